This is an optimization exercise on Yosys and OpenROAD, whose aim is small area, not a production implementation. Only simulation tests tie the RTL to the original design; equivalence was not proved. Runs are listed by start time; runs that overlapped did not see each other's results, and the first one shown may already differ from the original design. The series may have gaps, and a smaller design here may also do less where the tests do not look.

[design/flow/run.sh]
#!/bin/bash
# synth_recipe.tcl (not shown) runs the flow's synth.tcl, then flattens the netlist and writes it again
# the make line also repeats each setting of config.mk as NAME=value (left out here)
make -C /OpenROAD-flow-scripts/flow DESIGN_CONFIG=/design/flow/config.mk WORK_HOME=/design/flow/orfs CLKGATE_MAP_FILE= SYNTH_SCRIPT=/design/flow/synth_recipe.tcl finish
[design/flow/design.v]
module split_enc #(
    parameter CW  = 10,    
    parameter POS = 6,     
    parameter W   = 1,     
    parameter F   = 256    
) (
    input  wire [CW-1:0]      c,
    output wire [POS+W-1:0]   v
);
    wire [CW-1:0] major0 = c / F;
    wire [CW-1:0] minor0 = c % F;
    wire          carry  = (minor0 > ((1 << POS) - 1));
    wire [CW:0]   major1 = {1'b0, major0} + carry;
    /*verilator lint_off UNUSEDSIGNAL*/
    wire [CW-1:0] minor1 = carry ? {CW{1'b0}} : minor0;
    /*verilator lint_on UNUSEDSIGNAL*/
    wire          sat    = (major1 > ((1 << W) - 1));
    assign v = sat ? {(POS+W){1'b1}} : {major1[W-1:0], minor1[POS-1:0]};
endmodule
module nand_timing_unit (
    input  wire        clk,
    input  wire        rst,
    input  wire        wr_en,
    input  wire [4:0]  wr_addr,
    input  wire [31:0] wr_data,
    input  wire        start,
    input  wire [1:0]  op,
    input  wire        bus16,
    input  wire [31:0] mck_hz,
    output wire        ready,
    output wire        done,
    output reg  [7:0]  answer,
    output wire        unsupported,
    output wire [31:0] result,
    output wire [31:0] setup_reg,
    output wire [31:0] pulse_reg,
    output wire [31:0] cycle_reg,
    output wire [31:0] timings_reg,
    output wire [31:0] mode_reg
);
    localparam OP_NTC = 2'd0;
    localparam OP_PER = 2'd1;
    localparam OP_CYC = 2'd2;
    localparam [31:0] PS_LO = 32'hD4A5_1000;
    localparam [31:0] PS_HI = 32'd232;
    reg  [4:0]  ph;         
    reg         busy;
    reg  [3:0]  j;          
    reg  [1:0]  op_r;
    reg         bus16_r;
    wire ph0  = (ph == 5'd0);
    wire ph31 = (ph == 5'd31);
    wire per  = (op_r == OP_PER);
    wire ntc  = (op_r == OP_NTC);
    wire cyc  = (op_r == OP_CYC);
    assign ready = ~busy & ph31;
    wire   wr    = wr_en & ready;
    wire   go    = start & ready;
    reg [31:0] p_r;
    reg [31:0] w [1:22];
    always @(posedge clk) begin
        if (wr && wr_addr == 5'd0)
            p_r <= wr_data;
    end
    genvar g;
    generate
        for (g = 1; g <= 22; g = g + 1) begin : g_w
            always @(posedge clk) begin
                if (wr && wr_addr == g)
                    w[g] <= wr_data;
                else
                    w[g] <= {w[g][30:0], w[g][31]};
            end
        end
    endgenerate
    reg [4:0] s;
    always @(*) begin
        s = 5'd0;
        case (op_r)
            OP_PER: s[0] = PS_LO[~ph];
            OP_CYC: s[0] = w[22][31];
            default: begin
                case (j)
                    4'd0:  s[0] = w[1][31];
                    4'd1:  s[3:0] = {w[5][31], w[4][31], w[3][31], w[2][31]};
                    4'd2:  s = {w[10][31], w[9][31], w[8][31], w[7][31], w[6][31]};
                    4'd3:  s[0] = w[11][31];
                    4'd4:  s[1:0] = {w[13][31], w[12][31]};
                    4'd5:  s[0] = w[14][31];
                    4'd6:  s[0] = w[15][31];
                    4'd7:  s[0] = w[16][31];
                    4'd8:  s[0] = w[17][31];
                    4'd9:  s[0] = w[18][31];
                    4'd10: s[0] = w[19][31];
                    4'd11: s[0] = w[20][31];
                    default: s[0] = w[21][31];
                endcase
            end
        endcase
    end
    reg  [4:0] alive;
    wire       m = |(alive & s);
    always @(posedge clk)
        alive <= ph31 ? 5'b11111 : (alive & (s | {5{~m}}));
    reg  [31:0] R;          
    reg  [31:0] Q;          
    reg  [31:0] X;          
    reg         iX;         
    wire [31:0] d    = per ? X : p_r;
    wire [31:0] r_in = ph0 ? (per ? PS_HI : 32'd0) : R;
    wire [32:0] rs   = {r_in, m};
    wire [33:0] df   = {1'b0, rs} - {2'b0, d};
    wire        ge   = ~df[33];
    always @(posedge clk) begin
        R <= ge ? df[31:0] : rs[31:0];
        Q <= {Q[30:0], ge};
    end
    wire        rem  = |R;
    wire [3:0]  k    = j - 4'd1;         
    wire [9:0]  c10  = ((|Q[31:10]) | (&Q[9:0])) ? 10'd1023 : (Q[9:0] + {9'd0, rem});
    wire [32:0] qx   = {1'b0, Q} - {1'b0, X};
    wire [9:0]  qx10 = (|qx[31:10]) ? 10'd1023 : qx[9:0];
    wire [11:0] dd   = {2'b0, qx10} + {11'd0, rem} - {11'd0, iX};
    wire        pos  = ~qx[32] & ~dd[11] & (dd != 12'd0);
    wire [9:0]  dp   = pos ? (dd[10] ? 10'd1023 : dd[9:0]) : 10'd0;
    reg  [9:0]  A;          
    wire [9:0]  mx   = (c10 > A) ? c10 : A;
    wire [9:0]  V    = (k == 4'd1) ? dp : ((k == 4'd3 || k == 4'd7) ? mx : c10);
    wire [10:0] asum = {1'b0, A} + {1'b0, V};
    wire [9:0]  anew = asum[10] ? 10'd1023 : asum[9:0];
    wire [5:0] e_s;
    wire [6:0] e_p;
    wire [8:0] e_c;
    wire [3:0] e_m;
    split_enc #(.CW(10), .POS(5), .W(1), .F(128)) u_enc_s (.c(V), .v(e_s));
    split_enc #(.CW(10), .POS(6), .W(1), .F(256)) u_enc_p (.c(V), .v(e_p));
    split_enc #(.CW(10), .POS(7), .W(2), .F(256)) u_enc_c (.c(V), .v(e_c));
    split_enc #(.CW(10), .POS(3), .W(1), .F(64))  u_enc_m (.c(V), .v(e_m));
    reg [5:0] f_s;
    reg [6:0] f_p0, f_p1, f_p2, f_p3;
    reg [8:0] f_c0, f_c1;
    reg [3:0] f_m0, f_m1, f_m2, f_m3;
    reg [3:0] tdf;
    wire post = busy & ph0 & ntc;
    always @(posedge clk) begin
        if (go && op == OP_PER)
            X <= mck_hz;
        if (post) begin
            case (k)
                4'd0: begin f_p0 <= e_p; A <= c10; X <= Q; iX <= rem; end
                4'd1: begin f_s  <= e_s; A <= anew; end
                4'd2: begin A <= anew; end
                4'd3: begin f_p1 <= e_p; f_c0 <= e_c; end
                4'd4: begin A <= c10; X <= Q; iX <= rem; end
                4'd5: begin tdf <= pos ? ((|dp[9:4]) ? 4'd15 : dp[3:0]) : 4'd1; end
                4'd6: begin f_p2 <= e_p; A <= anew; end
                4'd7: begin f_p3 <= e_p; f_c1 <= e_c; end
                4'd8: f_m0 <= e_m;
                4'd9: f_m1 <= e_m;
                4'd10: f_m2 <= e_m;
                4'd11: f_m3 <= e_m;
                default: ;
            endcase
        end
    end
    wire last = ntc ? (j == 4'd13) : (j == 4'd1);
    assign done = busy & ph0 & last;
    always @(posedge clk) begin
        if (rst) begin
            ph   <= 5'd0;
            busy <= 1'b0;
        end else begin
            ph <= ph + 5'd1;
            if (go) begin
                busy    <= 1'b1;
                j       <= 4'd0;
                op_r    <= op;
                bus16_r <= bus16;
            end else if (busy) begin
                if (ph31)
                    j <= j + 4'd1;
                if (done)
                    busy <= 1'b0;
            end
        end
    end
    always @(*) begin
        case (op_r)
            OP_PER:  answer = (X == 32'd0) ? 8'h13 : ((X < 32'd233) ? 8'h14 : 8'h00);
            2'd3:    answer = 8'h12;
            default: answer = (p_r == 32'd0) ? 8'h15 : 8'h00;
        endcase
    end
    assign unsupported = (w[16] < 32'd30000);
    assign result      = Q + {31'd0, rem & cyc};
    assign setup_reg   = {26'd0, f_s};
    assign pulse_reg   = {1'b0, f_p3, 1'b0, f_p2, 1'b0, f_p1, 1'b0, f_p0};
    assign cycle_reg   = {7'd0, f_c1, 7'd0, f_c0};
    assign timings_reg = {1'b1, 3'd0, e_m, 4'd0, f_m3, 4'd0, f_m2, f_m1, f_m0};
    assign mode_reg    = {11'd0, 1'b1, tdf, 2'd0, 1'b0, bus16_r, 10'd0, 2'b11};
endmodule
[design/flow/config.mk]
export PLATFORM = sky130hd
export DESIGN_NAME = nand_timing_unit
export DESIGN_NICKNAME = nand_timing_unit
export VERILOG_FILES = /design/flow/design.v
export SDC_FILE = /design/flow/constraint.sdc
export NUM_CORES = 4
export LEC_CHECK = 0
export CAP_MARGIN = 20
export CORE_MARGIN = 2
export CORE_UTILIZATION = 40
export PLACE_DENSITY = 0.6
export SLEW_MARGIN = 20
[design/flow/constraint.sdc]
create_clock -name core_clock -period 12.0 [get_ports {clk}]
set_input_delay 2.4000 -clock core_clock [delete_from_list [all_inputs] [get_ports {clk}]]
set_output_delay 2.4000 -clock core_clock [all_outputs]
set_load 0.01 [all_outputs]
==> notes.md, run 1 <==
* Final ANT Viol Nets at 0
* Final std cells w/o fill at 4,813
* Post-Syn Area at 38,500 um2
* Maxcap violations at 0
* Routability Congestion at 0.893
* Slew of the pin with the lowest slew margin at 1160 ps
* Worst skew pair latency at 670 ps
* Yosys Warn Count at 2
* DRC viols at 0
* GR Layer Usage met2 at 0.327
* Critical Path Fanout Max at 9
* Vias per inst at 5.08
* Synth top area share at 0.422
* Most common cell on crit path: ha_1
* GRT Max-Usage Layer: met2
* Number of top-level pins at 279
* Root Driver: clkbuf_16
* Via Count at 24,470
* DP Cell Count at 4,632
* Gr usage total at 0.192
* Die width at 314 um
* Clock Skew at 39.4 ps
* Row cnt at 113
* Avg Cell Area, Syn at 11.7 um2
* Status: complete, no violations
* Met3 Track Usage GR at 0.0281
* Final WS setup at 555 ps
* Effective utilization at floorplan at 0.405
* Detailed placer's ending HPWL at 65,300 um
* TritonCTS clock tree: done
* Pre-antenna DRT Iters at 6
* CP endpoint kind: primary output
* Vias in the first global route at 24,163
* CP max-delay cell: or4_1
* Initial DRC Count at 1,458
* WP data arrival at 9050 ps
* Worst setup SP type: flip-flop
* Setup WS pre-CTS at 305 ps
* Final hold violations at 0
* Distinct cell type count after synthesis at 82
* Layout Area Growth over Synthesis at 16.6%
* Port Buffers at 191
* HP Class: reg -> reg
* TritonCTS Buffers at 96
* Clk buf depth at 3
* Post-Syn Instances at 3,302
* Per-cell routed wire length at 20.0 um
* Max incr delay on CP at 540 ps
* CTS sink cnt at 933
* Core area at 95,200 um2
* Max_slew headroom at 0.216
* Cell taking the most area after synthesis: dfxtp_1
* Worst EP required at 9600 ps
* Fillers at 8,681
* Drt total wl at 96,400 um
* Antenna violations before repair at 3
* Tcrit/Tclk final at 0.954
* Asr flop ratio synth at 0
* Sequential area share after synthesis at 0.517
* Top FF cell, synth: dfxtp_1
* Area contributors post-synth: dfxtp_1, mux2_2, edfxtp_1
* Final #Nets at 3,674
* Die Ht at 314 um
* Most frequent cells in the layout: dfxtp_1, mux2_2, clkdlybuf4s50_1
* H-tree depth at 3
* Setup Crit Path Kind: reg -> out
* Commonest non-fill, non-tap cell in the layout: dfxtp_1
* Die footprint at 98,800 um2
* First-pass GRT wire length at 146,000 um
* Reg clk slew, reported paths at 60 ps
* Min cycle time layout at 11,450 ps
* Post-synth EDFFs at 122
* Layout cell share with drive strength beyond 1 at 0.286
* Largest net degree at the start of global routing at 67
* Total gr overflow at 0
* Fmax at 87.4 MHz
* GRT met1 Usage at 0.254
* Slew Viols, Final at 0
* Seq cells post-synth at 933
* Finish-stage setup viols at 0
-- synth_stat cells (78+ instances only) --
cell and instances:
nand2_1 138, mux2i_1 78, mux2_2 715, ha_1 123, a21oi_1 116, o21ai_0 78, inv_1 103, dfxtp_1 811
buf_4 88, clkbuf_1 106, edfxtp_1 122, nor2_1 127
-- logic make-up after synthesis --
| kind of cell | count (synthesis) | synth area share |
|---|---|---|
| fa+ha+maj | 127 | 0.0420 |
| compound gates | 379 | 0.0632 |
| other cells | 2 | 0.000195 |
| mux | 794 | 0.230 |
| buf+inv | 385 | 0.0473 |
| simple gates | 582 | 0.0773 |
| flops | 933 | 0.517 |
| xor+xnor | 100 | 0.0234 |
-- flip-flops by register name, indices dropped and copies added (netlist names), 7 cells and up --
signal and flops:
w 704, A 10, f_c0 9, Q 32, f_c1 9, f_p0 7
X 32, f_p1 7, p_r 32, R 32, f_p3 7, f_p2 7
-- per-layer routing --
| layer | part of all wire | vias to the layer above |
|---|---|---|
| li1 | - | 11838 |
| met1 | 0.45 | 12025 |
| met2 | 0.49 | 482 |
| met3 | 0.039 | 123 |
| met4 | 0.022 | 2 |
| met5 | 0.00012 | - |
-- worst max-delay path: cells and delay by family, from the launching register on --
kind                     cells  cell delay (ps)
flip-flops                   1              470
XOR/XNOR                     1              240
buffers and inverters        4              450
adder cells (fa/ha/maj)      6             1540
AND/OR/NAND/NOR             16             3770
AO/OA/AOI/OAI                8             1850
multiplexers                 1               90
-- repair_timing --
item | 4_1_cts | 5_1_grt
setup endpoints to repair | 4 | 4
gates resized for setup | 5 | 25
setup buffers | 3 | 3
pin swaps | 3 | 4
hold buffers | 0 | 0
cloned | 0 | 0
-- through the flow --
stage	hold slack, ps	cell area, um2	util	TNS, ps
after floorplan	354	38800	-	0
after global placement	409	41500	0.436	0
after detailed placement	422	41500	0.436	0
after CTS	433	44800	0.471	0
after global routing	405	44900	0.472	-28.0
final	395	44900	0.472	0
-- layout make-up --
cell class / count / area, um2 / share of cell area
inverters: 103 / 387 / 0.00861
clock buffers: 138 / 2770 / 0.0617
flip-flops and latches: 933 / 19900 / 0.443
well taps: 1265 / 1580 / 0.0352
repair buffers: 268 / 2470 / 0.0550
diodes: 1 / 2.50 / 0.0000557
clock inverters: 36 / 487 / 0.0108
multi-input cells: 2069 / 17300 / 0.385
-- path summary, 6_finish.rpt --
path | from | end | slack (ps) | cells past startpoint
max | X[14] | timings_reg[24] | 550 | 36
min | Q[0] | Q[1] | 400 | 0
max reg2reg | X[14] | A[0] | 1850 | 44
min reg2reg | Q[0] | Q[1] | 400 | 0
Power of run 1 is not shown: the default activity estimate is doubtful for this run.
==> inputs of run 2 (changes only) <==
--- a/design/flow/design.v
+++ b/design/flow/design.v
@@ -56,21 +56,29 @@
     assign ready = ~busy & ph31;
     wire   wr    = wr_en & ready;
     wire   go    = start & ready;
-    reg [31:0] p_r;
-    reg [31:0] w [1:22];
-    always @(posedge clk) begin
-        if (wr && wr_addr == 5'd0)
-            p_r <= wr_data;
+    reg [31:0] w [0:22];
+    reg [31:0] w_nx [0:22];    
+    reg [31:0] B;           
+    reg        b_v;
+    reg [4:0]  b_a;
+    always @(posedge clk) begin
+        if (!busy)
+            B <= ph31 ? (start ? ((op == OP_PER) ? mck_hz : w_nx[0]) : wr_data)
+                      : {B[30:0], 1'b0};
+        if (rst)
+            b_v <= 1'b0;
+        else if (ph31)
+            b_v <= wr;
+        if (ph31)
+            b_a <= wr_addr;
     end
     genvar g;
     generate
-        for (g = 1; g <= 22; g = g + 1) begin : g_w
-            always @(posedge clk) begin
-                if (wr && wr_addr == g)
-                    w[g] <= wr_data;
-                else
-                    w[g] <= {w[g][30:0], w[g][31]};
-            end
+        for (g = 0; g <= 22; g = g + 1) begin : g_w
+            always @(*)
+                w_nx[g] = {w[g][30:0], (b_v && b_a == g) ? B[31] : w[g][31]};
+            always @(posedge clk)
+                w[g] <= w_nx[g];
         end
     endgenerate
     reg [4:0] s;
@@ -104,57 +112,60 @@
         alive <= ph31 ? 5'b11111 : (alive & (s | {5{~m}}));
     reg  [31:0] R;          
     reg  [31:0] Q;          
-    reg  [31:0] X;          
-    reg         iX;         
-    wire [31:0] d    = per ? X : p_r;
     wire [31:0] r_in = ph0 ? (per ? PS_HI : 32'd0) : R;
     wire [32:0] rs   = {r_in, m};
-    wire [33:0] df   = {1'b0, rs} - {2'b0, d};
+    wire [33:0] df   = {1'b0, rs} - {2'b0, B};
     wire        ge   = ~df[33];
     always @(posedge clk) begin
         R <= ge ? df[31:0] : rs[31:0];
         Q <= {Q[30:0], ge};
     end
+    reg  signed [9:0]  dq;
+    wire signed [10:0] dq2 = (ph0 ? 11'sd0 : {dq, 1'b0}) + $signed({1'b0, ge}) - $signed({1'b0, Q[31]});
+    always @(posedge clk)
+        dq <= (dq2 < -11'sd2) ? -10'sd2 : ((dq2 > 11'sd300) ? 10'sd300 : dq2[9:0]);
     wire        rem  = |R;
     wire [3:0]  k    = j - 4'd1;         
+    reg         rem0;                    
     wire [9:0]  c10  = ((|Q[31:10]) | (&Q[9:0])) ? 10'd1023 : (Q[9:0] + {9'd0, rem});
-    wire [32:0] qx   = {1'b0, Q} - {1'b0, X};
-    wire [9:0]  qx10 = (|qx[31:10]) ? 10'd1023 : qx[9:0];
-    wire [11:0] dd   = {2'b0, qx10} + {11'd0, rem} - {11'd0, iX};
-    wire        pos  = ~qx[32] & ~dd[11] & (dd != 12'd0);
-    wire [9:0]  dp   = pos ? (dd[10] ? 10'd1023 : dd[9:0]) : 10'd0;
+    wire signed [10:0] dd = {dq[9], dq} + $signed({1'b0, rem}) - $signed({1'b0, rem0});
+    wire        pos  = (dd > 11'sd0);
+    wire [7:0]  ws8  = pos ? ((dd > 11'sd255) ? 8'd255 : dd[7:0]) : 8'd0;
     reg  [9:0]  A;          
     wire [9:0]  mx   = (c10 > A) ? c10 : A;
-    wire [9:0]  V    = (k == 4'd1) ? dp : ((k == 4'd3 || k == 4'd7) ? mx : c10);
-    wire [10:0] asum = {1'b0, A} + {1'b0, V};
+    wire [10:0] asum = {1'b0, A} + {1'b0, c10};
     wire [9:0]  anew = asum[10] ? 10'd1023 : asum[9:0];
+    wire [9:0]  V    = (k == 4'd3 || k == 4'd7) ? mx : c10;
     wire [5:0] e_s;
     wire [6:0] e_p;
     wire [8:0] e_c;
     wire [3:0] e_m;
-    split_enc #(.CW(10), .POS(5), .W(1), .F(128)) u_enc_s (.c(V), .v(e_s));
-    split_enc #(.CW(10), .POS(6), .W(1), .F(256)) u_enc_p (.c(V), .v(e_p));
-    split_enc #(.CW(10), .POS(7), .W(2), .F(256)) u_enc_c (.c(V), .v(e_c));
-    split_enc #(.CW(10), .POS(3), .W(1), .F(64))  u_enc_m (.c(V), .v(e_m));
+    split_enc #(.CW(8),  .POS(5), .W(1), .F(128)) u_enc_s (.c(ws8), .v(e_s));
+    split_enc #(.CW(10), .POS(6), .W(1), .F(256)) u_enc_p (.c(V),   .v(e_p));
+    split_enc #(.CW(10), .POS(7), .W(2), .F(256)) u_enc_c (.c(V),   .v(e_c));
+    split_enc #(.CW(10), .POS(3), .W(1), .F(64))  u_enc_m (.c(V),   .v(e_m));
+    function [6:0] c2p(input [8:0] c);
+        c2p = (c[8] || (c[7] && c[6])) ? 7'h7f : (c[6] ? 7'h40 : {c[7], c[5:0]});
+    endfunction
     reg [5:0] f_s;
-    reg [6:0] f_p0, f_p1, f_p2, f_p3;
+    reg [6:0] f_p0, f_p2;
     reg [8:0] f_c0, f_c1;
     reg [3:0] f_m0, f_m1, f_m2, f_m3;
     reg [3:0] tdf;
     wire post = busy & ph0 & ntc;
     always @(posedge clk) begin
-        if (go && op == OP_PER)
-            X <= mck_hz;
+        if (ph0)
+            rem0 <= rem;
         if (post) begin
             case (k)
-                4'd0: begin f_p0 <= e_p; A <= c10; X <= Q; iX <= rem; end
-                4'd1: begin f_s  <= e_s; A <= anew; end
+                4'd0: begin f_p0 <= e_p; A <= c10; end
+                4'd1: begin f_s  <= e_s; A <= mx; end
                 4'd2: begin A <= anew; end
-                4'd3: begin f_p1 <= e_p; f_c0 <= e_c; end
-                4'd4: begin A <= c10; X <= Q; iX <= rem; end
-                4'd5: begin tdf <= pos ? ((|dp[9:4]) ? 4'd15 : dp[3:0]) : 4'd1; end
+                4'd3: begin f_c0 <= e_c; end
+                4'd4: begin A <= c10; end
+                4'd5: begin tdf <= pos ? ((dd > 11'sd15) ? 4'd15 : dd[3:0]) : 4'd1; end
                 4'd6: begin f_p2 <= e_p; A <= anew; end
-                4'd7: begin f_p3 <= e_p; f_c1 <= e_c; end
+                4'd7: begin f_c1 <= e_c; end
                 4'd8: f_m0 <= e_m;
                 4'd9: f_m1 <= e_m;
                 4'd10: f_m2 <= e_m;
@@ -184,17 +195,18 @@
             end
         end
     end
+    wire b_zero = (B == 32'd0);
     always @(*) begin
         case (op_r)
-            OP_PER:  answer = (X == 32'd0) ? 8'h13 : ((X < 32'd233) ? 8'h14 : 8'h00);
+            OP_PER:  answer = b_zero ? 8'h13 : ((B < 32'd233) ? 8'h14 : 8'h00);
             2'd3:    answer = 8'h12;
-            default: answer = (p_r == 32'd0) ? 8'h15 : 8'h00;
+            default: answer = b_zero ? 8'h15 : 8'h00;
         endcase
     end
     assign unsupported = (w[16] < 32'd30000);
     assign result      = Q + {31'd0, rem & cyc};
     assign setup_reg   = {26'd0, f_s};
-    assign pulse_reg   = {1'b0, f_p3, 1'b0, f_p2, 1'b0, f_p1, 1'b0, f_p0};
+    assign pulse_reg   = {1'b0, c2p(f_c1), 1'b0, f_p2, 1'b0, c2p(f_c0), 1'b0, f_p0};
     assign cycle_reg   = {7'd0, f_c1, 7'd0, f_c0};
     assign timings_reg = {1'b1, 3'd0, e_m, 4'd0, f_m3, 4'd0, f_m2, f_m1, f_m0};
     assign mode_reg    = {11'd0, 1'b1, tdf, 2'd0, 1'b0, bus16_r, 10'd0, 2'b11};
==> run 2 against run 1 <==
Effect of this change:
- register-to-register slack improved by 3000 ps
- final area fell by 24%
- clock-buffer cell count shrank 11
- critical path depth fell by 14
- global-route usage fell by 4.1 points
- sequential share of layout area up 14 points
- maximum frequency rose by 20%
- routed wire length shrank 42%
- still clean on timing, DRC and antenna
- non-clock buffer count is 70 lower
- utilization is 1.0 points higher
- synthesized area down 26%
==> notes.md, run 2 <==
* WP data arrival at 7140 ps (was 9050 ps)
* Vias in the first global route at 16,130 (was 24,163)
* Slew Viols, Final at 0 (unchanged)
* Critical Path Fanout Max at 11 (was 9)
* Antenna violations before repair at 8 (was 3)
* Commonest non-fill, non-tap cell in the layout: dfxtp_1 (unchanged)
* Drt total wl at 56,000 um (was 96,400 um)
* Number of flip-flops in the largest register at 736 (was 704)
* CTS sink cnt at 935 (was 933)
* Asr flop ratio synth at 0 (unchanged)
* Commonest cells post-synth: dfxtp_1, nand2_1, edfxtp_1, inv_1, o21ai_0 (was dfxtp_1, mux2_2, nand2_1, nor2_1, ha_1)
* Via Count at 16,446 (was 24,470)
* Effective utilization at floorplan at 0.402 (was 0.405)
* Slew of the pin with the lowest slew margin at 1030 ps (was 1160 ps)
* DRC viols at 0 (unchanged)
* Layout cell share with drive strength beyond 1 at 0.0714 (was 0.286)
* Distinct cell type count after synthesis at 80 (was 82)
* Final WS setup at 2460 ps (was 555 ps)
* Fmax at 105 MHz (was 87.4 MHz)
* H-tree depth at 3 (unchanged)
* Top reg by flops: w (unchanged)
* Cell taking the most area after synthesis: dfxtp_1 (unchanged)
* Worst skew pair latency at 640 ps (was 670 ps)
* Count leader, synth: dfxtp_1 (unchanged)
* Final #Nets at 2,680 (was 3,674)
* Setup Crit Path Kind: reg -> out (unchanged)
* Core area at 71,100 um2 (was 95,200 um2)
* Number of top-level pins at 279 (unchanged)
* Finish-stage setup viols at 0 (unchanged)
* Top FF cell, synth: dfxtp_1 (unchanged)
* Post-CTS sizing at 0 (was 5)
* Post-CTS Hold Fix Bufs at 0 (unchanged)
* Post-Syn Instances at 2,274 (was 3,302)
* Clock Skew at 24.3 ps (was 39.4 ps)
* Clk buf depth at 3 (unchanged)
* Final ANT Viol Nets at 0 (unchanged)
* Hold WS at 311 ps (was 395 ps)
* Largest net degree at the start of global routing at 75 (was 67)
* Yosys Warn Count at 3 (was 2)
* Synth top area share at 0.576 (was 0.422)
* First-pass GRT wire length at 88,400 um (was 146,000 um)
* Tcrit/Tclk final at 0.795 (was 0.954)
* TritonCTS clock tree: done (unchanged)
* Seq cells post-synth at 935 (was 933)
* Layout Area Growth over Synthesis at 20.0% (was 16.6%)
* Post-CTS setup repair buffer count at 0 (was 3)
* Maxcap violations at 0 (unchanged)
* Die width at 271 um (was 314 um)
* Root Driver: clkbuf_16 (unchanged)
* Die Ht at 271 um (was 314 um)
* Setup WS pre-CTS at 3080 ps (was 305 ps)
* Sequential area share after synthesis at 0.694 (was 0.517)
* Per-cell routed wire length at 15.9 um (was 20.0 um)
* Post-synth EDFFs at 113 (was 122)
* Total gr overflow at 0 (unchanged)
* Post-Syn Area at 28,600 um2 (was 38,500 um2)
* Vias per inst at 4.66 (was 5.08)
* Min cycle time layout at 9540 ps (was 11,450 ps)
* Port Buffers at 191 (unchanged)
* Area contributors post-synth: dfxtp_1, edfxtp_1, ha_1 (was dfxtp_1, mux2_2, edfxtp_1)
* Most frequent cells in the layout: dfxtp_1, clkdlybuf4s50_1, nand2_1 (was dfxtp_1, mux2_2, clkdlybuf4s50_1)
* CP endpoint kind: primary output (unchanged)
* RSZ-0062 raised after global routing: false
* Max_slew headroom at 0.311 (was 0.216)
* Gr usage total at 0.150 (was 0.192)
* Setup tns final at 0 ps (unchanged)
* Worst EP required at 9600 ps (about the same)
* Routability Congestion at 0.844 (was 0.893)
* Reg clk slew, reported paths at 60 ps (about the same)
* Detailed placer's ending HPWL at 39,000 um (was 65,300 um)
* Row cnt at 98 (was 113)
* Initial DRC Count at 1,015 (was 1,458)
* Die footprint at 73,600 um2 (was 98,800 um2)
* Worst setup SP type: flip-flop (unchanged)
* Pre-antenna DRT Iters at 6 (unchanged)
* TritonCTS Buffers at 88 (was 96)
* Status: complete, no violations (unchanged)
* Final hold violations at 0 (unchanged)
* HP Class: reg -> reg (unchanged)
* Avg Cell Area, Syn at 12.6 um2 (was 11.7 um2)
-- run 2: changes by cell type after synthesis, moves of 14 or more --
cell and delta:
o21ai_0 +26, mux2_2 -706, clkbuf_1 -73, ha_1 -30
mux2_1 +24, mux2i_1 -30, buf_1 -64, o211ai_1 +28
a21o_1 -20, nand3_1 -14, a21oi_1 -57, nor2_1 -31
xnor2_1 -20
-- run 2: area by class of cell --
class / instances / area, um2
inverters: 108 / 405
fillers: 6280 / 36800
clock buffers: 127 / 2690
diodes: 3 / 7.51
repair buffers: 198 / 1960
flip-flops and latches: 935 / 19800
multi-input cells: 1177 / 7810
well taps: 950 / 1190
clock inverters: 33 / 405
-- run 2: critical path, cell delays in order, from the launching register on --
cell             delay (ps)
dfxtp_1                 310
nor4_1                  370
nand4_1                 200
nor2_1                  350
inv_1                   120
ha_1                    210
ha_1                    230
nand3_1                 100
nor2_1                   50
xnor2_1                 170
nand2_1                 140
ha_1                    420
nand4_1                 180
a211oi_1                 60
a2111oi_0               560
o211ai_1                170
buf_4                   240
a31oi_1                 840
ha_1                    390
nor4_1                  320
a22o_1                  240
o21ai_0                 260
clkdlybuf4s50_1         570
-- run 2: metal layers --
metal / up-vias / global-route usage / routed length [um]
met3: 100 / 0.0347 / 2910
li1: 8106 / - / -
met2: 406 / 0.228 / 24200
met1: 7824 / 0.210 / 27500
met4: 10 / 0.0541 / 1420
met5: - / 0 / 65
-- run 2: through the flow --
step	cell area [um2]	std cells	util
3_3_place_gp	31200	3368	0.439
4_1_cts	34300	3528	0.482
5_1_grt	34300	3531	0.483
3_5_place_dp	31200	3368	0.439
6_report	34300	3531	0.483
2_1_floorplan	28900	2359	-
-- run 2: logic make-up after synthesis --
group                      after synthesis  synth area share
DFF                                    935             0.694
and+or+nand+nor                        487            0.0838
AOI/OAI and AO/OA                      348            0.0805
buffers and inverters                  247            0.0448
adders and majority gates               96            0.0428
muxes                                   81            0.0298
xor gates and xnor gates                78            0.0239
other                                    2          0.000263
-- run 2: worst paths after layout --
kind	start	end	slack (ps)	cells after the start
hold reg to reg	w[5][25]	w[5][26]	310	0
setup reg to reg	j[1]	dq[3]	4880	26
setup / recovery	R[4]	timings_reg[24]	2460	22
hold / removal	w[5][25]	w[5][26]	310	0
Power of run 2 is not shown: the default activity estimate is doubtful for this run.
==> inputs of run 3 (changes only) <==
--- a/design/flow/design.v
+++ b/design/flow/design.v
@@ -57,14 +57,12 @@
     wire   wr    = wr_en & ready;
     wire   go    = start & ready;
     reg [31:0] w [0:22];
-    reg [31:0] w_nx [0:22];    
     reg [31:0] B;           
     reg        b_v;
     reg [4:0]  b_a;
     always @(posedge clk) begin
-        if (!busy)
-            B <= ph31 ? (start ? ((op == OP_PER) ? mck_hz : w_nx[0]) : wr_data)
-                      : {B[30:0], 1'b0};
+        if (!busy || j == 4'd0)
+            B <= ready ? (wr_en ? wr_data : mck_hz) : {B[30:0], w[0][31]};
         if (rst)
             b_v <= 1'b0;
         else if (ph31)
@@ -75,10 +73,8 @@
     genvar g;
     generate
         for (g = 0; g <= 22; g = g + 1) begin : g_w
-            always @(*)
-                w_nx[g] = {w[g][30:0], (b_v && b_a == g) ? B[31] : w[g][31]};
             always @(posedge clk)
-                w[g] <= w_nx[g];
+                w[g] <= {w[g][30:0], (b_v && b_a == g) ? B[31] : w[g][31]};
         end
     endgenerate
     reg [4:0] s;
@@ -89,19 +85,19 @@
             OP_CYC: s[0] = w[22][31];
             default: begin
                 case (j)
-                    4'd0:  s[0] = w[1][31];
-                    4'd1:  s[3:0] = {w[5][31], w[4][31], w[3][31], w[2][31]};
-                    4'd2:  s = {w[10][31], w[9][31], w[8][31], w[7][31], w[6][31]};
-                    4'd3:  s[0] = w[11][31];
-                    4'd4:  s[1:0] = {w[13][31], w[12][31]};
-                    4'd5:  s[0] = w[14][31];
-                    4'd6:  s[0] = w[15][31];
-                    4'd7:  s[0] = w[16][31];
+                    4'd1:  s[0] = w[1][31];
+                    4'd2:  s[3:0] = {w[5][31], w[4][31], w[3][31], w[2][31]};
+                    4'd3:  s = {w[10][31], w[9][31], w[8][31], w[7][31], w[6][31]};
+                    4'd4:  s[0] = w[11][31];
+                    4'd5:  s[1:0] = {w[13][31], w[12][31]};
+                    4'd6:  s[0] = w[14][31];
+                    4'd7:  s[0] = w[15][31];
                     4'd8:  s[0] = w[17][31];
                     4'd9:  s[0] = w[18][31];
                     4'd10: s[0] = w[19][31];
                     4'd11: s[0] = w[20][31];
-                    default: s[0] = w[21][31];
+                    4'd12: s[0] = w[21][31];
+                    default: s[0] = w[16][31];
                 endcase
             end
         endcase
@@ -135,22 +131,24 @@
     wire [9:0]  mx   = (c10 > A) ? c10 : A;
     wire [10:0] asum = {1'b0, A} + {1'b0, c10};
     wire [9:0]  anew = asum[10] ? 10'd1023 : asum[9:0];
-    wire [9:0]  V    = (k == 4'd3 || k == 4'd7) ? mx : c10;
+    wire [9:0]  V    = (k == 4'd4 || k == 4'd13) ? mx : c10;
     wire [5:0] e_s;
-    wire [6:0] e_p;
     wire [8:0] e_c;
-    wire [3:0] e_m;
     split_enc #(.CW(8),  .POS(5), .W(1), .F(128)) u_enc_s (.c(ws8), .v(e_s));
-    split_enc #(.CW(10), .POS(6), .W(1), .F(256)) u_enc_p (.c(V),   .v(e_p));
     split_enc #(.CW(10), .POS(7), .W(2), .F(256)) u_enc_c (.c(V),   .v(e_c));
-    split_enc #(.CW(10), .POS(3), .W(1), .F(64))  u_enc_m (.c(V),   .v(e_m));
     function [6:0] c2p(input [8:0] c);
         c2p = (c[8] || (c[7] && c[6])) ? 7'h7f : (c[6] ? 7'h40 : {c[7], c[5:0]});
     endfunction
+    function [3:0] c2m(input [8:0] c);
+        c2m = (c[8:7] != 2'd0 || (c[6] && c[5:3] != 3'd0)) ? 4'hf :
+              ((c[5:3] != 3'd0) ? 4'h8 : {c[6], c[2:0]});
+    endfunction
+    wire [6:0] e_p = c2p(e_c);
+    wire [3:0] e_m = c2m(e_c);
     reg [5:0] f_s;
     reg [6:0] f_p0, f_p2;
-    reg [8:0] f_c0, f_c1;
-    reg [3:0] f_m0, f_m1, f_m2, f_m3;
+    reg [8:0] f_c0;
+    reg [3:0] f_m0, f_m1, f_m2, f_m3, f_m4;
     reg [3:0] tdf;
     wire post = busy & ph0 & ntc;
     always @(posedge clk) begin
@@ -158,23 +156,23 @@
             rem0 <= rem;
         if (post) begin
             case (k)
-                4'd0: begin f_p0 <= e_p; A <= c10; end
-                4'd1: begin f_s  <= e_s; A <= mx; end
-                4'd2: begin A <= anew; end
-                4'd3: begin f_c0 <= e_c; end
-                4'd4: begin A <= c10; end
-                4'd5: begin tdf <= pos ? ((dd > 11'sd15) ? 4'd15 : dd[3:0]) : 4'd1; end
-                4'd6: begin f_p2 <= e_p; A <= anew; end
-                4'd7: begin f_c1 <= e_c; end
+                4'd1: begin f_p0 <= e_p; A <= c10; end
+                4'd2: begin f_s  <= e_s; A <= mx; end
+                4'd3: begin A <= anew; end
+                4'd4: begin f_c0 <= e_c; end
+                4'd5: begin A <= c10; end
+                4'd6: begin tdf <= pos ? ((dd > 11'sd15) ? 4'd15 : dd[3:0]) : 4'd1; end
+                4'd7: begin f_p2 <= e_p; A <= anew; end
                 4'd8: f_m0 <= e_m;
                 4'd9: f_m1 <= e_m;
                 4'd10: f_m2 <= e_m;
                 4'd11: f_m3 <= e_m;
+                4'd12: f_m4 <= e_m;
                 default: ;
             endcase
         end
     end
-    wire last = ntc ? (j == 4'd13) : (j == 4'd1);
+    wire last = ntc ? (j == 4'd14) : (j == 4'd2);
     assign done = busy & ph0 & last;
     always @(posedge clk) begin
         if (rst) begin
@@ -184,7 +182,7 @@
             ph <= ph + 5'd1;
             if (go) begin
                 busy    <= 1'b1;
-                j       <= 4'd0;
+                j       <= (op == OP_PER) ? 4'd1 : 4'd0;
                 op_r    <= op;
                 bus16_r <= bus16;
             end else if (busy) begin
@@ -206,8 +204,8 @@
     assign unsupported = (w[16] < 32'd30000);
     assign result      = Q + {31'd0, rem & cyc};
     assign setup_reg   = {26'd0, f_s};
-    assign pulse_reg   = {1'b0, c2p(f_c1), 1'b0, f_p2, 1'b0, c2p(f_c0), 1'b0, f_p0};
-    assign cycle_reg   = {7'd0, f_c1, 7'd0, f_c0};
-    assign timings_reg = {1'b1, 3'd0, e_m, 4'd0, f_m3, 4'd0, f_m2, f_m1, f_m0};
+    assign pulse_reg   = {1'b0, e_p, 1'b0, f_p2, 1'b0, c2p(f_c0), 1'b0, f_p0};
+    assign cycle_reg   = {7'd0, e_c, 7'd0, f_c0};
+    assign timings_reg = {1'b1, 3'd0, f_m4, 4'd0, f_m3, 4'd0, f_m2, f_m1, f_m0};
     assign mode_reg    = {11'd0, 1'b1, tdf, 2'd0, 1'b0, bus16_r, 10'd0, 2'b11};
 endmodule
==> run 3 against run 2 <==
Effect of this change:
- final cell count fell by 1.7%
- non-clock buffer count rose by 2
- flip-flop and latch count fell by 5
- highest routed layer is now met4
- hold slack improved by 8.0 ps
==> notes.md, run 3 <==
* Max_slew headroom at 0.294 (was 0.311)
* First-pass GRT wire length at 83,700 um (was 88,400 um)
* Status: complete, no violations (unchanged)
* Top reg by flops: w (unchanged)
* Reg clk slew, reported paths at 60 ps (about the same)
* RSZ-0062 raised after global routing: false (unchanged)
* CTS sink cnt at 930 (was 935)
* Post-CTS setup repair buffer count at 0 (unchanged)
* Seq cells post-synth at 930 (was 935)
* Maxcap violations at 0 (unchanged)
* WP data arrival at 7040 ps (was 7140 ps)
* Post-CTS Hold Fix Bufs at 0 (unchanged)
* Number of top-level pins at 279 (unchanged)
* Post-synth EDFFs at 108 (was 113)
* Detailed placer's ending HPWL at 36,900 um (was 39,000 um)
* Antenna violations before repair at 0 (was 8)
* Distinct cell type count after synthesis at 78 (was 80)
* Finish-stage setup viols at 0 (unchanged)
* Number of flip-flops in the largest register at 736 (unchanged)
* Per-cell routed wire length at 15.2 um (was 15.9 um)
* DRC viols at 0 (unchanged)
* Fillers at 6,035 (was 6,280)
* Vias in the first global route at 15,589 (was 16,130)
* Die width at 268 um (was 271 um)
* Initial DRC Count at 884 (was 1,015)
* Port Buffers at 191 (unchanged)
* Critical Path Fanout Max at 16 (was 11)
* Commonest cells post-synth: dfxtp_1, nand2_1, edfxtp_1, inv_1, ha_1 (was dfxtp_1, nand2_1, edfxtp_1, inv_1, o21ai_0)
* CP max-delay cell: clkdlybuf4s50_1 (was a31oi_1)
* Post-Syn Area at 27,900 um2 (was 28,600 um2)
* Via Count at 15,770 (was 16,446)
* Vias per inst at 4.54 (was 4.66)
* Root Driver: clkbuf_16 (unchanged)
* Die Ht at 268 um (was 271 um)
* Worst skew pair latency at 630 ps (was 640 ps)
* Final hold violations at 0 (unchanged)
* Post-CTS sizing at 0 (unchanged)
* CP Buf/Inv Count at 3 (unchanged)
* Setup Crit Path Kind: reg -> out (unchanged)
* Cell taking the most area after synthesis: dfxtp_1 (unchanged)
* Total gr overflow at 0 (unchanged)
* Layout Area Growth over Synthesis at 20.7% (was 20.0%)
* Final #Nets at 2,639 (was 2,680)
* Gr usage total at 0.146 (was 0.150)
* Synth top area share at 0.590 (was 0.576)
* Slew of the pin with the lowest slew margin at 1060 ps (was 1030 ps)
* Max incr delay on CP at 600 ps (was 840 ps)
* Worst setup SP type: flip-flop (unchanged)
* Row cnt at 96 (was 98)
* Effective utilization at floorplan at 0.405 (was 0.402)
* Tcrit/Tclk final at 0.787 (was 0.795)
* Count leader, synth: dfxtp_1 (unchanged)
* Die footprint at 71,900 um2 (was 73,600 um2)
* Final ANT Viol Nets at 0 (unchanged)
* Pre-antenna DRT Iters at 7 (was 6)
* Top FF cell, synth: dfxtp_1 (unchanged)
* HP Class: reg -> reg (unchanged)
* Area contributors post-synth: dfxtp_1, edfxtp_1, ha_1 (unchanged)
* Commonest non-fill, non-tap cell in the layout: dfxtp_1 (unchanged)
* CP delay by family, top: simple AND/OR/NAND/NOR gates (was compound AO/OA/AOI/OAI gates)
* Fmax at 106 MHz (was 105 MHz)
* Clock Skew at 23.6 ps (was 24.3 ps)
* Layout cell share with drive strength beyond 1 at 0.0708 (was 0.0714)
* Core area at 68,800 um2 (was 71,100 um2)
* Setup tns final at 0 ps (unchanged)
* Sequential area share after synthesis at 0.706 (was 0.694)
* Avg Cell Area, Syn at 12.6 um2 (about the same)
* Clk buf depth at 3 (unchanged)
* Min cycle time layout at 9440 ps (was 9540 ps)
* TritonCTS clock tree: done (unchanged)
* TritonCTS Buffers at 89 (was 88)
* CP endpoint kind: primary output (unchanged)
* Asr flop ratio synth at 0 (unchanged)
* Routability Congestion at 0.853 (was 0.844)
* Most frequent cells in the layout: dfxtp_1, clkdlybuf4s50_1, nand2_1 (unchanged)
* Post-Syn Instances at 2,220 (was 2,274)
* Worst EP required at 9600 ps (about the same)
* Antenna diode count at 0 (was 3)
* Yosys Warn Count at 2 (was 3)
* Drt total wl at 52,800 um (was 56,000 um)
* Slew Viols, Final at 0 (unchanged)
* Largest net degree at the start of global routing at 66 (was 75)
* H-tree depth at 3 (unchanged)
## run 3: path summary, 6_finish.rpt
kind	start	to	slack (ps)	cells past startpoint
worst min-delay path	w[4][16]	w[4][17]	320	0
worst max register to register	j[0]	dq[3]	4410	29
worst min register to register	w[4][16]	w[4][17]	320	0
worst max-delay path	R[15]	pulse_reg[26]	2560	25
## run 3: cells by family (layout without fill, tap and decap cells)
logic type | Yosys count | count (layout) | synth area share
compound gates | 340 | 340 | 0.0751
xor+xnor | 79 | 79 | 0.0251
fa+ha+maj | 94 | 94 | 0.0430
buf+inv | 229 | 465 | 0.0428
flops | 930 | 930 | 0.706
mux | 59 | 59 | 0.0220
other cells | 2 | 87 | 0.000269
simple gates | 487 | 487 | 0.0857
## run 3: area by class of cell
class | count | area, um2 | share of cell area
sequential | 930 | 19700 | 0.585
multi-input combinational | 1146 | 7330 | 0.218
clock buffer | 136 | 2740 | 0.0815
timing repair buffer | 200 | 1970 | 0.0587
tap | 931 | 1160 | 0.0346
inverter | 102 | 383 | 0.0114
clock inverter | 27 | 369 | 0.0110
## run 3: worst reg2reg max path, delay by kind of cell, from the launching register on
kind | cells | cell delay (ps)
fa+ha+maj | 4 | 1620
buf+inv | 2 | 250
simple gates | 9 | 1720
compound gates | 14 | 3370
flops | 1 | 480
## run 3: metal layers
layer	GRT usage	vias to the layer above	routed length [um]
met5	0	-	0
met4	0.0465	0	1220
met3	0.0325	100	2450
met2	0.222	329	23200
met1	0.208	7456	25900
li1	-	7885	-
## run 3: per-stage QoR
stage / util / worst slack, ps / cells / instance area (um2) / hold slack [ps]
after floorplan: - / 4980 / 2305 / 28200 / 310
after global placement: 0.444 / 3240 / 3309 / 30600 / 310
after detailed placement: 0.444 / 3160 / 3309 / 30600 / 312
after CTS: 0.489 / 2470 / 3472 / 33700 / 321
after global routing: 0.489 / 1950 / 3472 / 33700 / 327
final: 0.489 / 2560 / 3472 / 33700 / 319
Power of run 3 is not shown: the default activity estimate is doubtful for this run.
==> inputs of run 4 (changes only) <==
--- a/design/flow/config.mk
+++ b/design/flow/config.mk
@@ -8,5 +8,7 @@
 export CAP_MARGIN = 20
 export CORE_MARGIN = 2
 export CORE_UTILIZATION = 40
+export CTS_CLUSTER_DIAMETER = 100
+export CTS_CLUSTER_SIZE = 30
 export PLACE_DENSITY = 0.6
 export SLEW_MARGIN = 20
==> run 4 against run 3 <==
Effect of this change:
- first-iteration DRC count is 18% higher
- global-route usage is 0.52 points lower
- register-to-register slack worse by 80 ps
- die area stayed put
- synthesized area stayed put
- non-clock buffer count stayed put
- maximum frequency hardly changed
- largest cell class unchanged
==> notes.md, run 4 <==
* Post-CTS sizing at 0 (unchanged)
* Simple-gate share of the synthesized area at 0.0857 (unchanged)
* Die footprint at 71,900 um2 (unchanged)
* Top FF cell, synth: dfxtp_1 (unchanged)
* Reg clk slew, reported paths at 110 ps (was 60 ps)
* GRT Max-Usage Layer: met2 (unchanged)
* Pre-antenna DRT Iters at 6 (was 7)
* Detailed placer's ending HPWL at 36,900 um (unchanged)
* Final instance area at 31,700 um2 (was 33,700 um2)
* Depth of the worst hold-timing path at 0 (unchanged)
* Worst skew pair latency at 600 ps (was 630 ps)
* Gr usage total at 0.141 (was 0.146)
* Clk buf depth at 3 (unchanged)
* TritonCTS clock tree: done (unchanged)
* DP Cell Count at 3,309 (unchanged)
* Drt total wl at 51,400 um (was 52,800 um)
* Slew of the pin with the lowest slew margin at 1080 ps (was 1060 ps)
* Per-cell routed wire length at 15.3 um (was 15.2 um)
* Post-CTS setup repair buffer count at 0 (unchanged)
* Synthesized-area fraction occupied by xor and xnor cells at 0.0251 (unchanged)
* Setup tns final at 0 ps (unchanged)
* Final std cells w/o fill at 3,367 (was 3,472)
* Antenna diode count at 0 (unchanged)
* Die width at 268 um (unchanged)
* Setup crit start: R[22] (was R[15])
* Setup WS pre-CTS at 3160 ps (unchanged)
* Seq cells post-synth at 930 (unchanged)
* Final #Nets at 2,589 (was 2,639)
* Setup Crit Path Kind: reg -> out (unchanged)
* Via Count at 15,333 (was 15,770)
* Row cnt at 96 (unchanged)
* Compound-gate portion of the synthesized area at 0.0751 (unchanged)
* Most frequent cells in the layout: dfxtp_1, clkdlybuf4s50_1, nand2_1 (unchanged)
* Final hold violations at 0 (unchanged)
* Post-Syn Instances at 2,220 (unchanged)
* WP data arrival at 7040 ps (about the same)
* Maxcap violations at 0 (unchanged)
* Top reg by flops: w (unchanged)
* Worst reg2reg endpoint: dq[3] (unchanged)
* Root Driver: clkbuf_16 (unchanged)
* Post-CTS Hold Fix Bufs at 0 (unchanged)
* Count leader, synth: dfxtp_1 (unchanged)
* GR Layer Usage met2 at 0.218 (was 0.222)
* Fmax at 106 MHz (about the same)
* Vias in the first global route at 14,995 (was 15,589)
* Distinct cell type count after synthesis at 78 (unchanged)
* Register-to-Register Setup Slack at 4330 ps (was 4410 ps)
* Max_slew headroom at 0.283 (was 0.294)
* Number of top-level pins at 279 (unchanged)
* Cell taking the most area after synthesis: dfxtp_1 (unchanged)
* Post-synthesis mux area share at 0.0220 (unchanged)
* Core area at 68,800 um2 (unchanged)
* Largest family of logic cells by synthesized area: simple AND/OR/NAND/NOR gates (unchanged)
* Antenna violations before repair at 0 (unchanged)
* TritonCTS Buffers at 39 (was 89)
* Finish-stage setup viols at 0 (unchanged)
* Asr flop ratio synth at 0 (unchanged)
* RSZ-0062 raised after global routing: false (unchanged)
* GRT met1 Usage at 0.206 (was 0.208)
* Avg Cell Area, Syn at 12.6 um2 (unchanged)
* First-pass GRT wire length at 81,200 um (was 83,700 um)
* Clock Skew at 33.3 ps (was 23.6 ps)
* Worst setup SP type: flip-flop (unchanged)
* Routability Congestion at 0.853 (unchanged)
* Synth top area share at 0.590 (unchanged)
* Reg2reg path depth at 30 (was 29)
* Port Buffers at 191 (unchanged)
* Sequential area share after synthesis at 0.706 (unchanged)
* Post-synth EDFFs at 108 (unchanged)
* DRC viols at 0 (unchanged)
* Status: complete, no violations (unchanged)
* Area contributors post-synth: dfxtp_1, edfxtp_1, ha_1 (unchanged)
* Effective utilization at floorplan at 0.405 (unchanged)
* Critical Path Fanout Max at 16 (unchanged)
* H-tree depth at 2 (was 3)
* Post-Syn Area at 27,900 um2 (unchanged)
* Commonest cells post-synth: dfxtp_1, nand2_1, edfxtp_1, inv_1, ha_1 (unchanged)
* Setup crit end: pulse_reg[26] (unchanged)
* Yosys Warn Count at 2 (unchanged)
* Layout Area Growth over Synthesis at 13.7% (was 20.7%)
* Largest net degree at the start of global routing at 66 (unchanged)
* Tcrit/Tclk final at 0.787 (about the same)
* Final WS setup at 2560 ps (about the same)
* Total gr overflow at 0 (unchanged)
* Min cycle time layout at 9440 ps (about the same)
* Vias per inst at 4.55 (was 4.54)
* Met3 Track Usage GR at 0.0211 (was 0.0325)
* Area after DPL at 30,600 um2 (unchanged)
* HP Class: reg -> reg (unchanged)
* R2R Path Start: j[0] (unchanged)
* Die Ht at 268 um (unchanged)
* CTS sink cnt at 930 (unchanged)
* Worst EP required at 9600 ps (about the same)
* Number of flip-flops in the largest register at 736 (unchanged)
* CP endpoint kind: primary output (unchanged)
* Initial DRC Count at 1,041 (was 884)
* Final ANT Viol Nets at 0 (unchanged)
* Layout cell share with drive strength beyond 1 at 0.0353 (was 0.0708)
* Commonest non-fill, non-tap cell in the layout: dfxtp_1 (unchanged)
* Area share of fa/ha/maj cells after synthesis at 0.0430 (unchanged)
* Slew Viols, Final at 0 (unchanged)
-- run 4: cell counts after synthesis --
No cell type changed its count.
-- run 4: per-stage QoR --
step | hold slack [ps] | utilization
floorplan | 310 | -
global placement | 310 | 0.444
detailed placement | 312 | 0.444
CTS | 324 | 0.461
global route | 334 | 0.461
finish | 325 | 0.461
-- run 4: routing by layer --
layer | vias to the layer above | share of wire
met2 | 282 | 0.44
met3 | 80 | 0.042
met4 | 0 | 0.023
met5 | - | 0
li1 | 7716 | -
met1 | 7255 | 0.50
-- run 4: layout make-up --
cell class / instances / area (um2)
clock buffer: 49 / 1010
sequential: 930 / 19700
tap: 931 / 1160
multi-input combinational: 1146 / 7330
inverter: 102 / 383
clock inverter: 9 / 165
timing repair buffer: 200 / 1970
fill: 6192 / 37100
-- run 4: critical path, cell delays in order, from the launching register on --
cell             delay [ps]
dfxtp_1                 330
nor4_1                  360
nand4_1                 160
nor2_1                  340
inv_1                   140
ha_1                    260
ha_1                    220
nand3_1                 150
or3_1                   120
and3_1                  260
inv_2                    80
ha_1                    430
nand3_1                 110
nor2_1                  210
nand3_1                 120
o21ai_0                 120
a31o_1                  140
nand3_1                 460
mux2_2                  520
ha_1                    250
nand2_1                  80
nor3_1                   50
a31oi_2                 350
nand2b_1                260
o21ai_1                 320
clkdlybuf4s50_1         600
-- run 4: worst min path at each step --
stage,start,to
global route,w[22][14],w[22][15]
global placement,w[15][29],w[15][30]
floorplan,w[0][9],w[0][10]
finish,w[6][20],w[6][21]
CTS,w[22][14],w[22][15]
detailed placement,w[12][6],w[12][7]
-- run 4: cells by family after synthesis --
group           count (synthesis)
buf+inv                       229
fa+ha+maj                      94
xor+xnor                       79
other cells                     2
simple gates                  487
flops                         930
compound gates                340
mux                            59
Power of run 4 is not shown: the default activity estimate is doubtful for this run.
==> inputs of run 5 (changes only) <==
==> design/flow/flow/run.sh (new file) <==
#!/bin/bash
# Layout flow: the standard ORFS flow (standard.sh) with two changes:
#  - the port buffers are the smallest buffer cell, sky130_fd_sc_hd__buf_1;
#  - the clock tree clusters up to 30 flip-flops within 90 um on each leaf
#    buffer and inserts no dummy loads.
# standard.sh's output goes to standard.log here; ORFS keeps each step's full
# log under orfs/logs.
set -euo pipefail
cd "$(dirname "$0")/.."
export BUFFER_PORTS_ARGS="-buffer_cell sky130_fd_sc_hd__buf_1"
export CTS_ARGS="-sink_clustering_enable -repair_clock_nets -dont_use_dummy_load -sink_clustering_size 30 -sink_clustering_max_diameter 90"
bash standard.sh > standard.log 2>&1
==> design/flow/standard.sh (new file) <==
#!/bin/bash
# synth_recipe.tcl (not shown) runs the flow's synth.tcl, then flattens the netlist and writes it again
# the make line also repeats each setting of config.mk as NAME=value (left out here)
make -C /OpenROAD-flow-scripts/flow DESIGN_CONFIG=/design/flow/config.mk WORK_HOME=/design/flow/orfs CLKGATE_MAP_FILE= SYNTH_SCRIPT=/design/flow/synth_recipe.tcl "${@:-finish}"
--- a/design/flow/config.mk
+++ b/design/flow/config.mk
@@ -7,8 +7,6 @@
 export LEC_CHECK = 0
 export CAP_MARGIN = 20
 export CORE_MARGIN = 2
-export CORE_UTILIZATION = 40
-export CTS_CLUSTER_DIAMETER = 100
-export CTS_CLUSTER_SIZE = 30
-export PLACE_DENSITY = 0.6
+export CORE_UTILIZATION = 55
+export PLACE_DENSITY = 0.7
 export SLEW_MARGIN = 20
removed: design/flow/run.sh
==> run 5 against run 4 <==
Effect of this change:
- via count up 0.52%
- clock skew rose by 30 ps
- largest cell class unchanged
- final area is 5.4% lower
- register-to-register slack improved by 110 ps
- clock-buffer cell count is 10 lower
- maximum frequency is 5.9% higher
- hold slack worse by 41 ps
- highest routed layer is now met5
- utilization is 14 points higher
- synthesized area unchanged
- setup slack better by 530 ps
- die area is 27% lower
==> notes.md, run 5 <==
* Status: complete, no violations (unchanged)
* Max incr delay on CP at 530 ps (was 600 ps)
* Largest net degree at the start of global routing at 66 (unchanged)
* Reg clk slew, reported paths at 110 ps (about the same)
* Min cycle time layout at 8910 ps (was 9440 ps)
* Slew Viols, Final at 0 (unchanged)
* DRC viols at 0 (unchanged)
* Commonest non-fill, non-tap cell in the layout: dfxtp_1 (unchanged)
* Worst setup SP type: flip-flop (unchanged)
* Fmax at 112 MHz (was 106 MHz)
* Final instance area at 30,000 um2 (was 31,700 um2)
* Asr flop ratio synth at 0 (unchanged)
* RSZ-0062 raised after global routing: false (unchanged)
* Setup WS pre-CTS at 3660 ps (was 3160 ps)
* Die Ht at 229 um (was 268 um)
* Distinct cell type count after synthesis at 78 (unchanged)
* Clk buf depth at 3 (unchanged)
* CTS sink cnt at 930 (unchanged)
* Port Buffers at 191 (unchanged)
* Reg area at 19,700 um2 (unchanged)
* HP Class: reg -> reg (unchanged)
* Root Driver: clkbuf_16 (unchanged)
* Area after DPL at 29,000 um2 (was 30,600 um2)
* Seq cells post-synth at 930 (unchanged)
* Clock Skew at 63.3 ps (was 33.3 ps)
* Cell taking the most area after synthesis: dfxtp_1 (unchanged)
* Number of top-level pins at 279 (unchanged)
* Setup tns final at 0 ps (unchanged)
* CP max-delay cell: mux2_2 (was clkdlybuf4s50_1)
* Area occupied by multi-input gates at 7340 um2 (was 7330 um2)
* WP data arrival at 6510 ps (was 7040 ps)
* Most frequent cells in the layout: dfxtp_1, buf_1, nand2_1 (was dfxtp_1, clkdlybuf4s50_1, nand2_1)
* Slew of the pin with the lowest slew margin at 1040 ps (was 1080 ps)
* Post-synth EDFFs at 108 (unchanged)
* TritonCTS clock tree: done (unchanged)
* DP Cell Count at 3,048 (was 3,309)
* Reg2reg path depth at 29 (was 30)
* Fillers at 4,106 (was 6,192)
* Avg Cell Area, Syn at 12.6 um2 (unchanged)
* Layout Area Growth over Synthesis at 7.57% (was 13.7%)
* Maxcap violations at 0 (unchanged)
* Antenna violations before repair at 3 (was 0)
* Core area at 50,100 um2 (was 68,800 um2)
* Via Count at 15,413 (was 15,333)
* Post-Syn Instances at 2,220 (unchanged)
* Top reg by flops: w (unchanged)
* Worst EP required at 9600 ps (about the same)
* Final #Nets at 2,587 (was 2,589)
* CP endpoint kind: primary output (unchanged)
* Area contributors post-synth: dfxtp_1, edfxtp_1, ha_1 (unchanged)
* Depth of the worst hold-timing path at 0 (unchanged)
* Final ANT Viol Nets at 0 (unchanged)
* H-tree depth at 2 (unchanged)
* Post-CTS sizing at 0 (unchanged)
* Sequential area share after synthesis at 0.706 (unchanged)
* Final hold violations at 0 (unchanged)
* Gr usage total at 0.185 (was 0.141)
* Detailed placer's ending HPWL at 35,200 um (was 36,900 um)
* Final std cells w/o fill at 3,087 (was 3,367)
* Final WS setup at 3090 ps (was 2560 ps)
* Layout cell share with drive strength beyond 1 at 0.0319 (was 0.0353)
* Max_slew headroom at 0.308 (was 0.283)
* Total gr overflow at 0 (unchanged)
* Drt total wl at 49,300 um (was 51,400 um)
* Post-CTS Hold Fix Bufs at 0 (unchanged)
* Worst skew pair latency at 590 ps (was 600 ps)
* Synth top area share at 0.590 (unchanged)
* Critical Path Fanout Max at 16 (unchanged)
* Count leader, synth: dfxtp_1 (unchanged)
* Antenna diode count at 0 (unchanged)
* Vias per inst at 4.99 (was 4.55)
* Number of flip-flops in the largest register at 736 (unchanged)
* Post-CTS setup repair buffer count at 0 (unchanged)
* Commonest cells post-synth: dfxtp_1, nand2_1, edfxtp_1, inv_1, ha_1 (unchanged)
* Setup Crit Path Kind: reg -> out (unchanged)
* Pre-antenna DRT Iters at 5 (was 6)
* Die footprint at 52,500 um2 (was 71,900 um2)
* Die width at 229 um (was 268 um)
* Tcrit/Tclk final at 0.743 (was 0.787)
* First-pass GRT wire length at 78,600 um (was 81,200 um)
* Initial DRC Count at 901 (was 1,041)
* Top FF cell, synth: dfxtp_1 (unchanged)
* TritonCTS Buffers at 39 (unchanged)
* Effective utilization at floorplan at 0.557 (was 0.405)
* Routability Congestion at 0.873 (was 0.853)
* Row cnt at 82 (was 96)
* Per-cell routed wire length at 16.0 um (was 15.3 um)
* Vias in the first global route at 14,960 (was 14,995)
* Finish-stage setup viols at 0 (unchanged)
* Post-Syn Area at 27,900 um2 (unchanged)
* Yosys Warn Count at 2 (unchanged)
-- run 5: cell counts after synthesis --
Identical to the previous run, type by type.
-- run 5: cell families after synthesis --
kind of cell,share of synthesized area
adder cells (fa/ha/maj),0.0430
XOR/XNOR,0.0251
flip-flops,0.706
other,0.000269
AND/OR/NAND/NOR,0.0857
buffers and inverters,0.0428
AO/OA/AOI/OAI,0.0751
multiplexers,0.0220
-- run 5: final cells by class --
cell class	count	share of cell area
multi-input cells	1146	0.245
repair buffers	198	0.0257
well taps	672	0.0280
clock buffers	39	0.0325
inverters	102	0.0128
flip-flops and latches	930	0.656
-- run 5: worst paths after layout --
check / startpoint / to / slack, ps
worst max-delay path: R[14] / pulse_reg[27] / 3090
worst min-delay path: w[0][13] / w[0][14] / 280
worst max register to register: j[0] / dq[3] / 4440
worst min register to register: w[0][13] / w[0][14] / 280
-- run 5: metal layers --
metal,vias to the layer above,share of wire,GRT usage
li1,7696,-,-
met1,7313,0.48,0.266
met2,322,0.45,0.291
met3,76,0.050,0.0295
met4,6,0.021,0.0509
met5,-,0.00079,0
-- run 5: metrics by stage --
step / utilization / hold slack [ps]
final: 0.599 / 284
after global placement: 0.580 / 310
after detailed placement: 0.580 / 312
after global routing: 0.599 / 290
after floorplan: - / 310
after CTS: 0.599 / 290
-- run 5: worst max-delay path, delay by kind of cell, from the launching register on --
kind	cells	cell delay, ps
adder cells (fa/ha/maj)	4	1140
AND/OR/NAND/NOR	15	3000
buffers and inverters	3	350
flip-flops	1	320
multiplexers	1	530
AO/OA/AOI/OAI	3	610
Power of run 5 is not shown: the default activity estimate is doubtful for this run.
==> inputs of run 6 (changes only) <==
--- a/design/flow/design.v
+++ b/design/flow/design.v
@@ -2,20 +2,25 @@
     parameter CW  = 10,    
     parameter POS = 6,     
     parameter W   = 1,     
-    parameter F   = 256    
+    parameter FB  = 8      
 ) (
     input  wire [CW-1:0]      c,
     output wire [POS+W-1:0]   v
 );
-    wire [CW-1:0] major0 = c / F;
-    wire [CW-1:0] minor0 = c % F;
-    wire          carry  = (minor0 > ((1 << POS) - 1));
-    wire [CW:0]   major1 = {1'b0, major0} + carry;
-    /*verilator lint_off UNUSEDSIGNAL*/
-    wire [CW-1:0] minor1 = carry ? {CW{1'b0}} : minor0;
-    /*verilator lint_on UNUSEDSIGNAL*/
-    wire          sat    = (major1 > ((1 << W) - 1));
-    assign v = sat ? {(POS+W){1'b1}} : {major1[W-1:0], minor1[POS-1:0]};
+    wire [CW-FB+1:0] major0 = {2'b00, c[CW-1:FB]};    
+    wire             carry  = |c[FB-1:POS];
+    wire [W-1:0]     major1;
+    wire             over;
+    generate
+        if (W == 1) begin : g_w1
+            assign major1 = major0[0] ^ carry;
+            assign over   = (|major0[CW-FB+1:1]) | (major0[0] & carry);
+        end else begin : g_w2
+            assign major1 = {major0[1] ^ (major0[0] & carry), major0[0] ^ carry};
+            assign over   = (|major0[CW-FB+1:2]) | (major0[1] & major0[0] & carry);
+        end
+    endgenerate
+    assign v = over ? {(POS+W){1'b1}} : {major1, c[POS-1:0] & {POS{~carry}}};
 endmodule
 module nand_timing_unit (
     input  wire        clk,
@@ -49,6 +54,10 @@
     reg  [1:0]  op_r;
     reg         bus16_r;
     wire ph0  = (ph == 5'd0);
+    wire [4:0] ph_inc;
+    wire [3:0] j_inc;
+    inc #(.W(5)) u_ph_inc (.a(ph), .ci(1'b1), .s(ph_inc));
+    inc #(.W(4)) u_j_inc  (.a(j),  .ci(1'b1), .s(j_inc));
     wire ph31 = (ph == 5'd31);
     wire per  = (op_r == OP_PER);
     wire ntc  = (op_r == OP_NTC);
@@ -110,32 +119,55 @@
     reg  [31:0] Q;          
     wire [31:0] r_in = ph0 ? (per ? PS_HI : 32'd0) : R;
     wire [32:0] rs   = {r_in, m};
-    wire [33:0] df   = {1'b0, rs} - {2'b0, B};
-    wire        ge   = ~df[33];
+    wire [32:0] df;
+    wire        ge;         
+    add #(.W(33)) u_sub (.a(rs), .b(~{1'b0, B}), .ci(1'b1), .s(df), .co(ge));
     always @(posedge clk) begin
         R <= ge ? df[31:0] : rs[31:0];
         Q <= {Q[30:0], ge};
     end
-    reg  signed [9:0]  dq;
-    wire signed [10:0] dq2 = (ph0 ? 11'sd0 : {dq, 1'b0}) + $signed({1'b0, ge}) - $signed({1'b0, Q[31]});
+    function lt_c11(input [10:0] c, input [10:0] x);
+        integer n;
+        begin
+            lt_c11 = 1'b0;
+            for (n = 0; n < 11; n = n + 1)
+                lt_c11 = x[n] ? (~c[n] | lt_c11) : (~c[n] & lt_c11);
+        end
+    endfunction
+    reg  [9:0]  dq;         
+    wire [10:0] dq2;
+    dec #(.W(11)) u_dq (.a(ph0 ? {10'd0, ge} : {dq, ge}), .bi(Q[31]), .s(dq2));
+    wire        dq_lo = dq2[10] & ~(&dq2[9:1]);                   
+    wire        dq_hi = ~dq2[10] & lt_c11(11'd300, dq2);           
     always @(posedge clk)
-        dq <= (dq2 < -11'sd2) ? -10'sd2 : ((dq2 > 11'sd300) ? 10'sd300 : dq2[9:0]);
+        dq <= dq_lo ? 10'h3fe : (dq_hi ? 10'd300 : dq2[9:0]);
     wire        rem  = |R;
-    wire [3:0]  k    = j - 4'd1;         
     reg         rem0;                    
-    wire [9:0]  c10  = ((|Q[31:10]) | (&Q[9:0])) ? 10'd1023 : (Q[9:0] + {9'd0, rem});
-    wire signed [10:0] dd = {dq[9], dq} + $signed({1'b0, rem}) - $signed({1'b0, rem0});
-    wire        pos  = (dd > 11'sd0);
-    wire [7:0]  ws8  = pos ? ((dd > 11'sd255) ? 8'd255 : dd[7:0]) : 8'd0;
+    wire [31:0] cq;
+    inc #(.W(32)) u_cq (.a(Q), .ci(rem & ~per), .s(cq));
+    wire [9:0]  c10  = ((|Q[31:10]) | (&Q[9:0])) ? 10'd1023 : cq[9:0];
+    wire [10:0] dd;
+    wire [10:0] dd1;
+    inc #(.W(11)) u_dd1 (.a({dq[9], dq}), .ci(rem & ~rem0), .s(dd1));
+    dec #(.W(11)) u_dd  (.a(dd1), .bi(rem0 & ~rem), .s(dd));
+    wire        pos  = ~dd[10] & (|dd[9:0]);
+    wire [7:0]  ws8  = pos ? ((|dd[9:8]) ? 8'd255 : dd[7:0]) : 8'd0;
     reg  [9:0]  A;          
-    wire [9:0]  mx   = (c10 > A) ? c10 : A;
-    wire [10:0] asum = {1'b0, A} + {1'b0, c10};
-    wire [9:0]  anew = asum[10] ? 10'd1023 : asum[9:0];
-    wire [9:0]  V    = (k == 4'd4 || k == 4'd13) ? mx : c10;
+    wire [9:0]  a_nc;
+    wire        c_gt;       
+    add #(.W(10)) u_cmp (.a(A), .b(~c10), .ci(1'b1), .s(a_nc), .co(c_gt_n));
+    wire        c_gt_n;
+    assign      c_gt = ~c_gt_n;
+    wire [9:0]  mx   = c_gt ? c10 : A;
+    wire [9:0]  asum;
+    wire        a_co;
+    add #(.W(10)) u_sum (.a(A), .b(c10), .ci(1'b0), .s(asum), .co(a_co));
+    wire [9:0]  anew = a_co ? 10'd1023 : asum;
+    wire [9:0]  V    = (j == 4'd5 || j == 4'd14) ? mx : c10;
     wire [5:0] e_s;
     wire [8:0] e_c;
-    split_enc #(.CW(8),  .POS(5), .W(1), .F(128)) u_enc_s (.c(ws8), .v(e_s));
-    split_enc #(.CW(10), .POS(7), .W(2), .F(256)) u_enc_c (.c(V),   .v(e_c));
+    split_enc #(.CW(8),  .POS(5), .W(1), .FB(7)) u_enc_s (.c(ws8), .v(e_s));
+    split_enc #(.CW(10), .POS(7), .W(2), .FB(8)) u_enc_c (.c(V),   .v(e_c));
     function [6:0] c2p(input [8:0] c);
         c2p = (c[8] || (c[7] && c[6])) ? 7'h7f : (c[6] ? 7'h40 : {c[7], c[5:0]});
     endfunction
@@ -155,19 +187,19 @@
         if (ph0)
             rem0 <= rem;
         if (post) begin
-            case (k)
-                4'd1: begin f_p0 <= e_p; A <= c10; end
-                4'd2: begin f_s  <= e_s; A <= mx; end
-                4'd3: begin A <= anew; end
-                4'd4: begin f_c0 <= e_c; end
-                4'd5: begin A <= c10; end
-                4'd6: begin tdf <= pos ? ((dd > 11'sd15) ? 4'd15 : dd[3:0]) : 4'd1; end
-                4'd7: begin f_p2 <= e_p; A <= anew; end
-                4'd8: f_m0 <= e_m;
-                4'd9: f_m1 <= e_m;
-                4'd10: f_m2 <= e_m;
-                4'd11: f_m3 <= e_m;
-                4'd12: f_m4 <= e_m;
+            case (j)
+                4'd2: begin f_p0 <= e_p; A <= c10; end
+                4'd3: begin f_s  <= e_s; A <= mx; end
+                4'd4: begin A <= anew; end
+                4'd5: begin f_c0 <= e_c; end
+                4'd6: begin A <= c10; end
+                4'd7: begin tdf <= pos ? ((|dd[9:4]) ? 4'd15 : dd[3:0]) : 4'd1; end
+                4'd8: begin f_p2 <= e_p; A <= anew; end
+                4'd9:  f_m0 <= e_m;
+                4'd10: f_m1 <= e_m;
+                4'd11: f_m2 <= e_m;
+                4'd12: f_m3 <= e_m;
+                4'd13: f_m4 <= e_m;
                 default: ;
             endcase
         end
@@ -179,7 +211,7 @@
             ph   <= 5'd0;
             busy <= 1'b0;
         end else begin
-            ph <= ph + 5'd1;
+            ph <= ph_inc;
             if (go) begin
                 busy    <= 1'b1;
                 j       <= (op == OP_PER) ? 4'd1 : 4'd0;
@@ -187,25 +219,81 @@
                 bus16_r <= bus16;
             end else if (busy) begin
                 if (ph31)
-                    j <= j + 4'd1;
+                    j <= j_inc;
                 if (done)
                     busy <= 1'b0;
             end
         end
     end
     wire b_zero = (B == 32'd0);
+    function lt_c32(input [31:0] x, input [31:0] c);
+        integer n;
+        begin
+            lt_c32 = 1'b0;
+            for (n = 0; n < 32; n = n + 1)
+                lt_c32 = c[n] ? (~x[n] | lt_c32) : (~x[n] & lt_c32);
+        end
+    endfunction
     always @(*) begin
         case (op_r)
-            OP_PER:  answer = b_zero ? 8'h13 : ((B < 32'd233) ? 8'h14 : 8'h00);
+            OP_PER:  answer = b_zero ? 8'h13 : (lt_c32(B, 32'd233) ? 8'h14 : 8'h00);
             2'd3:    answer = 8'h12;
             default: answer = b_zero ? 8'h15 : 8'h00;
         endcase
     end
-    assign unsupported = (w[16] < 32'd30000);
-    assign result      = Q + {31'd0, rem & cyc};
+    assign unsupported = lt_c32(w[16], 32'd30000);
+    assign result      = cq;
     assign setup_reg   = {26'd0, f_s};
     assign pulse_reg   = {1'b0, e_p, 1'b0, f_p2, 1'b0, c2p(f_c0), 1'b0, f_p0};
     assign cycle_reg   = {7'd0, e_c, 7'd0, f_c0};
     assign timings_reg = {1'b1, 3'd0, f_m4, 4'd0, f_m3, 4'd0, f_m2, f_m1, f_m0};
     assign mode_reg    = {11'd0, 1'b1, tdf, 2'd0, 1'b0, bus16_r, 10'd0, 2'b11};
 endmodule
+module add #(parameter W = 8) (
+    input  wire [W-1:0] a,
+    input  wire [W-1:0] b,
+    input  wire         ci,
+    output wire [W-1:0] s,
+    output wire         co
+);
+    wire [W:0] c;
+    assign c[0] = ci;
+    genvar i;
+    generate
+        for (i = 0; i < W; i = i + 1) begin : g
+            assign s[i]   = a[i] ^ b[i] ^ c[i];
+            assign c[i+1] = (a[i] & b[i]) | (c[i] & (a[i] ^ b[i]));
+        end
+    endgenerate
+    assign co = c[W];
+endmodule
+module inc #(parameter W = 8) (
+    input  wire [W-1:0] a,
+    input  wire         ci,
+    output wire [W-1:0] s
+);
+    wire [W:0] c;
+    assign c[0] = ci;
+    genvar i;
+    generate
+        for (i = 0; i < W; i = i + 1) begin : g
+            assign s[i]   = a[i] ^ c[i];
+            assign c[i+1] = a[i] & c[i];
+        end
+    endgenerate
+endmodule
+module dec #(parameter W = 8) (
+    input  wire [W-1:0] a,
+    input  wire         bi,
+    output wire [W-1:0] s
+);
+    wire [W:0] b;
+    assign b[0] = bi;
+    genvar i;
+    generate
+        for (i = 0; i < W; i = i + 1) begin : g
+            assign s[i]   = a[i] ^ b[i];
+            assign b[i+1] = ~a[i] & b[i];
+        end
+    endgenerate
+endmodule
==> design/flow/flow/run.sh (replaced) <==
#!/bin/bash
# Layout flow: the standard ORFS flow (standard.sh) with two changes:
#  - the port buffers are the smallest buffer cell, sky130_fd_sc_hd__buf_1;
#  - the clock tree clusters up to 18 flip-flops within 60 um on each leaf
#    buffer, builds the tree of sky130_fd_sc_hd__clkbuf_8 only, and inserts
#    no dummy loads.
# standard.sh's output goes to standard.log here; ORFS keeps each step's full
# log under orfs/logs.
set -euo pipefail
cd "$(dirname "$0")/.."
export BUFFER_PORTS_ARGS="-buffer_cell sky130_fd_sc_hd__buf_1"
export CTS_ARGS="-sink_clustering_enable -repair_clock_nets -dont_use_dummy_load -sink_clustering_size 18 -sink_clustering_max_diameter 60 -buf_list sky130_fd_sc_hd__clkbuf_8"
bash standard.sh > standard.log 2>&1
==> run 6 against run 5 <==
Effect of this change:
- the layout now fails its checks (setup timing)
- hold slack worse by 6.8 ps
- clock-buffer cell count increased by 22
- final cell count down 11%
- setup slack lost 6200 ps
- die area down 5.8%
- via count shrank 13%
- largest cell class unchanged
==> notes.md, run 6 <==
* Layout check failures: setup timing
* Pre-antenna DRT Iters at 5 (unchanged)
* Final ANT Viol Nets at 0 (unchanged)
* Layout Area Growth over Synthesis at 11.0% (was 7.57%)
* TritonCTS Buffers at 61 (was 39)
* First-pass GRT wire length at 68,100 um (was 78,600 um)
* Avg Cell Area, Syn at 14.2 um2 (was 12.6 um2)
* Worst reg2reg endpoint: dq[0] (was dq[3])
* Critical Path Fanout Max at 4 (was 16)
* Top reg by flops: w (unchanged)
* Routability Congestion at 0.870 (was 0.873)
* Post-Syn Instances at 1,844 (was 2,220)
* Die Ht at 223 um (was 229 um)
* Fmax at 66.3 MHz (was 112 MHz)
* Gr usage total at 0.173 (was 0.185)
* Cell taking the most area after synthesis: dfxtp_1 (unchanged)
* Layout cell share with drive strength beyond 1 at 0.117 (was 0.0319)
* Hold Crit Start: w[14][4] (was w[0][13])
* Hold WS at 277 ps (was 284 ps)
* Maxcap violations at 0 (unchanged)
* Depth of the worst hold-timing path at 0 (unchanged)
* Final instance area at 29,100 um2 (was 30,000 um2)
* Asr flop ratio synth at 0 (unchanged)
* Final core area utilization at 0.614 (was 0.599)
* Post-Syn Area at 26,300 um2 (was 27,900 um2)
* Count leader, synth: dfxtp_1 (unchanged)
* Antenna violations before repair at 4 (was 3)
* Max_slew headroom at 0.335 (was 0.308)
* Setup Crit Path Kind: reg -> reg (was reg -> out)
* Top FF cell, synth: dfxtp_1 (unchanged)
* Post-CTS Hold Fix Bufs at 0 (unchanged)
* Vias in the first global route at 13,276 (was 14,960)
* Initial DRC Count at 683 (was 901)
* Post-synth EDFFs at 108 (unchanged)
* Slew of the pin with the lowest slew margin at 995 ps (was 1040 ps)
* TritonCTS clock tree: done (unchanged)
* Slew Viols, Final at 0 (unchanged)
* Clk buf depth at 3 (unchanged)
* Area contributors post-synth: dfxtp_1, edfxtp_1, ha_1 (unchanged)
* Detailed placer's ending HPWL at 29,800 um (was 35,200 um)
* Distinct cell type count after synthesis at 68 (was 78)
* Reg2reg path depth at 53 (was 29)
* Number of flip-flops in the largest register at 736 (unchanged)
* Clock Skew at 63.5 ps (was 63.3 ps)
* Die footprint at 49,500 um2 (was 52,500 um2)
* Port Buffers at 191 (unchanged)
* Total gr overflow at 0 (unchanged)
* Effective utilization at floorplan at 0.554 (was 0.557)
* Yosys Warn Count at 2 (unchanged)
* Reg clk slew, reported paths at 100 ps (was 110 ps)
* Register-to-Register Setup Slack at -3070 ps (was 4440 ps)
* Status: failed layout checks (was complete, no violations)
* Final #Nets at 2,350 (was 2,587)
* Worst skew pair latency at 670 ps (was 590 ps)
* DP Cell Count at 2,688 (was 3,048)
* HP Class: reg -> reg (unchanged)
* Tcrit/Tclk final at 1.26 (was 0.743)
* Via Count at 13,383 (was 15,413)
* H-tree depth at 2 (unchanged)
* Max incr delay on CP at 490 ps (was 530 ps)
* Synth top area share at 0.627 (was 0.590)
* CP endpoint kind: flip-flop (was primary output)
* Commonest cells post-synth: dfxtp_1, nand2_1, edfxtp_1, ha_1, o21ai_0 (was dfxtp_1, nand2_1, edfxtp_1, inv_1, ha_1)
* Worst setup SP type: flip-flop (unchanged)
* Sequential area share after synthesis at 0.750 (was 0.706)
* RSZ-0062 raised after global routing: true (was false)
* Final WS setup at -3070 ps (was 3090 ps)
* R2R Path Start: ph[0] (was j[0])
* Row cnt at 80 (was 82)
* Largest net degree at the start of global routing at 66 (unchanged)
* Drt total wl at 42,700 um (was 49,300 um)
* Most frequent cells in the layout: dfxtp_1, buf_1, nand2_1 (unchanged)
* Most common cell on crit path: fa_2
* Vias per inst at 4.85 (was 4.99)
* CTS sink cnt at 930 (unchanged)
* DRC viols at 0 (unchanged)
* Final std cells w/o fill at 2,757 (was 3,087)
* Per-cell routed wire length at 15.5 um (was 16.0 um)
* Die width at 223 um (was 229 um)
* Hold EP: w[14][5] (was w[0][14])
* Root Driver: clkbuf_8 (was clkbuf_16)
* CP max-delay cell: mux4_2 (was mux2_2)
* Min cycle time layout at 15,070 ps (was 8910 ps)
* Commonest non-fill, non-tap cell in the layout: dfxtp_1 (unchanged)
* WP data arrival at 15,680 ps (was 6510 ps)
* Seq cells post-synth at 930 (unchanged)
* Finish-stage setup viols at 43 (was 0)
* Core area at 47,400 um2 (was 50,100 um2)
* Final hold violations at 0 (unchanged)
* Worst EP required at 12,610 ps (was 9600 ps)
* Number of top-level pins at 279 (unchanged)
* Area after DPL at 28,100 um2 (was 29,000 um2)
-- run 6: cell count changes after synthesis, sizes merged, moves of 38 or more --
cell | before | now
a21oi | 85 | 38
nand2 | 160 | 114
fa | 3 | 41
nor2 | 85 | 45
inv | 101 | 57
xnor2 | 50 | 4
-- run 6: repair_timing --
action / 4_1_cts / 5_1_grt
setup buffers: 4 / 1
setup endpoints to repair: 43 / 43
cloned: 2 / 0
pin swaps: 5 / 3
gates resized for setup: 20 / 8
-- run 6: cells by family after synthesis --
kind of cell / count (synthesis) / share of synthesized area
xor+xnor: 5 / 0.00167
simple gates: 317 / 0.0590
compound gates: 203 / 0.0474
flops: 930 / 0.750
buf+inv: 187 / 0.0394
other cells: 2 / 0.000286
mux: 68 / 0.0276
fa+ha+maj: 132 / 0.0746
-- run 6: layer usage --
metal / vias up / routed length, um / track usage
li1: 6578 / - / -
met1: 6371 / 19600 / 0.233
met2: 353 / 19500 / 0.276
met3: 77 / 2290 / 0.0361
met4: 4 / 1260 / 0.0667
met5: - / 23 / 0
-- run 6: layout make-up --
type | instances | area [um2]
flip-flops and latches | 930 | 19700
fillers | 3651 | 18300
multi-input cells | 812 | 6160
repair buffers | 280 | 1450
clock buffers | 61 | 840
well taps | 615 | 769
inverters | 57 | 219
diodes | 2 | 5.00
-- run 6: how the worst max path moves through the flow --
stage	startpoint	endpoint	slack (ps)	depth (start not counted)
after global placement	ph[0]	dq[0]	-2950	50
after detailed placement	ph[0]	dq[0]	-3220	53
after CTS	ph[1]	dq[0]	-3010	53
final	ph[0]	dq[0]	-3070	53
after global routing	ph[0]	dq[0]	-3380	53
after floorplan	ph[0]	dq[3]	-2580	54
-- run 6: per-stage QoR --
| step | TNS (ps) | setup slack [ps] |
|---|---|---|
| after floorplan | -55290 | -2580 |
| after global placement | -81930 | -2950 |
| after detailed placement | -91700 | -3220 |
| after CTS | -85660 | -3010 |
| after global routing | -99720 | -3380 |
| final | -88580 | -3070 |
-- run 6: critical path, delay by kind of cell, from the launching register on --
kind | cells | cell delay (ps)
adder cells (fa/ha/maj) | 40 | 12560
AO/OA/AOI/OAI | 7 | 1050
AND/OR/NAND/NOR | 4 | 490
multiplexers | 1 | 490
flip-flops | 1 | 380
buffers and inverters | 1 | 70
Power of run 6 is not shown: the default activity estimate is doubtful for this run.
==> inputs of run 7 (changes only) <==
--- a/design/flow/design.v
+++ b/design/flow/design.v
@@ -121,26 +121,27 @@
     wire [32:0] rs   = {r_in, m};
     wire [32:0] df;
     wire        ge;         
-    add #(.W(33)) u_sub (.a(rs), .b(~{1'b0, B}), .ci(1'b1), .s(df), .co(ge));
+    wire [20:0] d_lo;
+    wire        c_lo;
+    add #(.W(21)) u_sub_lo (.a(rs[20:0]), .b(~B[20:0]), .ci(1'b1), .s(d_lo), .co(c_lo));
+    wire [12:0] d_hi = {1'b0, rs[32:21]} + {1'b0, ~{1'b0, B[31:21]}} + {12'd0, c_lo};
+    assign df = {d_hi[11:0], d_lo};
+    assign ge = d_hi[12];
     always @(posedge clk) begin
         R <= ge ? df[31:0] : rs[31:0];
         Q <= {Q[30:0], ge};
     end
-    function lt_c11(input [10:0] c, input [10:0] x);
-        integer n;
-        begin
-            lt_c11 = 1'b0;
-            for (n = 0; n < 11; n = n + 1)
-                lt_c11 = x[n] ? (~c[n] | lt_c11) : (~c[n] & lt_c11);
-        end
-    endfunction
     reg  [9:0]  dq;         
-    wire [10:0] dq2;
-    dec #(.W(11)) u_dq (.a(ph0 ? {10'd0, ge} : {dq, ge}), .bi(Q[31]), .s(dq2));
-    wire        dq_lo = dq2[10] & ~(&dq2[9:1]);                   
-    wire        dq_hi = ~dq2[10] & lt_c11(11'd300, dq2);           
-    always @(posedge clk)
-        dq <= dq_lo ? 10'h3fe : (dq_hi ? 10'd300 : dq2[9:0]);
+    reg         dq_hi, dq_lo;
+    wire [9:0]  dq_in = ph0 ? 10'd0 : dq;
+    wire [9:0]  dq_m1;
+    dec #(.W(10)) u_dq (.a(dq_in), .bi(1'b1), .s(dq_m1));
+    wire        dq_dn = ~ge & Q[31];
+    always @(posedge clk) begin
+        dq    <= dq_dn ? {dq_m1[8:0], 1'b1} : {dq_in[8:0], ge ^ Q[31]};
+        dq_hi <= ~ph0 & (dq_hi | (~dq_lo & ~dq_in[9] & dq_in[8]));
+        dq_lo <= ~ph0 & (dq_lo | (~dq_hi & dq_in[9] & ~(&dq_in[8:0])));
+    end
     wire        rem  = |R;
     reg         rem0;                    
     wire [31:0] cq;
@@ -150,8 +151,9 @@
     wire [10:0] dd1;
     inc #(.W(11)) u_dd1 (.a({dq[9], dq}), .ci(rem & ~rem0), .s(dd1));
     dec #(.W(11)) u_dd  (.a(dd1), .bi(rem0 & ~rem), .s(dd));
-    wire        pos  = ~dd[10] & (|dd[9:0]);
-    wire [7:0]  ws8  = pos ? ((|dd[9:8]) ? 8'd255 : dd[7:0]) : 8'd0;
+    wire        big  = ~dq_lo & (dq_hi | (~dd[10] & (|dd[9:8])));    
+    wire        pos  = ~dq_lo & (big | (~dd[10] & (|dd[9:0])));      
+    wire [7:0]  ws8  = pos ? (big ? 8'd255 : dd[7:0]) : 8'd0;
     reg  [9:0]  A;          
     wire [9:0]  a_nc;
     wire        c_gt;       
@@ -193,7 +195,7 @@
                 4'd4: begin A <= anew; end
                 4'd5: begin f_c0 <= e_c; end
                 4'd6: begin A <= c10; end
-                4'd7: begin tdf <= pos ? ((|dd[9:4]) ? 4'd15 : dd[3:0]) : 4'd1; end
+                4'd7: begin tdf <= pos ? ((big | (|dd[7:4])) ? 4'd15 : dd[3:0]) : 4'd1; end
                 4'd8: begin f_p2 <= e_p; A <= anew; end
                 4'd9:  f_m0 <= e_m;
                 4'd10: f_m1 <= e_m;
==> run 7 against run 6 <==
Effect of this change:
- now clean on timing, DRC and antenna
- hold slack worse by 3.3 ps
- synthesized area rose by 1.1%
- global-route usage up 0.21 points
- synthesized cell count grew 4.1%
- clock skew is 27 ps higher
- critical path depth is 13 lower
- register-to-register slack gained 3600 ps
- largest cell class unchanged
- highest routed layer unchanged
==> notes.md, run 7 <==
* Status: complete, no violations (was failed layout checks)
* Antenna violations before repair at 1 (was 4)
* Register-to-Register Setup Slack at 540 ps (was -3070 ps)
* GRT Max-Usage Layer: met2 (unchanged)
* Avg Cell Area, Syn at 13.8 um2 (was 14.2 um2)
* H-tree depth at 2 (unchanged)
* Critical Path Fanout Max at 9 (was 4)
* HP Class: reg -> reg (unchanged)
* Count leader, synth: dfxtp_1 (unchanged)
* Post-Syn Instances at 1,919 (was 1,844)
* Reg2reg path depth at 40 (was 53)
* GRT met1 Usage at 0.247 (was 0.233)
* Die Ht at 224 um (was 223 um)
* Layout Area Growth over Synthesis at 8.07% (was 11.0%)
* Worst reg2reg endpoint: R[30] (was dq[0])
* Clock Skew at 90.1 ps (was 63.5 ps)
* Worst setup SP type: flip-flop (unchanged)
* R2R Path Start: j[0] (was ph[0])
* TritonCTS clock tree: done (unchanged)
* Commonest cells post-synth: dfxtp_1, nand2_1, edfxtp_1, ha_1, o21ai_0 (unchanged)
* WP data arrival at 11,940 ps (was 15,680 ps)
* Area share of fa/ha/maj cells after synthesis at 0.0717 (was 0.0746)
* Final hold violations at 0 (unchanged)
* Tcrit/Tclk final at 0.955 (was 1.26)
* Most common cell on crit path: fa_2 (unchanged)
* Depth of the worst hold-timing path at 0 (unchanged)
* Root Driver: clkbuf_8 (unchanged)
* Layout cell share with drive strength beyond 1 at 0.0614 (was 0.117)
* Reg clk slew, reported paths at 110 ps (was 100 ps)
* Setup Crit Path Kind: reg -> reg (unchanged)
* Detailed placer's ending HPWL at 31,200 um (was 29,800 um)
* Post-synth EDFFs at 108 (unchanged)
* Top FF cell, synth: dfxtp_1 (unchanged)
* Area after DPL at 27,700 um2 (was 28,100 um2)
* Distinct cell type count after synthesis at 64 (was 68)
* Fmax at 87.2 MHz (was 66.3 MHz)
* Die width at 224 um (was 223 um)
* Slew Viols, Final at 0 (unchanged)
* Met3 Track Usage GR at 0.0287 (was 0.0361)
* Max incr delay on CP at 420 ps (was 490 ps)
* Synth top area share at 0.621 (was 0.627)
* Final #Nets at 2,360 (was 2,350)
* Cell taking the most area after synthesis: dfxtp_1 (unchanged)
* Die footprint at 50,000 um2 (was 49,500 um2)
* Min cycle time layout at 11,460 ps (was 15,070 ps)
* Pre-antenna DRT Iters at 5 (unchanged)
* Post-synthesis mux area share at 0.0247 (was 0.0276)
* Final instance area at 28,700 um2 (was 29,100 um2)
* Sequential area share after synthesis at 0.744 (was 0.750)
* Simple-gate share of the synthesized area at 0.0626 (was 0.0590)
* Vias in the first global route at 13,170 (was 13,276)
* CTS sink cnt at 932 (was 930)
* Setup tns final at 0 ps (was -88,580 ps)
* Maxcap violations at 0 (unchanged)
* Compound-gate portion of the synthesized area at 0.0523 (was 0.0474)
* DRC viols at 0 (unchanged)
* Most frequent cells in the layout: dfxtp_1, buf_1, nand2_1 (unchanged)
* GR Layer Usage met2 at 0.278 (was 0.276)
* Row cnt at 80 (unchanged)
* CP max-delay cell: edfxtp_1 (was mux4_2)
* Via Count at 13,422 (was 13,383)
* Vias per inst at 4.85 (about the same)
* Synthesized-area fraction occupied by xor and xnor cells at 0.00429 (was 0.00167)
* Commonest non-fill, non-tap cell in the layout: dfxtp_1 (unchanged)
* Number of top-level pins at 279 (unchanged)
* Asr flop ratio synth at 0 (unchanged)
* Port Buffers at 191 (unchanged)
* Routability Congestion at 0.851 (was 0.870)
* Largest family of logic cells by synthesized area: adder cells (unchanged)
* Slew of the pin with the lowest slew margin at 1090 ps (was 995 ps)
* Post-Syn Area at 26,500 um2 (was 26,300 um2)
* CP endpoint kind: flip-flop (unchanged)
* Total gr overflow at 0 (unchanged)
* Seq cells post-synth at 932 (was 930)
* Per-cell routed wire length at 15.9 um (was 15.5 um)
* TritonCTS Buffers at 61 (unchanged)
* Number of flip-flops in the largest register at 736 (unchanged)
* Clk buf depth at 3 (unchanged)
* RSZ-0062 raised after global routing: false (was true)
* Final ANT Viol Nets at 0 (unchanged)
* Initial DRC Count at 680 (was 683)
* Max_slew headroom at 0.263 (was 0.335)
* First-pass GRT wire length at 69,100 um (was 68,100 um)
* Hold Crit Start: w[17][10] (was w[14][4])
* Effective utilization at floorplan at 0.557 (was 0.554)
* Drt total wl at 44,100 um (was 42,700 um)
* Hold EP: w[17][11] (was w[14][5])
* Gr usage total at 0.175 (was 0.173)
* Core area at 47,600 um2 (was 47,400 um2)
* Yosys Warn Count at 2 (unchanged)
* Worst EP required at 12,470 ps (was 12,610 ps)
* Top reg by flops: w (unchanged)
* Finish-stage setup viols at 0 (was 43)
* Area contributors post-synth: dfxtp_1, edfxtp_1, ha_1 (unchanged)
* Worst skew pair latency at 680 ps (was 670 ps)
* Largest net degree at the start of global routing at 66 (unchanged)
-- run 7: changes by cell type after synthesis, sizes merged, moves of 11 or more --
| cell | previous run | this run |
|---|---|---|
| nand2b | 13 | 24 |
| nand3 | 39 | 16 |
| a21oi | 38 | 74 |
| inv | 57 | 72 |
| mux2 | 25 | 10 |
| nor2 | 45 | 68 |
-- run 7: cell families (layout without fill, tap and decap cells) --
kind of cell | Yosys count | count (layout)
adder cells (fa/ha/maj) | 133 | 133
AND/OR/NAND/NOR | 344 | 344
XOR/XNOR | 13 | 13
other | 2 | 88
flip-flops | 932 | 932
multiplexers | 63 | 63
AO/OA/AOI/OAI | 234 | 234
buffers and inverters | 198 | 343
-- run 7: repair_timing --
action,in CTS,in global routing
setup buffers,1,3
pin swaps,2,7
setup endpoints to repair,30,42
hold buffers,0,0
gates cloned,2,0
gates resized for setup,7,12
-- run 7: metrics by stage --
stage                     setup WS (ps)  hold WS [ps]  utilization  instances
final                               537           274        0.602       2765
after global routing               38.2           272        0.602       2764
after CTS                          26.1           273        0.601       2761
after detailed placement           -169           312        0.581       2697
after global placement             49.1           310        0.581       2697
after floorplan                    46.0           310            -       2004
-- run 7: final cells by class --
cell class              instances  area, um2
clock buffers                  61        840
repair buffers                210        923
multi-input cells             874       6140
inverters                      72        270
well taps                     615        769
fillers                      3758      19000
flip-flops and latches        932      19700
diodes                          1       2.50
-- run 7: critical path: cells and delay by family, from the launching register on --
kind | cells | cell delay [ps]
mux | 1 | 330
compound gates | 7 | 950
fa+ha+maj | 24 | 8270
buf+inv | 3 | 300
flops | 1 | 420
simple gates | 5 | 1020
-- run 7: layer usage --
metal	part of all wire	up-vias
li1	-	6675
met1	0.48	6384
met2	0.45	285
met3	0.041	76
met4	0.026	2
met5	0.00027	-
-- run 7: worst max-delay path by stage --
stage | cells past startpoint | slack [ps] | from | to
global route | 40 | 40 | j[0] | R[30]
finish | 40 | 540 | j[0] | R[30]
CTS | 40 | 30 | j[0] | R[30]
detailed placement | 42 | -170 | ph[0] | dq[9]
floorplan | 46 | 50 | j[0] | dq[9]
global placement | 42 | 50 | j[0] | dq[9]
Power of run 7 is not shown: the default activity estimate is doubtful for this run.
==> inputs of run 8 (changes only) <==
--- a/design/flow/design.v
+++ b/design/flow/design.v
@@ -131,26 +131,26 @@
         R <= ge ? df[31:0] : rs[31:0];
         Q <= {Q[30:0], ge};
     end
+    reg         rem0;       
     reg  [9:0]  dq;         
     reg         dq_hi, dq_lo;
     wire [9:0]  dq_in = ph0 ? 10'd0 : dq;
     wire [9:0]  dq_m1;
     dec #(.W(10)) u_dq (.a(dq_in), .bi(1'b1), .s(dq_m1));
-    wire        dq_dn = ~ge & Q[31];
+    wire        dq_e  = ph31 & rem0;
+    wire        dq_dn = ge ? (Q[31] & dq_e) : (Q[31] | dq_e);
+    wire        dq_b0 = ge ^ Q[31] ^ dq_e;
     always @(posedge clk) begin
-        dq    <= dq_dn ? {dq_m1[8:0], 1'b1} : {dq_in[8:0], ge ^ Q[31]};
+        dq    <= dq_dn ? {dq_m1[8:0], dq_b0} : {dq_in[8:0], dq_b0};
         dq_hi <= ~ph0 & (dq_hi | (~dq_lo & ~dq_in[9] & dq_in[8]));
         dq_lo <= ~ph0 & (dq_lo | (~dq_hi & dq_in[9] & ~(&dq_in[8:0])));
     end
     wire        rem  = |R;
-    reg         rem0;                    
     wire [31:0] cq;
     inc #(.W(32)) u_cq (.a(Q), .ci(rem & ~per), .s(cq));
     wire [9:0]  c10  = ((|Q[31:10]) | (&Q[9:0])) ? 10'd1023 : cq[9:0];
     wire [10:0] dd;
-    wire [10:0] dd1;
-    inc #(.W(11)) u_dd1 (.a({dq[9], dq}), .ci(rem & ~rem0), .s(dd1));
-    dec #(.W(11)) u_dd  (.a(dd1), .bi(rem0 & ~rem), .s(dd));
+    inc #(.W(11)) u_dd (.a({dq[9], dq}), .ci(rem), .s(dd));
     wire        big  = ~dq_lo & (dq_hi | (~dd[10] & (|dd[9:8])));    
     wire        pos  = ~dq_lo & (big | (~dd[10] & (|dd[9:0])));      
     wire [7:0]  ws8  = pos ? (big ? 8'd255 : dd[7:0]) : 8'd0;
==> run 8 against run 7 <==
Effect of this change:
- critical path depth increased by 1
- final cell count about the same
- critical path type unchanged
- critical endpoint is now dq[2]
- sequential share of layout area rose by 0.16 points
- register-to-register slack worse by 90 ps
- non-clock buffer count up 17
- synthesized area down 0.78%
- utilization is essentially flat
- flip-flop and latch count is the same
- hold slack improved by 22 ps
- first-iteration DRC count rose by 19%
==> notes.md, run 8 <==
* Fmax at 86.6 MHz (was 87.2 MHz)
* Distinct cell type count after synthesis at 63 (was 64)
* Root Driver: clkbuf_8 (unchanged)
* Setup Crit Path Kind: reg -> reg (unchanged)
* Vias per inst at 4.87 (was 4.85)
* Seq cells post-synth at 932 (unchanged)
* Reg2reg path depth at 41 (was 40)
* First-pass GRT wire length at 69,500 um (was 69,100 um)
* Synth top area share at 0.626 (was 0.621)
* Cell taking the most area after synthesis: dfxtp_1 (unchanged)
* Top reg by flops: w (unchanged)
* Antenna violations before repair at 1 (unchanged)
* Die Ht at 223 um (was 224 um)
* Avg Cell Area, Syn at 13.9 um2 (was 13.8 um2)
* Routability Congestion at 0.859 (was 0.851)
* HP Class: reg -> reg (unchanged)
* Port Buffers at 191 (unchanged)
* DRC viols at 0 (unchanged)
* R2R Path Start: j[0] (unchanged)
* Slew of the pin with the lowest slew margin at 1050 ps (was 1090 ps)
* Layout cell share with drive strength beyond 1 at 0.0699 (was 0.0614)
* Clk buf depth at 3 (unchanged)
* Final ANT Viol Nets at 0 (unchanged)
* Max incr delay on CP at 480 ps (was 420 ps)
* Final core area utilization at 0.602 (about the same)
* Asr flop ratio synth at 0 (unchanged)
* H-tree depth at 2 (unchanged)
* Maxcap violations at 0 (unchanged)
* Post-Syn Area at 26,300 um2 (was 26,500 um2)
* CP max-delay cell: maj3_1 (was edfxtp_1)
* CP delay by family, top: adder cells (unchanged)
* Count leader, synth: dfxtp_1 (unchanged)
* Die footprint at 49,700 um2 (was 50,000 um2)
* Number of top-level pins at 279 (unchanged)
* Status: complete, no violations (unchanged)
* Total gr overflow at 0 (unchanged)
* Final #Nets at 2,346 (was 2,360)
* CTS sink cnt at 932 (unchanged)
* TritonCTS Buffers at 61 (unchanged)
* Tcrit/Tclk final at 0.962 (was 0.955)
* DP Cell Count at 2,692 (was 2,697)
* CP Buf/Inv Count at 2 (was 3)
* Yosys Warn Count at 2 (unchanged)
* Levels on crit path at 41 (was 40)
* Post-synth EDFFs at 108 (unchanged)
* Worst EP required at 12,560 ps (was 12,470 ps)
* Slew Viols, Final at 0 (unchanged)
* Pre-antenna DRT Iters at 7 (was 5)
* Sequential area share after synthesis at 0.749 (was 0.744)
* Finish-stage setup viols at 0 (unchanged)
* WP data arrival at 12,110 ps (was 11,940 ps)
* Hold Crit Start: w[0][16] (was w[17][10])
* Gr usage total at 0.176 (was 0.175)
* Reg clk slew, reported paths at 100 ps (was 110 ps)
* Setup crit start: j[0] (unchanged)
* Register-to-Register Setup Slack at 450 ps (was 540 ps)
* Min cycle time layout at 11,550 ps (was 11,460 ps)
* CP endpoint kind: flip-flop (unchanged)
* Commonest cells post-synth: dfxtp_1, nand2_1, edfxtp_1, ha_1, a21oi_1 (was dfxtp_1, nand2_1, edfxtp_1, ha_1, o21ai_0)
* Worst setup SP type: flip-flop (unchanged)
* Drt total wl at 43,300 um (was 44,100 um)
* Max_slew headroom at 0.293 (was 0.263)
* Commonest non-fill, non-tap cell in the layout: dfxtp_1 (unchanged)
* TritonCTS clock tree: done (unchanged)
* Core area at 47,500 um2 (was 47,600 um2)
* Via Count at 13,463 (was 13,422)
* Number of flip-flops in the largest register at 736 (unchanged)
* Initial DRC Count at 810 (was 680)
* Die width at 223 um (was 224 um)
* Top FF cell, synth: dfxtp_1 (unchanged)
* Post-Syn Instances at 1,895 (was 1,919)
* Clock Skew at 59.2 ps (was 90.1 ps)
* Area contributors post-synth: dfxtp_1, edfxtp_1, ha_1 (unchanged)
* Setup tns final at 0 ps (unchanged)
* Largest net degree at the start of global routing at 66 (unchanged)
* Worst skew pair latency at 670 ps (was 680 ps)
* Most frequent cells in the layout: dfxtp_1, buf_1, nand2_1 (unchanged)
* Critical Path Fanout Max at 8 (was 9)
* Most common cell on crit path: fa_2 (unchanged)
* Depth of the worst hold-timing path at 0 (unchanged)
* Per-cell routed wire length at 15.7 um (was 15.9 um)
* Layout Area Growth over Synthesis at 8.66% (was 8.07%)
* Effective utilization at floorplan at 0.554 (was 0.557)
* Vias in the first global route at 13,291 (was 13,170)
* Hold WS at 296 ps (was 274 ps)
* Detailed placer's ending HPWL at 30,600 um (was 31,200 um)
* Final hold violations at 0 (unchanged)
* Row cnt at 80 (unchanged)
* Final std cells w/o fill at 2,764 (was 2,765)
==> run 8: worst paths after layout <==
check                           endpoint
worst min-delay path            w[0][17]
worst max-delay path               dq[2]
worst min register to register  w[0][17]
worst max register to register     dq[2]
==> run 8: kinds of logic after synthesis <==
logic type               after synthesis  share of synthesized area
AO/OA/AOI/OAI                        253                     0.0580
flip-flops                           932                      0.749
other                                  2                   0.000285
buffers and inverters                188                     0.0394
AND/OR/NAND/NOR                      328                     0.0598
adder cells (fa/ha/maj)              123                     0.0672
multiplexers                          53                     0.0206
XOR/XNOR                              16                    0.00532
==> run 8: per-layer routing <==
layer / up-vias / wire length, um / global-route usage
li1: 6662 / - / -
met1: 6421 / 20500 / 0.248
met2: 312 / 19600 / 0.280
met3: 66 / 2220 / 0.0294
met4: 2 / 959 / 0.0574
met5: - / 13 / 0
==> run 8: per-stage QoR <==
| step | setup slack [ps] | cell area, um2 |
|---|---|---|
| final | 451 | 28600 |
| after global routing | -15.3 | 28600 |
| after CTS | 53.9 | 28500 |
| after detailed placement | -279 | 27600 |
| after global placement | -125 | 27600 |
| after floorplan | 22.0 | 26700 |
==> run 8: worst reg2reg max path, delay by kind of cell (launching register included) <==
| family | cells | cell delay (ps) |
|---|---|---|
| adder cells (fa/ha/maj) | 25 | 8840 |
| flip-flops | 1 | 440 |
| buffers and inverters | 2 | 260 |
| AND/OR/NAND/NOR | 3 | 450 |
| AO/OA/AOI/OAI | 11 | 1480 |
==> run 8: what timing repair did <==
| action | in CTS | in global routing |
|---|---|---|
| hold buffers | 0 | 0 |
| setup buffers | 0 | 5 |
| gates cloned | 2 | 0 |
| pin swaps | 4 | 5 |
| endpoints found under the setup margin | 42 | 42 |
| resized for setup | 14 | 8 |
==> run 8: cell type report <==
cell class | instances | area (um2)
Fill cell | 3699 | 18900
Timing Repair Buffer | 227 | 1030
Inverter | 65 | 246
Sequential cell | 932 | 19700
Antenna cell | 3 | 7.51
Tap cell | 615 | 769
Multi-Input combinational cell | 861 | 5990
Clock buffer | 61 | 840
Power of run 8 is not shown: the default activity estimate is doubtful for this run.

## separate check: timing with driven ports
In the flow no input, the clock included, has a driving cell. The finished layouts below were timed again as built, in two steps. Step 1, drivers: a clkbuf_16 drives clk and a buf_2 each remaining input, both assumed. Step 2 adds t to the input delays and takes it off the output delays; t is the mean of the earliest and latest rising clock arrival at the registers after step 1. Input paths then give back, and output paths get back, about the clock's delay inside the block. Slacks: ideal / step 1 / step 2; pairs: ideal / step 1.
run | t (ns) | setup slack, ns | worst hold slack (ns)
run 1 | 0.723 | 0.555 / 0.486 / 1.209 | 0.395 / 0.395 / 0.395
run 2 | 0.683 | 2.455 / 2.396 / 3.079 | 0.311 / 0.311 / 0.311
run 3 | 0.673 | 2.559 / 2.503 / 3.176 | 0.319 / 0.319 / 0.319
run 4 | 0.641 | 2.560 / 2.504 / 3.144 | 0.325 / 0.325 / 0.325
run 5 | 0.620 | 3.088 / 3.031 / 3.651 | 0.284 / 0.284 / 0.284
run 6 | 0.688 | -3.075 / -3.075 / -3.075 | 0.277 / 0.277 / 0.277
run 7 | 0.681 | 0.537 / 0.537 / 0.537 | 0.274 / 0.274 / 0.274
run 8 | 0.689 | 0.451 / 0.451 / 0.451 | 0.296 / 0.296 / 0.296
